What follows belongs to an exercise in optimizing a design on an open flow for small area, a short achievable clock period and few clock cycles; a production flow would make more cautious choices.
Only simulation tests tie the RTL to the original design; equivalence was not proved.
Order is by start time. A run may have started before the one above it ended, and the first run may already hold edits.
The series may have gaps, and a smaller design here may also do less where the tests do not look.

$ cat design.v
module sc57 (
    input  wire        clk,
    input  wire        rst,      
    input  wire        req,
    input  wire        we,
    input  wire [7:0]  addr,
    input  wire [63:0] wdata,
    output wire        ready,
    output reg         rvalid,
    output reg  [63:0] rdata
);
    localparam [2:0] ST_OK        = 3'd0,
                     ST_BADCODE   = 3'd1,
                     ST_BADXSUM   = 3'd2,
                     ST_RANGE     = 3'd3,
                     ST_ILLEGAL   = 3'd4;
    localparam [3:0] S_IDLE   = 4'd0,
                     S_PACK   = 4'd1,
                     S_ENC    = 4'd2,
                     S_DCHK   = 4'd3,
                     S_DTAG   = 4'd4,
                     S_DHYP   = 4'd5,
                     S_DCHR   = 4'd6,
                     S_DEND   = 4'd7,
                     S_DACC   = 4'd8,
                     S_DSTORE = 4'd9,
                     S_UNPK   = 4'd10,
                     S_DONE   = 4'd11;
    reg [2:0]  status_code;
    reg [6:0]  tlen;
    reg [7:0]  bufr [0:17];
    reg [7:0]  txt  [0:63];
    reg [63:0] m_matchid;
    reg [63:0] m_resid;
    reg [31:0] m_tvport;
    reg [15:0] x_gap;
    reg [15:0] x_outline;
    reg [7:0]  x_red;
    reg [7:0]  x_green;
    reg [7:0]  x_blue;
    reg [7:0]  x_alpha;
    reg [7:0]  x_splitdist;
    reg [15:0] x_fixedgap;
    reg [7:0]  x_color;
    reg        x_outline_en;
    reg [3:0]  x_inneralpha;
    reg [3:0]  x_outeralpha;
    reg [3:0]  x_splitratio;
    reg [15:0] x_thickness;
    reg [2:0]  x_style;
    reg        x_centerdot;
    reg        x_deployedgap;
    reg        x_alpha_en;
    reg        x_tstyle;
    reg [15:0] x_length;
    reg        x_followrecoil;
    reg [3:0]   state;
    reg         cmd_env;       
    reg         cmd_pay;
    reg         cmd_x;         
    reg [143:0] work;          
    reg [5:0]   rem;           
    reg [4:0]   byte_cnt;      
    reg [4:0]   dig_cnt;       
    reg [5:0]   txt_pos;       
    reg [2:0]   grp_cnt;       
    reg [2:0]   chr_cnt;       
    reg [149:0] digits;        
    reg [149:0] acc;           
    assign ready = (state == S_IDLE);
    wire accept   = req && ready;
    wire wr       = accept && we;
    wire rd       = accept && !we;
    wire [4:0] buf_idx = addr[4:0] - 5'h10;    
    function [7:0] alpha_char;
        input [5:0] d;
        begin
            if (d < 6'd8)       alpha_char = 8'h41 + {2'b00, d};           
            else if (d < 6'd25) alpha_char = 8'h42 + {2'b00, d};           
            else if (d < 6'd31) alpha_char = 8'h61 + {2'b00, d} - 8'd25;   
            else if (d < 6'd35) alpha_char = 8'h68 + {2'b00, d} - 8'd31;   
            else if (d < 6'd49) alpha_char = 8'h6D + {2'b00, d} - 8'd35;   
            else                alpha_char = 8'h32 + {2'b00, d} - 8'd49;   
        end
    endfunction
    function [6:0] alpha_index;
        input [7:0] c;
        reg   [7:0] t;
        begin
            t = 8'd0;
            alpha_index = 7'd0;
            if (c >= 8'h41 && c <= 8'h48)      begin t = c - 8'h41;          alpha_index = {1'b1, t[5:0]}; end
            else if (c >= 8'h4A && c <= 8'h5A) begin t = c - 8'h42;          alpha_index = {1'b1, t[5:0]}; end
            else if (c >= 8'h61 && c <= 8'h66) begin t = c - 8'h61 + 8'd25; alpha_index = {1'b1, t[5:0]}; end
            else if (c >= 8'h68 && c <= 8'h6B) begin t = c - 8'h68 + 8'd31; alpha_index = {1'b1, t[5:0]}; end
            else if (c >= 8'h6D && c <= 8'h7A) begin t = c - 8'h6D + 8'd35; alpha_index = {1'b1, t[5:0]}; end
            else if (c >= 8'h32 && c <= 8'h39) begin t = c - 8'h32 + 8'd49; alpha_index = {1'b1, t[5:0]}; end
        end
    endfunction
    wire [143:0] mpack_bytes = {
        m_matchid[7:0],   m_matchid[15:8],  m_matchid[23:16], m_matchid[31:24],
        m_matchid[39:32], m_matchid[47:40], m_matchid[55:48], m_matchid[63:56],
        m_resid[7:0],     m_resid[15:8],    m_resid[23:16],   m_resid[31:24],
        m_resid[39:32],   m_resid[47:40],   m_resid[55:48],   m_resid[63:56],
        m_tvport[7:0],    m_tvport[15:8]
    };
    wire [7:0] xb1  = 8'd1;
    wire [7:0] xb2  = x_gap[7:0];
    wire [7:0] xb3  = x_outline[7:0];
    wire [7:0] xb4  = x_red;
    wire [7:0] xb5  = x_green;
    wire [7:0] xb6  = x_blue;
    wire [7:0] xb7  = x_alpha;
    wire [7:0] xb8  = x_splitdist;
    wire [7:0] xb9  = x_fixedgap[7:0];
    wire [7:0] xb10 = {x_inneralpha, x_outline_en, x_color[2:0]};
    wire [7:0] xb11 = {x_splitratio, x_outeralpha};
    wire [7:0] xb12 = x_thickness[7:0];
    wire [7:0] xb13 = {x_tstyle, x_alpha_en, x_deployedgap, x_centerdot, x_style, 1'b0};
    wire [7:0] xb14 = x_length[7:0];
    wire [7:0] xb0  = xb1 + xb2 + xb3 + xb4 + xb5 + xb6 + xb7 + xb8 + xb9
                    + xb10 + xb11 + xb12 + xb13 + xb14;
    wire [143:0] xpack_bytes = {
        xb0, xb1, xb2, xb3, xb4, xb5, xb6, xb7, xb8, xb9,
        xb10, xb11, xb12, xb13, xb14, 8'd0, 8'd0, 8'd0
    };
    wire [7:0] buf_sum = bufr[1] + bufr[2] + bufr[3] + bufr[4] + bufr[5] + bufr[6]
                       + bufr[7] + bufr[8] + bufr[9] + bufr[10] + bufr[11] + bufr[12]
                       + bufr[13] + bufr[14] + bufr[15] + bufr[16] + bufr[17];
    wire [143:0] buf_flat = {
        bufr[0],  bufr[1],  bufr[2],  bufr[3],  bufr[4],  bufr[5],
        bufr[6],  bufr[7],  bufr[8],  bufr[9],  bufr[10], bufr[11],
        bufr[12], bufr[13], bufr[14], bufr[15], bufr[16], bufr[17]
    };
    wire [13:0] div_cur = {rem, work[143:136]};
    wire [13:0] div_q14 = div_cur / 14'd57;
    wire [13:0] div_r14 = div_cur % 14'd57;
    wire [7:0]  div_q   = div_q14[7:0];      
    wire [5:0]  div_r   = div_r14[5:0];
    wire [7:0] pchar     = txt[txt_pos];
    wire [6:0] pidx      = alpha_index(pchar);
    wire       p_in_text = ({1'b0, txt_pos} < tlen);
    wire [149:0] acc_next = (acc << 6) - (acc << 3) + acc + {144'd0, digits[5:0]};
    function legal_cmd;
        input [7:0] w;
        begin
            case (w)
                8'h02, 8'h03, 8'h0C, 8'h0D, 8'h0E, 8'h0F,
                8'h14, 8'h15, 8'h16, 8'h17: legal_cmd = 1'b1;
                default:                    legal_cmd = 1'b0;
            endcase
        end
    endfunction
    integer i;
    always @(posedge clk) begin
        if (rst) begin
            state       <= S_IDLE;
            status_code <= ST_OK;
            tlen        <= 7'd0;
        end else begin
            case (state)
            S_IDLE: begin
                if (wr) begin
                    case (addr)
                        8'h00: begin
                            if (!legal_cmd(wdata[7:0])) begin
                                status_code <= ST_ILLEGAL;
                            end else begin
                                cmd_env <= wdata[1];
                                cmd_pay <= wdata[2];
                                cmd_x   <= wdata[4];
                                if (wdata[0]) state <= S_DCHK;        
                                else if (wdata[2]) state <= S_PACK;   
                                else state <= S_ENC;
                                work     <= buf_flat;
                                rem      <= 6'd0;
                                byte_cnt <= 5'd0;
                                dig_cnt  <= 5'd0;
                                txt_pos  <= 6'd5;
                            end
                        end
                        8'h01: ;   
                        8'h02: tlen <= wdata[6:0];
                        8'h30: m_matchid <= wdata;
                        8'h31: m_resid   <= wdata;
                        8'h32: m_tvport  <= wdata[31:0];
                        8'h80: x_gap          <= wdata[15:0];
                        8'h81: x_outline      <= wdata[15:0];
                        8'h82: x_red          <= wdata[7:0];
                        8'h83: x_green        <= wdata[7:0];
                        8'h84: x_blue         <= wdata[7:0];
                        8'h85: x_alpha        <= wdata[7:0];
                        8'h86: x_splitdist    <= wdata[7:0];
                        8'h87: x_fixedgap     <= wdata[15:0];
                        8'h88: x_color        <= wdata[7:0];
                        8'h89: x_outline_en   <= wdata[0];
                        8'h8A: x_inneralpha   <= wdata[3:0];
                        8'h8B: x_outeralpha   <= wdata[3:0];
                        8'h8C: x_splitratio   <= wdata[3:0];
                        8'h8D: x_thickness    <= wdata[15:0];
                        8'h8E: x_style        <= wdata[2:0];
                        8'h8F: x_centerdot    <= wdata[0];
                        8'h90: x_deployedgap  <= wdata[0];
                        8'h91: x_alpha_en     <= wdata[0];
                        8'h92: x_tstyle       <= wdata[0];
                        8'h93: x_length       <= wdata[15:0];
                        8'h94: x_followrecoil <= wdata[0];
                        default: begin
                            if (addr >= 8'h10 && addr <= 8'h21)
                                bufr[buf_idx] <= wdata[7:0];
                            else if (addr >= 8'h40 && addr <= 8'h7F)
                                txt[addr[5:0]] <= wdata[7:0];
                        end
                    endcase
                end
            end
            S_PACK: begin
                for (i = 0; i < 18; i = i + 1) begin
                    bufr[i] <= cmd_x ? xpack_bytes[143 - 8*i -: 8] : mpack_bytes[143 - 8*i -: 8];
                end
                work  <= cmd_x ? xpack_bytes : mpack_bytes;
                state <= cmd_env ? S_ENC : S_DONE;
            end
            S_ENC: begin
                work <= {work[135:0], div_q};
                if (byte_cnt == 5'd17) begin
                    txt[txt_pos] <= alpha_char(div_r);
                    rem      <= 6'd0;
                    byte_cnt <= 5'd0;
                    dig_cnt  <= dig_cnt + 5'd1;
                    txt_pos  <= (dig_cnt == 5'd4 || dig_cnt == 5'd9 || dig_cnt == 5'd14 ||
                                 dig_cnt == 5'd19) ? txt_pos + 6'd2 : txt_pos + 6'd1;
                    if (dig_cnt == 5'd24) begin
                        txt[0]  <= 8'h43;   
                        txt[1]  <= 8'h53;   
                        txt[2]  <= 8'h47;   
                        txt[3]  <= 8'h4F;   
                        txt[4]  <= 8'h2D;
                        txt[10] <= 8'h2D;
                        txt[16] <= 8'h2D;
                        txt[22] <= 8'h2D;
                        txt[28] <= 8'h2D;
                        tlen    <= 7'd34;
                        state   <= S_DONE;
                    end
                end else begin
                    rem      <= div_r;
                    byte_cnt <= byte_cnt + 5'd1;
                end
            end
            S_DCHK: begin
                txt_pos <= 6'd0;
                grp_cnt <= 3'd0;
                chr_cnt <= 3'd0;
                if (!cmd_env) begin
                    state <= S_UNPK;                   
                end else if (tlen < 7'd29 || tlen > 7'd34) begin
                    status_code <= ST_BADCODE;
                    state       <= S_IDLE;
                end else begin
                    state <= S_DTAG;
                end
            end
            S_DTAG: begin
                if (pchar != ((txt_pos == 6'd0) ? 8'h43 : (txt_pos == 6'd1) ? 8'h53 :
                              (txt_pos == 6'd2) ? 8'h47 : 8'h4F)) begin
                    status_code <= ST_BADCODE;
                    state       <= S_IDLE;
                end else begin
                    txt_pos <= txt_pos + 6'd1;
                    if (txt_pos == 6'd3) state <= S_DHYP;
                end
            end
            S_DHYP: begin
                if (p_in_text && pchar == 8'h2D) txt_pos <= txt_pos + 6'd1;
                chr_cnt <= 3'd0;
                state   <= S_DCHR;
            end
            S_DCHR: begin
                if (!p_in_text || !pidx[6]) begin
                    status_code <= ST_BADCODE;
                    state       <= S_IDLE;
                end else begin
                    digits  <= {digits[143:0], pidx[5:0]};
                    txt_pos <= txt_pos + 6'd1;
                    if (chr_cnt == 3'd4) begin
                        grp_cnt <= grp_cnt + 3'd1;
                        state   <= (grp_cnt == 3'd4) ? S_DEND : S_DHYP;
                    end else begin
                        chr_cnt <= chr_cnt + 3'd1;
                    end
                end
            end
            S_DEND: begin
                if (p_in_text) begin                   
                    status_code <= ST_BADCODE;
                    state       <= S_IDLE;
                end else begin
                    acc     <= 150'd0;
                    dig_cnt <= 5'd0;
                    state   <= S_DACC;
                end
            end
            S_DACC: begin
                acc     <= acc_next;
                digits  <= digits >> 6;
                dig_cnt <= dig_cnt + 5'd1;
                if (dig_cnt == 5'd24) state <= S_DSTORE;
            end
            S_DSTORE: begin
                if (acc[149:144] != 6'd0) begin
                    status_code <= ST_RANGE;
                    state       <= S_IDLE;
                end else begin
                    for (i = 0; i < 18; i = i + 1) bufr[i] <= acc[143 - 8*i -: 8];
                    state <= cmd_pay ? S_UNPK : S_DONE;
                end
            end
            S_UNPK: begin
                if (!cmd_x) begin
                    m_matchid <= {bufr[7],  bufr[6],  bufr[5],  bufr[4],
                                  bufr[3],  bufr[2],  bufr[1],  bufr[0]};
                    m_resid   <= {bufr[15], bufr[14], bufr[13], bufr[12],
                                  bufr[11], bufr[10], bufr[9],  bufr[8]};
                    m_tvport  <= {16'd0, bufr[17], bufr[16]};
                    state     <= S_DONE;
                end else if (buf_sum != bufr[0]) begin
                    status_code <= ST_BADXSUM;
                    state       <= S_IDLE;
                end else begin
                    x_gap         <= {{8{bufr[2][7]}}, bufr[2]};
                    x_outline     <= {8'd0, bufr[3]};
                    x_red         <= bufr[4];
                    x_green       <= bufr[5];
                    x_blue        <= bufr[6];
                    x_alpha       <= bufr[7];
                    x_splitdist   <= bufr[8];
                    x_fixedgap    <= {{8{bufr[9][7]}}, bufr[9]};
                    x_color       <= {5'd0, bufr[10][2:0]};
                    x_outline_en  <= bufr[10][3];
                    x_inneralpha  <= bufr[10][7:4];
                    x_outeralpha  <= bufr[11][3:0];
                    x_splitratio  <= bufr[11][7:4];
                    x_thickness   <= {8'd0, bufr[12]};
                    x_style       <= bufr[13][3:1];
                    x_centerdot   <= bufr[13][4];
                    x_deployedgap <= bufr[13][5];
                    x_alpha_en    <= bufr[13][6];
                    x_tstyle      <= bufr[13][7];
                    x_length      <= {8'd0, bufr[14]};
                    state         <= S_DONE;
                end
            end
            S_DONE: begin
                status_code <= ST_OK;
                state       <= S_IDLE;
            end
            default: state <= S_IDLE;
            endcase
        end
    end
    reg [63:0] rd_mux;
    always @(*) begin
        rd_mux = 64'd0;
        case (addr)
            8'h01: rd_mux = {61'd0, status_code};
            8'h02: rd_mux = {57'd0, tlen};
            8'h30: rd_mux = m_matchid;
            8'h31: rd_mux = m_resid;
            8'h32: rd_mux = {32'd0, m_tvport};
            8'h80: rd_mux = {48'd0, x_gap};
            8'h81: rd_mux = {48'd0, x_outline};
            8'h82: rd_mux = {56'd0, x_red};
            8'h83: rd_mux = {56'd0, x_green};
            8'h84: rd_mux = {56'd0, x_blue};
            8'h85: rd_mux = {56'd0, x_alpha};
            8'h86: rd_mux = {56'd0, x_splitdist};
            8'h87: rd_mux = {48'd0, x_fixedgap};
            8'h88: rd_mux = {56'd0, x_color};
            8'h89: rd_mux = {63'd0, x_outline_en};
            8'h8A: rd_mux = {60'd0, x_inneralpha};
            8'h8B: rd_mux = {60'd0, x_outeralpha};
            8'h8C: rd_mux = {60'd0, x_splitratio};
            8'h8D: rd_mux = {48'd0, x_thickness};
            8'h8E: rd_mux = {61'd0, x_style};
            8'h8F: rd_mux = {63'd0, x_centerdot};
            8'h90: rd_mux = {63'd0, x_deployedgap};
            8'h91: rd_mux = {63'd0, x_alpha_en};
            8'h92: rd_mux = {63'd0, x_tstyle};
            8'h93: rd_mux = {48'd0, x_length};
            8'h94: rd_mux = {63'd0, x_followrecoil};
            default: begin
                if (addr >= 8'h10 && addr <= 8'h21)
                    rd_mux = {56'd0, bufr[buf_idx]};
                else if (addr >= 8'h40 && addr <= 8'h7F)
                    rd_mux = {56'd0, txt[addr[5:0]]};
            end
        endcase
    end
    always @(posedge clk) begin
        if (rst) begin
            rvalid <= 1'b0;
        end else begin
            rvalid <= rd;
            if (rd) rdata <= rd_mux;
        end
    end
endmodule
$ cat run.sh
#!/bin/bash
# synth_recipe.tcl (not shown) runs the flow's synth.tcl, then flattens the netlist and writes it again
# the make line also repeats each setting of config.mk as NAME=value (left out here)
make -C /OpenROAD-flow-scripts/flow DESIGN_CONFIG=/design/flow/config.mk WORK_HOME=/design/flow/orfs CLKGATE_MAP_FILE= SYNTH_SCRIPT=/design/flow/synth_recipe.tcl finish
$ cat config.mk
export PLATFORM = sky130hd
export DESIGN_NAME = sc57
export DESIGN_NICKNAME = sc57
export VERILOG_FILES = /design/flow/design.v
export SDC_FILE = /design/flow/constraint.sdc
export NUM_CORES = 4
export LEC_CHECK = 0
export CAP_MARGIN = 20
export CORE_MARGIN = 2
export CORE_UTILIZATION = 40
export PLACE_DENSITY = 0.6
export SLEW_MARGIN = 20
$ cat constraint.sdc
create_clock -name core_clock -period 12.0 [get_ports {clk}]
set_input_delay 2.4000 -clock core_clock [delete_from_list [all_inputs] [get_ports {clk}]]
set_output_delay 2.4000 -clock core_clock [all_outputs]
set_load 0.01 [all_outputs]
==> results of run 1 <==
-- critical path: cells and delay by family (launching register included) --
family | cells | cell delay (ps)
buffers and inverters | 4 | 680
DFF | 1 | 500
and+or+nand+nor | 10 | 2540
AOI/OAI and AO/OA | 17 | 4980
adders and majority gates | 4 | 1250
xor gates and xnor gates | 3 | 960
-- cell type report --
class                   count  area share, %
clock inverters           128           1.59
clock buffers             211           4.38
inverters                 714           2.49
flip-flops and latches   1637           44.8
well taps                3167           3.68
repair buffers            325           2.72
multi-input cells        5269           40.4
diodes                     12         0.0279
-- flip-flops by register name, summed over array words and instances, names as in the netlist, 32 cells and up, named ones only --
name,cells
txt,512
bufr,256
acc,150
digits,150
work,144
m_matchid,64
m_resid,64
rdata,64
m_tvport,32
-- cell usage after synthesis, types with 14 or more instances --
master,n
edfxtp_1,1544
nand2_1,1165
inv_1,705
nor2_1,644
mux4_2,418
clkbuf_1,328
fa_1,307
a21oi_1,292
o21ai_0,269
ha_1,219
xnor2_1,150
a221o_1,140
mux2i_1,137
a21o_1,132
a211o_1,117
nand3_1,104
dfxtp_1,93
a22oi_1,85
xor2_1,81
buf_1,75
nor3_1,71
nand2b_1,58
a31oi_1,50
nor2b_1,48
nand4_1,47
a22o_1,41
and2_1,38
a211oi_1,35
o21ai_1,30
and3_1,29
o211ai_1,28
o21bai_1,27
a222oi_1,25
o21a_1,25
or2_2,25
nor4_1,18
o31ai_1,18
a221oi_1,15
buf_2,14
-- logic make-up (layout without fill, tap and decap cells) --
kind of cell / count (synthesis) / in the layout / share of synthesized area [%]
and+or+nand+nor: 2318 / 2318 / 10.4
DFF: 1637 / 1637 / 50.6
AOI/OAI and AO/OA: 1497 / 1497 / 11.3
buffers and inverters: 1138 / 1378 / 4.53
muxes: 572 / 572 / 11.5
adders and majority gates: 534 / 534 / 9.41
xor gates and xnor gates: 236 / 236 / 2.23
other: 1 / 124 / 0.00393
-- metrics by stage --
stage	hold slack (ps)	instance area (sq um)	setup WS [ps]
6_report	475	108000	828
5_1_grt	490	108000	-26.4
4_1_cts	473	108000	405
3_5_place_dp	464	101000	490
3_3_place_gp	463	101000	383
2_1_floorplan	431	95800	30.4
-- routing by layer --
layer	global-route usage (%)	vias up
met4	14.6	12
met2	41.7	4045
met5	0	-
li1	-	29400
met3	7.35	788
met1	38.9	35400
-- repair_timing --
action,in CTS,in global routing
setup endpoints to repair,0,429
endpoints found under the hold margin,0,0
resized for setup,0,3
setup buffers,0,15
-- worst max-delay path by stage --
stage | from | to | slack (ps) | depth (start not counted)
6_report | rem[1]$_SDFFCE_PP0P_ | txt[12][1]$_DFFE_PP_ | 830 | 38
5_1_grt | rem[1]$_SDFFCE_PP0P_ | txt[15][1]$_DFFE_PP_ | -30 | 38
3_3_place_gp | rem[0]$_SDFFCE_PP0P_ | txt[38][1]$_DFFE_PP_ | 380 | 36
2_1_floorplan | addr[0] | work[0]$_DFFE_PP_ | 30 | 6
4_1_cts | rem[0]$_SDFFCE_PP0P_ | txt[12][1]$_DFFE_PP_ | 410 | 36
3_5_place_dp | rem[0]$_SDFFCE_PP0P_ | txt[39][1]$_DFFE_PP_ | 490 | 36
==> impl_metrics.tcl, run 1 <==
set metrics [dict create \
    netlist_area_sq_mm 0.0953 \
    yosys_warnings 1 \
    path_clk_slew_ps 60 \
    mostFrequentLayoutCell "edfxtp_1" \
    hpwl_mm 259 \
    cp_slowest_cell "a2111oi_2" \
    grt_pass1_vias 67000 \
    place.gp.congestion 1.02 \
    htreeDepth 4 \
    drt_wl_total_mm 350 \
    worstPathArrival_ps 11820 \
    grt_pass1_wl_mm 497 \
    wl_per_cell_microns 30.6 \
    port_buffers 141 \
    final_cells 11500 \
    netlist_top_cells_area "edfxtp_1 (49%), mux4_2 (9.9%), fa_1 (6.4%)" \
    syn-instance-count 7933 \
    ioPinCount 142 \
    core_sq_mm 0.237 \
    final.fill_count 21600 \
    synth-main-ff-cell "edfxtp_1" \
    multiInputGateArea_sq_mm 0.0435 \
    holdCritPathClass "reg2reg" \
    rows 179 \
    status "finished clean" \
    dieArea_sq_mm 0.242 \
    cp_data_required_time_ps 12650 \
    ys_seq_area_share_pct 50.6 \
    min_from "txt[0][7]$_SDFFE_PP0P_" \
    worstMarginPinSlew_ps 1310 \
    wl_met3_mm 38.9 \
    worstPathMaxFanout 55 \
    start_util_pct 40.2 \
    reg2reg_setup_slack_ps 830 \
    drive_gt1_share_pct 12.9 \
    setup.worst_path.class "reg2reg" \
    slowest_delay_ps 630 \
    worst_r2r_endpoint "txt[12][1]$_DFFE_PP_" \
    cp-start-kind "flop" \
    grt_use_total_pct 28.4 \
    drc_errors 0 \
    insertion_delay_ps 910 \
    fin_skew_ps 122 \
    drt_first_pass_iters 9 \
    vias 69700 \
    ant_nets 0 \
    syn_avg_cell_area_sq_um 12.0 \
    gr-total-overflow 0 \
    ys_async_sr_fraction_pct 0 \
    ys_ff_latch 1637 \
    min_delay_path_depth 2 \
    timing.final.crit_share_pct 93.1 \
    highest_layer "met5" \
    whs_endpoint "txt[0][7]$_SDFFE_PP0P_" \
    yosys.cell_types.count 135 \
    final_util_pct 45.4 \
    regArea_sq_mm 0.0482 \
    grt_max_degree 145 \
    synth_top_area_share_pct 48.6 \
    hold_violations 0 \
    cts.sinks 1637 \
    fin_crit_ps 11170 \
    cts_hold_buf 0 \
    die_y_microns 492 \
    cts_made_buffers 182 \
    cts_tree "done" \
    place_inst 11100 \
    synth_edf_count 1544 \
    fmax_mhz 89.5 \
    relSlewSlack_pct 10.3 \
    finalSetupTns_ps 0 \
    clk_path_buf_depth 3 \
    reg2reg_from "rem[1]$_SDFFCE_PP0P_" \
    rr_worst_depth 38 \
    final_max_slew_viol_count 0 \
    finalNetCount 8731 \
    critPathCaptureType "flop" \
    synth_top_cell_by_area "edfxtp_1" \
    final_cell_mix "edfxtp_1 (1544), nand2_1 (1163), inv_1 (705)" \
    antenna_found_initial 18 \
    wl_met2_mm 151 \
    vias_per_cell 6.08 \
    setup_viol 0 \
    cap_violations 0 \
    wirelength_met1_mm 139 \
    fp.dieW_microns 492 \
    root_buffer "clkbuf_16" \
    first_iter_violations 9811 \
    area_delta_synth_final_pct 13.1 \
]
Testbench counts, summed over its fixed seeds: cycles 129,248.
Power of run 1 is not shown: the default activity estimate is doubtful for this run.
==> run 2: changes to the inputs <==
--- a/design.v
+++ b/design.v
@@ -16,14 +16,10 @@
                      ST_ILLEGAL   = 3'd4;
-    localparam [3:0] S_IDLE   = 4'd0,
-                     S_PACK   = 4'd1,
-                     S_ENC    = 4'd2,
-                     S_DCHK   = 4'd3,
-                     S_DTAG   = 4'd4,
-                     S_DHYP   = 4'd5,
-                     S_DCHR   = 4'd6,
-                     S_DEND   = 4'd7,
-                     S_DACC   = 4'd8,
-                     S_DSTORE = 4'd9,
-                     S_UNPK   = 4'd10,
-                     S_DONE   = 4'd11;
+    localparam [2:0] S_IDLE   = 3'd0,
+                     S_PACK   = 3'd1,
+                     S_XSUM   = 3'd2,
+                     S_ENC    = 3'd3,
+                     S_DCHK   = 3'd4,
+                     S_DEC    = 3'd5,
+                     S_DSTORE = 3'd6,
+                     S_UNPK   = 3'd7;
     reg [2:0]  status_code;
@@ -56,3 +52,3 @@
     reg        x_followrecoil;
-    reg [3:0]   state;
+    reg [2:0]   state;
     reg         cmd_env;       
@@ -60,11 +56,13 @@
     reg         cmd_x;         
-    reg [143:0] work;          
-    reg [5:0]   rem;           
-    reg [4:0]   byte_cnt;      
-    reg [4:0]   dig_cnt;       
-    reg [5:0]   txt_pos;       
-    reg [2:0]   grp_cnt;       
-    reg [2:0]   chr_cnt;       
-    reg [149:0] digits;        
-    reg [149:0] acc;           
+    reg [6:0]   cnt;           
+    reg [149:0] w;             
+    reg [7:0]   gcar;          
+    reg [7:0]   raddr;         
+    reg [2:0]   dchr;          
+    reg [2:0]   dgrp;          
+    reg         dafter;        
+    reg         dlast;         
+    reg         pd_v;          
+    reg [5:0]   pd;
+    reg         ovf;           
     assign ready = (state == S_IDLE);
@@ -106,21 +104,10 @@
     };
-    wire [7:0] xb1  = 8'd1;
-    wire [7:0] xb2  = x_gap[7:0];
-    wire [7:0] xb3  = x_outline[7:0];
-    wire [7:0] xb4  = x_red;
-    wire [7:0] xb5  = x_green;
-    wire [7:0] xb6  = x_blue;
-    wire [7:0] xb7  = x_alpha;
-    wire [7:0] xb8  = x_splitdist;
-    wire [7:0] xb9  = x_fixedgap[7:0];
-    wire [7:0] xb10 = {x_inneralpha, x_outline_en, x_color[2:0]};
-    wire [7:0] xb11 = {x_splitratio, x_outeralpha};
-    wire [7:0] xb12 = x_thickness[7:0];
-    wire [7:0] xb13 = {x_tstyle, x_alpha_en, x_deployedgap, x_centerdot, x_style, 1'b0};
-    wire [7:0] xb14 = x_length[7:0];
-    wire [7:0] xb0  = xb1 + xb2 + xb3 + xb4 + xb5 + xb6 + xb7 + xb8 + xb9
-                    + xb10 + xb11 + xb12 + xb13 + xb14;
     wire [143:0] xpack_bytes = {
-        xb0, xb1, xb2, xb3, xb4, xb5, xb6, xb7, xb8, xb9,
-        xb10, xb11, xb12, xb13, xb14, 8'd0, 8'd0, 8'd0
+        8'd0, 8'd1, x_gap[7:0], x_outline[7:0], x_red, x_green, x_blue, x_alpha,
+        x_splitdist, x_fixedgap[7:0],
+        x_inneralpha, x_outline_en, x_color[2:0],
+        x_splitratio, x_outeralpha,
+        x_thickness[7:0],
+        x_tstyle, x_alpha_en, x_deployedgap, x_centerdot, x_style, 1'b0,
+        x_length[7:0], 8'd0, 8'd0, 8'd0
     };
@@ -134,15 +121,53 @@
     };
-    wire [13:0] div_cur = {rem, work[143:136]};
-    wire [13:0] div_q14 = div_cur / 14'd57;
-    wire [13:0] div_r14 = div_cur % 14'd57;
-    wire [7:0]  div_q   = div_q14[7:0];      
-    wire [5:0]  div_r   = div_r14[5:0];
-    wire [7:0] pchar     = txt[txt_pos];
-    wire [6:0] pidx      = alpha_index(pchar);
-    wire       p_in_text = ({1'b0, txt_pos} < tlen);
-    wire [149:0] acc_next = (acc << 6) - (acc << 3) + acc + {144'd0, digits[5:0]};
+    wire [7:0] enc_pos = {cnt, 1'b0};                
+    wire [1:0] enc_bits = {buf_flat[8'd143 - enc_pos], buf_flat[8'd142 - enc_pos]};
+    reg [149:0] w_enc;
+    reg [7:0]   gcar_n;
+    reg [4:0]   g_act;
+    integer s, j, g;
+    reg ec, eco, egg, epp;
+    reg [5:0] ed;
+    reg [2:0] elo;
+    always @(*) begin
+        w_enc  = w;
+        gcar_n = gcar;
+        for (g = 0; g < 5; g = g + 1) begin
+            for (s = 0; s < 2; s = s + 1) begin
+                ec = (g == 0) ? enc_bits[1 - s] : gcar[(g - 1) * 2 + s];
+                for (j = g * 5; j < g * 5 + 5; j = j + 1) begin
+                    ed  = w_enc[6 * j +: 6];
+                    egg = ed[5] | (ed[4] & ed[3] & ed[2] & (ed[1] | ed[0]));   
+                    epp = (ed == 6'd28);
+                    eco = egg | (epp & ec);
+                    elo = {ed[1:0], ec};
+                    w_enc[6 * j +: 6] = eco ? {ed[4:2] + {2'b00, |elo}, elo - 3'd1}
+                                            : {ed[4:0], ec};
+                    ec = eco;
+                end
+                if (g < 4) gcar_n[g * 2 + s] = ec;
+            end
+        end
+    end
+    always @(*) begin
+        for (g = 0; g < 5; g = g + 1)
+            g_act[g] = (cnt >= g) && (cnt < 72 + g);
+    end
+    reg [149:0] w_encg;
+    always @(*) begin
+        for (g = 0; g < 5; g = g + 1)
+            w_encg[30 * g +: 30] = g_act[g] ? w_enc[30 * g +: 30] : w[30 * g +: 30];
+    end
+    wire [7:0]   pchar = rdata[7:0];            
+    wire [6:0]   pidx  = alpha_index(pchar);
+    wire         phyp  = (pchar == 8'h2D);
+    wire [5:0]   ppos  = raddr[5:0];
+    wire [149:0] acc_next = {w[143:0], 6'd0} - {3'd0, w[143:0], 3'd0} + {6'd0, w[143:0]}
+                          + {144'd0, pd};
+    wire csgo_ok = (txt[0] == 8'h43) && (txt[1] == 8'h53) && (txt[2] == 8'h47) &&
+                   (txt[3] == 8'h4F);
+    wire txt4_hyp = (txt[4] == 8'h2D);
     function legal_cmd;
-        input [7:0] w;
+        input [7:0] wd;
         begin
-            case (w)
+            case (wd)
                 8'h02, 8'h03, 8'h0C, 8'h0D, 8'h0E, 8'h0F,
@@ -174,7 +199,5 @@
                                 else state <= S_ENC;
-                                work     <= buf_flat;
-                                rem      <= 6'd0;
-                                byte_cnt <= 5'd0;
-                                dig_cnt  <= 5'd0;
-                                txt_pos  <= 6'd5;
+                                cnt  <= 7'd0;
+                                w    <= 150'd0;
+                                gcar <= 8'd0;
                             end
@@ -220,30 +243,29 @@
                 end
-                work  <= cmd_x ? xpack_bytes : mpack_bytes;
-                state <= cmd_env ? S_ENC : S_DONE;
+                state <= cmd_x ? S_XSUM : (cmd_env ? S_ENC : S_IDLE);
+                if (!cmd_x && !cmd_env) status_code <= ST_OK;
+            end
+            S_XSUM: begin
+                bufr[0] <= buf_sum;
+                state   <= cmd_env ? S_ENC : S_IDLE;
+                if (!cmd_env) status_code <= ST_OK;
             end
             S_ENC: begin
-                work <= {work[135:0], div_q};
-                if (byte_cnt == 5'd17) begin
-                    txt[txt_pos] <= alpha_char(div_r);
-                    rem      <= 6'd0;
-                    byte_cnt <= 5'd0;
-                    dig_cnt  <= dig_cnt + 5'd1;
-                    txt_pos  <= (dig_cnt == 5'd4 || dig_cnt == 5'd9 || dig_cnt == 5'd14 ||
-                                 dig_cnt == 5'd19) ? txt_pos + 6'd2 : txt_pos + 6'd1;
-                    if (dig_cnt == 5'd24) begin
-                        txt[0]  <= 8'h43;   
-                        txt[1]  <= 8'h53;   
-                        txt[2]  <= 8'h47;   
-                        txt[3]  <= 8'h4F;   
-                        txt[4]  <= 8'h2D;
-                        txt[10] <= 8'h2D;
-                        txt[16] <= 8'h2D;
-                        txt[22] <= 8'h2D;
-                        txt[28] <= 8'h2D;
-                        tlen    <= 7'd34;
-                        state   <= S_DONE;
-                    end
-                end else begin
-                    rem      <= div_r;
-                    byte_cnt <= byte_cnt + 5'd1;
+                w    <= w_encg;
+                gcar <= gcar_n;
+                cnt  <= cnt + 7'd1;
+                if (cnt == 7'd76) begin
+                    for (i = 0; i < 25; i = i + 1)
+                        txt[5 + i + i / 5] <= alpha_char(w[6 * i +: 6]);
+                    txt[0]  <= 8'h43;   
+                    txt[1]  <= 8'h53;   
+                    txt[2]  <= 8'h47;   
+                    txt[3]  <= 8'h4F;   
+                    txt[4]  <= 8'h2D;
+                    txt[10] <= 8'h2D;
+                    txt[16] <= 8'h2D;
+                    txt[22] <= 8'h2D;
+                    txt[28] <= 8'h2D;
+                    tlen        <= 7'd34;
+                    status_code <= ST_OK;
+                    state       <= S_IDLE;
                 end
@@ -251,5 +273,9 @@
             S_DCHK: begin
-                txt_pos <= 6'd0;
-                grp_cnt <= 3'd0;
-                chr_cnt <= 3'd0;
+                dchr   <= 3'd0;
+                dgrp   <= 3'd0;
+                dafter <= 1'b0;
+                dlast  <= 1'b0;
+                pd_v   <= 1'b0;
+                pd     <= 6'd0;
+                ovf    <= 1'b0;
                 if (!cmd_env) begin
@@ -260,22 +286,16 @@
                 end else begin
-                    state <= S_DTAG;
+                    state <= S_DEC;
                 end
             end
-            S_DTAG: begin
-                if (pchar != ((txt_pos == 6'd0) ? 8'h43 : (txt_pos == 6'd1) ? 8'h53 :
-                              (txt_pos == 6'd2) ? 8'h47 : 8'h4F)) begin
-                    status_code <= ST_BADCODE;
-                    state       <= S_IDLE;
-                end else begin
-                    txt_pos <= txt_pos + 6'd1;
-                    if (txt_pos == 6'd3) state <= S_DHYP;
+            S_DEC: begin
+                if (pd_v) begin
+                    w[143:0] <= acc_next[143:0];
+                    if (acc_next[149:144] != 6'd0) ovf <= 1'b1;
                 end
-            end
-            S_DHYP: begin
-                if (p_in_text && pchar == 8'h2D) txt_pos <= txt_pos + 6'd1;
-                chr_cnt <= 3'd0;
-                state   <= S_DCHR;
-            end
-            S_DCHR: begin
-                if (!p_in_text || !pidx[6]) begin
+                pd_v <= 1'b0;
+                if (dlast) begin
+                    state <= S_DSTORE;
+                end else if (dafter && phyp) begin
+                    dafter <= 1'b0;                    
+                end else if (!pidx[6]) begin
                     status_code <= ST_BADCODE;
@@ -283,9 +303,19 @@
                 end else begin
-                    digits  <= {digits[143:0], pidx[5:0]};
-                    txt_pos <= txt_pos + 6'd1;
-                    if (chr_cnt == 3'd4) begin
-                        grp_cnt <= grp_cnt + 3'd1;
-                        state   <= (grp_cnt == 3'd4) ? S_DEND : S_DHYP;
+                    pd     <= pidx[5:0];
+                    pd_v   <= 1'b1;
+                    dafter <= 1'b0;
+                    if (dchr == 3'd4) begin
+                        dchr   <= 3'd0;
+                        dgrp   <= dgrp + 3'd1;
+                        dafter <= 1'b1;
+                        if (dgrp == 3'd4) begin
+                            if (csgo_ok && (ppos == 6'd4 || (ppos == 6'd5 && txt4_hyp))) begin
+                                dlast <= 1'b1;
+                            end else begin
+                                status_code <= ST_BADCODE;
+                                state       <= S_IDLE;
+                            end
+                        end
                     end else begin
-                        chr_cnt <= chr_cnt + 3'd1;
+                        dchr <= dchr + 3'd1;
                     end
@@ -293,20 +323,4 @@
             end
-            S_DEND: begin
-                if (p_in_text) begin                   
-                    status_code <= ST_BADCODE;
-                    state       <= S_IDLE;
-                end else begin
-                    acc     <= 150'd0;
-                    dig_cnt <= 5'd0;
-                    state   <= S_DACC;
-                end
-            end
-            S_DACC: begin
-                acc     <= acc_next;
-                digits  <= digits >> 6;
-                dig_cnt <= dig_cnt + 5'd1;
-                if (dig_cnt == 5'd24) state <= S_DSTORE;
-            end
             S_DSTORE: begin
-                if (acc[149:144] != 6'd0) begin
+                if (ovf) begin
                     status_code <= ST_RANGE;
@@ -314,4 +328,9 @@
                 end else begin
-                    for (i = 0; i < 18; i = i + 1) bufr[i] <= acc[143 - 8*i -: 8];
-                    state <= cmd_pay ? S_UNPK : S_DONE;
+                    for (i = 0; i < 18; i = i + 1) bufr[i] <= w[143 - 8*i -: 8];
+                    if (cmd_pay) begin
+                        state <= S_UNPK;
+                    end else begin
+                        status_code <= ST_OK;
+                        state       <= S_IDLE;
+                    end
                 end
@@ -319,2 +338,3 @@
             S_UNPK: begin
+                state <= S_IDLE;
                 if (!cmd_x) begin
@@ -325,6 +345,5 @@
                     m_tvport  <= {16'd0, bufr[17], bufr[16]};
-                    state     <= S_DONE;
+                    status_code <= ST_OK;
                 end else if (buf_sum != bufr[0]) begin
                     status_code <= ST_BADXSUM;
-                    state       <= S_IDLE;
                 end else begin
@@ -350,9 +369,5 @@
                     x_length      <= {8'd0, bufr[14]};
-                    state         <= S_DONE;
+                    status_code   <= ST_OK;
                 end
             end
-            S_DONE: begin
-                status_code <= ST_OK;
-                state       <= S_IDLE;
-            end
             default: state <= S_IDLE;
@@ -361,37 +376,46 @@
     end
-    reg [63:0] rd_mux;
+    always @(posedge clk) begin
+        if (rd)
+            raddr <= addr;
+        else if (state == S_DCHK)
+            raddr <= {2'b01, tlen[5:0] - 6'd1};
+        else if (state == S_DEC && !dlast &&
+                 ((dafter && phyp) || pidx[6]))
+            raddr <= raddr - 8'd1;
+    end
+    wire [4:0] rbuf_idx = raddr[4:0] - 5'h10;
     always @(*) begin
-        rd_mux = 64'd0;
-        case (addr)
-            8'h01: rd_mux = {61'd0, status_code};
-            8'h02: rd_mux = {57'd0, tlen};
-            8'h30: rd_mux = m_matchid;
-            8'h31: rd_mux = m_resid;
-            8'h32: rd_mux = {32'd0, m_tvport};
-            8'h80: rd_mux = {48'd0, x_gap};
-            8'h81: rd_mux = {48'd0, x_outline};
-            8'h82: rd_mux = {56'd0, x_red};
-            8'h83: rd_mux = {56'd0, x_green};
-            8'h84: rd_mux = {56'd0, x_blue};
-            8'h85: rd_mux = {56'd0, x_alpha};
-            8'h86: rd_mux = {56'd0, x_splitdist};
-            8'h87: rd_mux = {48'd0, x_fixedgap};
-            8'h88: rd_mux = {56'd0, x_color};
-            8'h89: rd_mux = {63'd0, x_outline_en};
-            8'h8A: rd_mux = {60'd0, x_inneralpha};
-            8'h8B: rd_mux = {60'd0, x_outeralpha};
-            8'h8C: rd_mux = {60'd0, x_splitratio};
-            8'h8D: rd_mux = {48'd0, x_thickness};
-            8'h8E: rd_mux = {61'd0, x_style};
-            8'h8F: rd_mux = {63'd0, x_centerdot};
-            8'h90: rd_mux = {63'd0, x_deployedgap};
-            8'h91: rd_mux = {63'd0, x_alpha_en};
-            8'h92: rd_mux = {63'd0, x_tstyle};
-            8'h93: rd_mux = {48'd0, x_length};
-            8'h94: rd_mux = {63'd0, x_followrecoil};
+        rdata = 64'd0;
+        case (raddr)
+            8'h01: rdata = {61'd0, status_code};
+            8'h02: rdata = {57'd0, tlen};
+            8'h30: rdata = m_matchid;
+            8'h31: rdata = m_resid;
+            8'h32: rdata = {32'd0, m_tvport};
+            8'h80: rdata = {48'd0, x_gap};
+            8'h81: rdata = {48'd0, x_outline};
+            8'h82: rdata = {56'd0, x_red};
+            8'h83: rdata = {56'd0, x_green};
+            8'h84: rdata = {56'd0, x_blue};
+            8'h85: rdata = {56'd0, x_alpha};
+            8'h86: rdata = {56'd0, x_splitdist};
+            8'h87: rdata = {48'd0, x_fixedgap};
+            8'h88: rdata = {56'd0, x_color};
+            8'h89: rdata = {63'd0, x_outline_en};
+            8'h8A: rdata = {60'd0, x_inneralpha};
+            8'h8B: rdata = {60'd0, x_outeralpha};
+            8'h8C: rdata = {60'd0, x_splitratio};
+            8'h8D: rdata = {48'd0, x_thickness};
+            8'h8E: rdata = {61'd0, x_style};
+            8'h8F: rdata = {63'd0, x_centerdot};
+            8'h90: rdata = {63'd0, x_deployedgap};
+            8'h91: rdata = {63'd0, x_alpha_en};
+            8'h92: rdata = {63'd0, x_tstyle};
+            8'h93: rdata = {48'd0, x_length};
+            8'h94: rdata = {63'd0, x_followrecoil};
             default: begin
-                if (addr >= 8'h10 && addr <= 8'h21)
-                    rd_mux = {56'd0, bufr[buf_idx]};
-                else if (addr >= 8'h40 && addr <= 8'h7F)
-                    rd_mux = {56'd0, txt[addr[5:0]]};
+                if (raddr >= 8'h10 && raddr <= 8'h21)
+                    rdata = {56'd0, bufr[rbuf_idx]};
+                else if (raddr >= 8'h40 && raddr <= 8'h7F)
+                    rdata = {56'd0, txt[raddr[5:0]]};
             end
@@ -400,8 +424,4 @@
     always @(posedge clk) begin
-        if (rst) begin
-            rvalid <= 1'b0;
-        end else begin
-            rvalid <= rd;
-            if (rd) rdata <= rd_mux;
-        end
+        if (rst) rvalid <= 1'b0;
+        else     rvalid <= rd;
     end
==> impl_metrics.tcl, run 2 <==
set metrics [dict create \
    port_buffers 141 \
    grt_max_degree 119 \
    ant_nets 0 \
    place.gp.congestion 1.08 \
    cts_resized 0 \
    timing.final.crit_share_pct 71.5 \
    netlist_top_cells_area "edfxtp_1 (37%), ha_1 (6.8%), mux4_2 (5.0%)" \
    rsz0062_at_grt "false" \
    grt_pass1_vias 83400 \
    grt_pass1_wl_mm 688 \
    wl_met2_mm 216 \
    syn_avg_cell_area_sq_um 9.62 \
    core_sq_mm 0.240 \
    drt_first_pass_iters 11 \
    critPathCaptureType "primary output" \
    setup.worst_path.class "reg2out" \
    root_buffer "clkbuf_16" \
    synth_commonest_cells "nand2_1 (1209), edfxtp_1 (1181), a21oi_1 (721), inv_1 (696), o21ai_0 (601)" \
    mostFrequentLayoutCell "nand2_1" \
    fin_crit_ps 8570 \
    netlist_area_sq_mm 0.0966 \
    syn-instance-count 10000 \
    top_register "txt" \
    dieArea_sq_mm 0.245 \
    critical_path_buf_inv_count 5 \
    antenna_found_initial 64 \
    hold_violations 0 \
    fmax_mhz 117 \
    clk_path_buf_depth 3 \
    final_cells 13400 \
    ys_ff_latch 1273 \
    rows 180 \
    wl_met3_mm 57.4 \
    finalNetCount 10900 \
    grt_use_total_pct 40.3 \
    cp-start-kind "flop" \
    highest_layer "met5" \
    cts_hold_buf 0 \
    critPathTopFamily "buffers and inverters" \
    synth_edf_count 1181 \
    reg2reg_setup_slack_ps 3870 \
    yosys.cell_types.count 113 \
    status "finished clean" \
    vias 89500 \
    area_delta_synth_final_pct 11.8 \
    ys_seq_area_share_pct 38.6 \
    yosysMostFrequentCell "nand2_1" \
    ioPinCount 142 \
    cts_made_buffers 158 \
    slowest_delay_ps 710 \
    setup_viol 0 \
    cts_tree "done" \
    final_cell_mix "nand2_1 (1200), edfxtp_1 (1181), a21oi_1 (711)" \
    synth_top_cell_by_area "edfxtp_1" \
    gr-total-overflow 0 \
    cts.sinks 1273 \
    drc_errors 0 \
    drive_gt1_share_pct 9.93 \
    holdCritPathClass "reg2reg" \
    place_inst 13100 \
    wirelength_met1_mm 194 \
    wl_per_cell_microns 37.7 \
    cp_data_required_time_ps 9600 \
    first_iter_violations 13300 \
    dpl_cell_area_sq_mm 0.102 \
    htreeDepth 4 \
    worstPathMaxFanout 32 \
    cp_slowest_cell "o21ai_0" \
    worstMarginPinSlew_ps 1280 \
    path_clk_slew_ps 60 \
    drt_wl_total_mm 506 \
    largest_register_ffs 512 \
    fin_skew_ps 75.4 \
    synth_top_area_share_pct 36.7 \
    cp_cell_sequence "buf_4, buf_4, mux4_2, a22o_1, o21ai_0, o211ai_1, a2111oi_2, buf_2, a41o_1, inv_1, clkdlybuf4s50_1" \
    insertion_delay_ps 890 \
    worstPathArrival_ps 6170 \
    start_util_pct 40.2 \
    postCtsSetupBuffers 0 \
    final_max_slew_viol_count 0 \
    hpwl_mm 392 \
    final_cell_area_sq_mm 0.108 \
    path_common_cell "buf_4" \
    synth-main-ff-cell "edfxtp_1" \
    vias_per_cell 6.67 \
    die_y_microns 495 \
    top_regs "txt: 512 flops, bufr: 240 flops, w: 150 flops" \
    ys_async_sr_fraction_pct 0 \
    cap_violations 0 \
    relSlewSlack_pct 14.2 \
    fp.dieW_microns 495 \
    yosys_warnings 1 \
    finalSetupTns_ps 0 \
]
## run 2: logic make-up (layout without fill, tap and decap cells)
| kind of cell | count (synthesis) | in the layout | synth area share (%) |
|---|---|---|---|
| other | 1 | 154 | 0.00388 |
| AO/OA/AOI/OAI | 2866 | 2866 | 19.2 |
| XOR/XNOR | 381 | 381 | 3.46 |
| adder cells (fa/ha/maj) | 760 | 760 | 11.7 |
| multiplexers | 477 | 477 | 7.83 |
| flip-flops | 1273 | 1273 | 38.6 |
| AND/OR/NAND/NOR | 2866 | 2866 | 13.5 |
| buffers and inverters | 1409 | 1463 | 5.69 |
## run 2: final timing paths
check | depth (start not counted) | start | endpoint
worst min-delay path | 2 | txt[10][7]$_SDFFE_PP0P_ | txt[10][7]$_SDFFE_PP0P_
worst max-delay path | 11 | raddr[0]$_DFFE_PN_ | rdata[0]
worst min register to register | 2 | txt[10][7]$_SDFFE_PP0P_ | txt[10][7]$_SDFFE_PP0P_
worst max register to register | 21 | w[53]$_DFFE_PP_ | ovf$_DFFE_PP_
## run 2: cell type report
cell class	instances	area, sq um
fill	22800	132000
multi-input combinational	7446	54600
timing repair buffer	450	3800
inverter	726	2730
antenna	58	145
tap	3185	3990
clock buffer	196	4150
sequential	1273	37300
clock inverter	91	1210
## run 2: metal layers
layer  global-route usage [%]  vias to the layer above
li1                         -                    37200
met1                     51.4                    44900
met2                     59.5                     6109
met3                     12.1                     1323
met4                     25.2                       40
met5                        0                        -
## run 2: tightest hold or removal path: stages, from the launching register on
cell and delay, ps:
dfxtp_1 300, nand2_1 50, a21oi_1 60
## run 2: stage by stage
step | util, % | hold WS [ps] | worst slack, ps
floorplan | - | 433 | 5140
global placement | 42.5 | 441 | 3030
detailed placement | 42.6 | 454 | 4130
CTS | 44.8 | 462 | 3510
global route | 44.9 | 481 | 3330
finish | 44.9 | 460 | 3430
Testbench counts for the RTL of run 2, summed over its fixed seeds: cycles 40,448.
Power of run 2 is not shown: the default activity estimate is doubtful for this run.
==> run 3: changes to the inputs <==
--- a/design.v
+++ b/design.v
@@ -20,5 +20,4 @@
                      S_ENC    = 3'd3,
-                     S_DCHK   = 3'd4,
                      S_DEC    = 3'd5,
-                     S_DSTORE = 3'd6,
+                     S_XCHK   = 3'd6,
                      S_UNPK   = 3'd7;
@@ -59,6 +58,5 @@
     reg [7:0]   gcar;          
-    reg [7:0]   raddr;         
     reg [2:0]   dchr;          
     reg [2:0]   dgrp;          
-    reg         dafter;        
+    reg         xok;           
     reg         dlast;         
@@ -67,2 +65,3 @@
     reg         ovf;           
+    reg [7:0]   raddr;         
     assign ready = (state == S_IDLE);
@@ -123,2 +122,3 @@
     wire [1:0] enc_bits = {buf_flat[8'd143 - enc_pos], buf_flat[8'd142 - enc_pos]};
+    integer i, ci, ri, gi, ga, gb;
     reg [149:0] w_enc;
@@ -151,4 +151,17 @@
     always @(*) begin
-        for (g = 0; g < 5; g = g + 1)
-            g_act[g] = (cnt >= g) && (cnt < 72 + g);
+        for (ga = 0; ga < 5; ga = ga + 1)
+            g_act[ga] = (cnt >= ga) && (cnt < 72 + ga);
+    end
+    reg [29:0] conv_grp;
+    reg [39:0] conv_chr;
+    always @(*) begin
+        case (cnt[2:0])
+            3'd0:    conv_grp = w[29:0];       
+            3'd1:    conv_grp = w[59:30];
+            3'd2:    conv_grp = w[89:60];
+            3'd3:    conv_grp = w[119:90];
+            default: conv_grp = w[149:120];
+        endcase
+        for (ci = 0; ci < 5; ci = ci + 1)
+            conv_chr[8 * ci +: 8] = alpha_char(conv_grp[6 * ci +: 6]);
     end
@@ -156,4 +169,4 @@
     always @(*) begin
-        for (g = 0; g < 5; g = g + 1)
-            w_encg[30 * g +: 30] = g_act[g] ? w_enc[30 * g +: 30] : w[30 * g +: 30];
+        for (gb = 0; gb < 5; gb = gb + 1)
+            w_encg[30 * gb +: 30] = g_act[gb] ? w_enc[30 * gb +: 30] : w[30 * gb +: 30];
     end
@@ -161,3 +174,2 @@
     wire [6:0]   pidx  = alpha_index(pchar);
-    wire         phyp  = (pchar == 8'h2D);
     wire [5:0]   ppos  = raddr[5:0];
@@ -165,2 +177,15 @@
                           + {144'd0, pd};
+    reg hyp_prev;                                
+    always @(*) begin
+        case (ppos)
+            6'd10, 6'd11, 6'd15, 6'd16, 6'd17, 6'd20, 6'd21, 6'd22, 6'd23,
+            6'd25, 6'd26, 6'd27, 6'd28, 6'd29:
+                hyp_prev = (txt[ppos - 6'd1] == 8'h2D);
+            default:
+                hyp_prev = 1'b0;
+        endcase
+    end
+    wire dec_skip = (dchr == 3'd4) && (dgrp != 3'd4) && hyp_prev;
+    wire dec_ovf  = ovf || (acc_next[149:144] != 6'd0);
+    wire tlen_ok  = (tlen >= 7'd29) && (tlen <= 7'd34);
     wire csgo_ok = (txt[0] == 8'h43) && (txt[1] == 8'h53) && (txt[2] == 8'h47) &&
@@ -178,3 +203,2 @@
     endfunction
-    integer i;
     always @(posedge clk) begin
@@ -196,5 +220,18 @@
                                 cmd_x   <= wdata[4];
-                                if (wdata[0]) state <= S_DCHK;        
+                                if (wdata[0]) begin                   
+                                    if (!wdata[1])
+                                        state <= wdata[4] ? S_XCHK : S_UNPK;
+                                    else if (!tlen_ok)
+                                        status_code <= ST_BADCODE;
+                                    else
+                                        state <= S_DEC;
+                                end
                                 else if (wdata[2]) state <= S_PACK;   
                                 else state <= S_ENC;
+                                dchr <= 3'd0;
+                                dgrp <= 3'd0;
+                                dlast <= 1'b0;
+                                pd_v <= 1'b0;
+                                pd   <= 6'd0;
+                                ovf  <= 1'b0;
                                 cnt  <= 7'd0;
@@ -255,5 +292,7 @@
                 cnt  <= cnt + 7'd1;
+                for (gi = 0; gi < 5; gi = gi + 1)
+                    if (cnt == 7'd72 + gi)
+                        for (i = 0; i < 5; i = i + 1)
+                            txt[5 + 6 * gi + i] <= conv_chr[8 * i +: 8];
                 if (cnt == 7'd76) begin
-                    for (i = 0; i < 25; i = i + 1)
-                        txt[5 + i + i / 5] <= alpha_char(w[6 * i +: 6]);
                     txt[0]  <= 8'h43;   
@@ -272,19 +311,2 @@
             end
-            S_DCHK: begin
-                dchr   <= 3'd0;
-                dgrp   <= 3'd0;
-                dafter <= 1'b0;
-                dlast  <= 1'b0;
-                pd_v   <= 1'b0;
-                pd     <= 6'd0;
-                ovf    <= 1'b0;
-                if (!cmd_env) begin
-                    state <= S_UNPK;                   
-                end else if (tlen < 7'd29 || tlen > 7'd34) begin
-                    status_code <= ST_BADCODE;
-                    state       <= S_IDLE;
-                end else begin
-                    state <= S_DEC;
-                end
-            end
             S_DEC: begin
@@ -292,3 +314,3 @@
                     w[143:0] <= acc_next[143:0];
-                    if (acc_next[149:144] != 6'd0) ovf <= 1'b1;
+                    ovf      <= dec_ovf;
                 end
@@ -296,5 +318,14 @@
                 if (dlast) begin
-                    state <= S_DSTORE;
-                end else if (dafter && phyp) begin
-                    dafter <= 1'b0;                    
+                    if (dec_ovf) begin
+                        status_code <= ST_RANGE;
+                        state       <= S_IDLE;
+                    end else begin
+                        for (i = 0; i < 18; i = i + 1) bufr[i] <= acc_next[143 - 8*i -: 8];
+                        if (cmd_pay) begin
+                            state <= cmd_x ? S_XCHK : S_UNPK;
+                        end else begin
+                            status_code <= ST_OK;
+                            state       <= S_IDLE;
+                        end
+                    end
                 end else if (!pidx[6]) begin
@@ -303,9 +334,7 @@
                 end else begin
-                    pd     <= pidx[5:0];
-                    pd_v   <= 1'b1;
-                    dafter <= 1'b0;
+                    pd   <= pidx[5:0];
+                    pd_v <= 1'b1;
                     if (dchr == 3'd4) begin
-                        dchr   <= 3'd0;
-                        dgrp   <= dgrp + 3'd1;
-                        dafter <= 1'b1;
+                        dchr <= 3'd0;
+                        dgrp <= dgrp + 3'd1;
                         if (dgrp == 3'd4) begin
@@ -323,15 +352,5 @@
             end
-            S_DSTORE: begin
-                if (ovf) begin
-                    status_code <= ST_RANGE;
-                    state       <= S_IDLE;
-                end else begin
-                    for (i = 0; i < 18; i = i + 1) bufr[i] <= w[143 - 8*i -: 8];
-                    if (cmd_pay) begin
-                        state <= S_UNPK;
-                    end else begin
-                        status_code <= ST_OK;
-                        state       <= S_IDLE;
-                    end
-                end
+            S_XCHK: begin
+                xok   <= (buf_sum == bufr[0]);
+                state <= S_UNPK;
             end
@@ -346,3 +365,3 @@
                     status_code <= ST_OK;
-                end else if (buf_sum != bufr[0]) begin
+                end else if (!xok) begin
                     status_code <= ST_BADXSUM;
@@ -376,48 +395,62 @@
     end
+    reg        rs_stat, rs_tlen, rs_buf, rs_txt;
+    reg [2:0]  rs_m;
+    reg [20:0] rs_x;
+    wire a_buf = (addr >= 8'h10) && (addr <= 8'h21);
+    wire start_dec = wr && (addr == 8'h00) && legal_cmd(wdata[7:0]) && wdata[0] && wdata[1] &&
+                     tlen_ok;
+    wire a_txt = (addr[7:6] == 2'b01);
     always @(posedge clk) begin
-        if (rd)
-            raddr <= addr;
-        else if (state == S_DCHK)
-            raddr <= {2'b01, tlen[5:0] - 6'd1};
-        else if (state == S_DEC && !dlast &&
-                 ((dafter && phyp) || pidx[6]))
-            raddr <= raddr - 8'd1;
+        if (rd) begin
+            raddr   <= addr;
+            rs_stat <= (addr == 8'h01);
+            rs_tlen <= (addr == 8'h02);
+            rs_buf  <= a_buf;
+            rs_txt  <= a_txt;
+            for (ri = 0; ri < 3; ri = ri + 1)  rs_m[ri] <= (addr == 8'h30 + ri);
+            for (ri = 0; ri < 21; ri = ri + 1) rs_x[ri] <= (addr == 8'h80 + ri);
+        end else if (start_dec) begin
+            raddr   <= {2'b01, tlen[5:0] - 6'd1};
+            rs_stat <= 1'b0;
+            rs_tlen <= 1'b0;
+            rs_buf  <= 1'b0;
+            rs_txt  <= 1'b1;
+            rs_m    <= 3'd0;
+            rs_x    <= 21'd0;
+        end else if (state == S_DEC && !dlast && pidx[6]) begin
+            raddr <= raddr - (dec_skip ? 8'd2 : 8'd1);
+        end
     end
     wire [4:0] rbuf_idx = raddr[4:0] - 5'h10;
+    wire [7:0] rbuf = bufr[rbuf_idx];
+    wire [7:0] rtxt = txt[raddr[5:0]];
     always @(*) begin
-        rdata = 64'd0;
-        case (raddr)
-            8'h01: rdata = {61'd0, status_code};
-            8'h02: rdata = {57'd0, tlen};
-            8'h30: rdata = m_matchid;
-            8'h31: rdata = m_resid;
-            8'h32: rdata = {32'd0, m_tvport};
-            8'h80: rdata = {48'd0, x_gap};
-            8'h81: rdata = {48'd0, x_outline};
-            8'h82: rdata = {56'd0, x_red};
-            8'h83: rdata = {56'd0, x_green};
-            8'h84: rdata = {56'd0, x_blue};
-            8'h85: rdata = {56'd0, x_alpha};
-            8'h86: rdata = {56'd0, x_splitdist};
-            8'h87: rdata = {48'd0, x_fixedgap};
-            8'h88: rdata = {56'd0, x_color};
-            8'h89: rdata = {63'd0, x_outline_en};
-            8'h8A: rdata = {60'd0, x_inneralpha};
-            8'h8B: rdata = {60'd0, x_outeralpha};
-            8'h8C: rdata = {60'd0, x_splitratio};
-            8'h8D: rdata = {48'd0, x_thickness};
-            8'h8E: rdata = {61'd0, x_style};
-            8'h8F: rdata = {63'd0, x_centerdot};
-            8'h90: rdata = {63'd0, x_deployedgap};
-            8'h91: rdata = {63'd0, x_alpha_en};
-            8'h92: rdata = {63'd0, x_tstyle};
-            8'h93: rdata = {48'd0, x_length};
-            8'h94: rdata = {63'd0, x_followrecoil};
-            default: begin
-                if (raddr >= 8'h10 && raddr <= 8'h21)
-                    rdata = {56'd0, bufr[rbuf_idx]};
-                else if (raddr >= 8'h40 && raddr <= 8'h7F)
-                    rdata = {56'd0, txt[raddr[5:0]]};
-            end
-        endcase
+        rdata = ({64{rs_stat}} & {61'd0, status_code})
+              | ({64{rs_tlen}} & {57'd0, tlen})
+              | ({64{rs_buf}}  & {56'd0, rbuf})
+              | ({64{rs_txt}}  & {56'd0, rtxt})
+              | ({64{rs_m[0]}} & m_matchid)
+              | ({64{rs_m[1]}} & m_resid)
+              | ({64{rs_m[2]}} & {32'd0, m_tvport})
+              | ({64{rs_x[0]}}  & {48'd0, x_gap})
+              | ({64{rs_x[1]}}  & {48'd0, x_outline})
+              | ({64{rs_x[2]}}  & {56'd0, x_red})
+              | ({64{rs_x[3]}}  & {56'd0, x_green})
+              | ({64{rs_x[4]}}  & {56'd0, x_blue})
+              | ({64{rs_x[5]}}  & {56'd0, x_alpha})
+              | ({64{rs_x[6]}}  & {56'd0, x_splitdist})
+              | ({64{rs_x[7]}}  & {48'd0, x_fixedgap})
+              | ({64{rs_x[8]}}  & {56'd0, x_color})
+              | ({64{rs_x[9]}}  & {63'd0, x_outline_en})
+              | ({64{rs_x[10]}} & {60'd0, x_inneralpha})
+              | ({64{rs_x[11]}} & {60'd0, x_outeralpha})
+              | ({64{rs_x[12]}} & {60'd0, x_splitratio})
+              | ({64{rs_x[13]}} & {48'd0, x_thickness})
+              | ({64{rs_x[14]}} & {61'd0, x_style})
+              | ({64{rs_x[15]}} & {63'd0, x_centerdot})
+              | ({64{rs_x[16]}} & {63'd0, x_deployedgap})
+              | ({64{rs_x[17]}} & {63'd0, x_alpha_en})
+              | ({64{rs_x[18]}} & {63'd0, x_tstyle})
+              | ({64{rs_x[19]}} & {48'd0, x_length})
+              | ({64{rs_x[20]}} & {63'd0, x_followrecoil});
     end
--- a/config.mk
+++ b/config.mk
@@ -9,4 +9,6 @@
 export CORE_MARGIN = 2
-export CORE_UTILIZATION = 40
+export CORE_UTILIZATION = 45
 export PLACE_DENSITY = 0.6
+export SETUP_SLACK_MARGIN = 5
 export SLEW_MARGIN = 20
+export TNS_END_PERCENT = 100
==> impl_metrics.tcl, run 3 <==
set metrics [dict create \
    path_clk_slew_ps 70 \
    htreeDepth 4 \
    vias 80400 \
    port_buffers 141 \
    worstPathArrival_ps 4800 \
    antenna_found_initial 63 \
    largest_register_ffs 512 \
    synth_edf_count 1223 \
    yosys_warnings 1 \
    gr-total-overflow 0 \
    grt_pass1_vias 75300 \
    final_util_pct 50.7 \
    cp_cell_sequence "buf_4, buf_4, a22oi_1, nand4_1, nor2_1, nand4_1, buf_4, clkdlybuf4s50_1" \
    setup_viol 0 \
    finalSetupTns_ps 0 \
    die_y_microns 451 \
    cp-start-kind "flop" \
    clk_path_buf_depth 3 \
    synth_top_cell_by_area "edfxtp_1" \
    cp_data_required_time_ps 9600 \
    fin_crit_ps 7200 \
    fmax_mhz 139 \
    worstPathMaxFanout 46 \
    syn_avg_cell_area_sq_um 10.4 \
    fp.dieW_microns 451 \
    synth-main-ff-cell "edfxtp_1" \
    synth_commonest_cells "edfxtp_1 (1223), nand2_1 (1016), inv_1 (759), a21oi_1 (550), o21ai_0 (496)" \
    drt_first_pass_iters 6 \
    ys_ff_latch 1315 \
    critPathTopFamily "buffers and inverters" \
    syn-instance-count 8696 \
    hpwl_mm 360 \
    drive_gt1_share_pct 11.4 \
    top_regs "txt: 512 flops, bufr: 256 flops, w: 150 flops" \
    place.gp.congestion 1.12 \
    hold_violations 0 \
    dieArea_sq_mm 0.204 \
    ys_async_sr_fraction_pct 0 \
    netlist_area_sq_mm 0.0900 \
    ant_nets 0 \
    grt_pass1_wl_mm 630 \
    rows 164 \
    status "finished clean" \
    area_delta_synth_final_pct 12.2 \
    setup.worst_path.class "reg2out" \
    cts_tree "done" \
    insertion_delay_ps 890 \
    rsz0062_at_grt "true" \
    final_cell_mix "edfxtp_1 (1223), nand2_1 (1009), inv_1 (759)" \
    worstMarginPinSlew_ps 1300 \
    critPathCaptureType "primary output" \
    critical_path_buf_inv_count 4 \
    drc_errors 0 \
    ys_seq_area_share_pct 42.8 \
    grt_use_total_pct 45.1 \
    first_iter_violations 12900 \
    path_common_cell "buf_4" \
    fin_skew_ps 72.0 \
    cts.sinks 1315 \
    core_sq_mm 0.199 \
    drt_wl_total_mm 469 \
    yosysMostFrequentCell "edfxtp_1" \
    relSlewSlack_pct 10.6 \
    cp_slowest_cell "nor2_1" \
    start_util_pct 45.2 \
    mostFrequentLayoutCell "edfxtp_1" \
    finalNetCount 9553 \
    top_register "txt" \
    netlist_top_cells_area "edfxtp_1 (41%), mux4_2 (5.8%), ha_1 (5.4%)" \
    grt_max_degree 142 \
    root_buffer "clkbuf_16" \
    wl_per_cell_microns 40.2 \
    vias_per_cell 6.88 \
    cap_violations 0 \
    final_max_slew_viol_count 0 \
    ioPinCount 142 \
    slowest_delay_ps 1010 \
    synth_top_area_share_pct 40.8 \
    holdCritPathClass "reg2reg" \
    timing.final.crit_share_pct 60.0 \
    cts_made_buffers 153 \
    yosys.cell_types.count 102 \
]
## run 3: cell types whose count changed after synthesis, sizes merged, moves of 119 or more
cell,before,now
clkbuf,554,402
nand2,1213,1016
ha,525,388
a211oi,204,55
a21oi,726,551
a21o,203,84
## run 3: stage by stage
stage	hold slack (ps)	setup slack [ps]	instance area, sq um	std cells
2_1_floorplan	441	5510	90400	8807
3_3_place_gp	460	3860	94900	11300
3_5_place_dp	466	4050	95000	11300
4_1_cts	474	4940	100000	11600
5_1_grt	494	4920	101000	11600
6_report	475	4800	101000	11700
## run 3: final cells by class
type,instances,area [sq um]
multi-input combinational,6206,47500
sequential,1315,38600
inverter,778,2930
antenna,44,110
tap,2656,3320
clock inverter,86,970
fill,18200,98300
clock buffer,195,4090
timing repair buffer,400,3500
## run 3: routing by layer
layer,vias to the layer above,GRT usage (%),wire length [microns]
met5,-,0.260,318
met4,38,38.3,49500
met3,1637,13.5,53500
met2,6142,67.0,202000
met1,40000,53.7,164000
li1,32500,-,-
## run 3: path summary, 6_finish.rpt
| kind | endpoint | slack, ps | cells past startpoint | from |
|---|---|---|---|---|
| worst max-delay path | rdata[4] | 4800 | 8 | rs_m[0]$_SDFFCE_PN0P_ |
| worst min-delay path | txt[10][1]$_SDFFE_PP0P_ | 470 | 2 | txt[10][1]$_SDFFE_PP0P_ |
| worst max register to register | bufr[10][2]$_DFFE_PP_ | 5030 | 20 | w[15]$_DFFE_PP_ |
| worst min register to register | txt[10][1]$_SDFFE_PP0P_ | 470 | 2 | txt[10][1]$_SDFFE_PP0P_ |
## run 3: worst reg2reg max path, stage by stage (launching register included)
cell	delay, ps
edfxtp_1	700
inv_1	280
fa_1	590
inv_1	40
ha_1	410
nand4_1	260
nor4_1	430
nand2_1	130
o221ai_2	340
o2111ai_1	310
a221oi_1	410
buf_4	270
a21oi_1	100
buf_4	190
o31ai_1	320
xor2_1	260
nor2_4	100
and4_4	270
buf_6	240
nor2_4	910
a221o_1	330
## run 3: kinds of logic (layout without fill, tap and decap cells)
group | count (synthesis) | after routing | share of synthesized area [%]
simple gates | 2427 | 2428 | 12.5
xor+xnor | 351 | 351 | 3.42
mux | 488 | 488 | 8.82
compound gates | 2204 | 2204 | 16.1
flops | 1315 | 1315 | 42.8
buf+inv | 1287 | 1459 | 5.63
fa+ha+maj | 623 | 623 | 10.6
other cells | 1 | 156 | 0.00417
## run 3: what timing repair did
| action | CTS | global route |
|---|---|---|
| hold buffers | 0 | 0 |
| cloned | 3 | 0 |
| setup buffers | 29 | 27 |
| setup endpoints to repair | 302 | 296 |
| gates resized for setup | 31 | 26 |
| endpoints found under the hold margin | 0 | 0 |
| pin swaps | 8 | 4 |
Testbench counts for the RTL of run 3, summed over its fixed seeds: cycles 39,712.
Power of run 3 is not shown: the default activity estimate is doubtful for this run.
==> run 4: changes to the inputs <==
--- a/design.v
+++ b/design.v
@@ -57,3 +57,3 @@
     reg [149:0] w;             
-    reg [7:0]   gcar;          
+    reg [11:0]  gcar;          
     reg [2:0]   dchr;          
@@ -120,7 +120,8 @@
     };
-    wire [7:0] enc_pos = {cnt, 1'b0};                
-    wire [1:0] enc_bits = {buf_flat[8'd143 - enc_pos], buf_flat[8'd142 - enc_pos]};
+    wire [7:0] enc_pos = {1'b0, cnt} + {cnt, 1'b0};    
+    wire [2:0] enc_bits = {buf_flat[8'd143 - enc_pos], buf_flat[8'd142 - enc_pos],
+                           buf_flat[8'd141 - enc_pos]};
     integer i, ci, ri, gi, ga, gb;
     reg [149:0] w_enc;
-    reg [7:0]   gcar_n;
+    reg [11:0]  gcar_n;
     reg [4:0]   g_act;
@@ -134,4 +135,4 @@
         for (g = 0; g < 5; g = g + 1) begin
-            for (s = 0; s < 2; s = s + 1) begin
-                ec = (g == 0) ? enc_bits[1 - s] : gcar[(g - 1) * 2 + s];
+            for (s = 0; s < 3; s = s + 1) begin
+                ec = (g == 0) ? enc_bits[2 - s] : gcar[(g - 1) * 3 + s];
                 for (j = g * 5; j < g * 5 + 5; j = j + 1) begin
@@ -146,3 +147,3 @@
                 end
-                if (g < 4) gcar_n[g * 2 + s] = ec;
+                if (g < 4) gcar_n[g * 3 + s] = ec;
             end
@@ -152,3 +153,3 @@
         for (ga = 0; ga < 5; ga = ga + 1)
-            g_act[ga] = (cnt >= ga) && (cnt < 72 + ga);
+            g_act[ga] = (cnt >= ga) && (cnt < 48 + ga);
     end
@@ -238,3 +239,3 @@
                                 w    <= 150'd0;
-                                gcar <= 8'd0;
+                                gcar <= 12'd0;
                             end
@@ -293,6 +294,6 @@
                 for (gi = 0; gi < 5; gi = gi + 1)
-                    if (cnt == 7'd72 + gi)
+                    if (cnt == 7'd48 + gi)
                         for (i = 0; i < 5; i = i + 1)
                             txt[5 + 6 * gi + i] <= conv_chr[8 * i +: 8];
-                if (cnt == 7'd76) begin
+                if (cnt == 7'd52) begin
                     txt[0]  <= 8'h43;   
==> impl_metrics.tcl, run 4 <==
set metrics [dict create \
    status "finished clean" \
    cp_slowest_cell "a222oi_1" \
    critical_path_buf_inv_count 3 \
    ioPinCount 142 \
    syn_avg_cell_area_sq_um 10.3 \
    grt_pass1_wl_mm 650 \
    fin_skew_ps 65.0 \
    finalNetCount 10800 \
    port_buffers 141 \
    cap_violations 0 \
    ys_ff_latch 1319 \
    hpwl_mm 357 \
    cp_data_required_time_ps 9600 \
    fp.dieW_microns 473 \
    syn-instance-count 9588 \
    worstMarginPinSlew_ps 1370 \
    vias 88000 \
    antenna_found_initial 59 \
    path_clk_slew_ps 60 \
    worstPathMaxFanout 46 \
    netlist_area_sq_mm 0.0989 \
    drt_wl_total_mm 476 \
    setup_viol 0 \
    core_sq_mm 0.219 \
    slowest_delay_ps 1010 \
    drc_errors 0 \
    rows 172 \
    setup.worst_path.class "reg2out" \
    rsz0062_at_grt "true" \
    ys_seq_area_share_pct 39.1 \
    finalSetupTns_ps 0 \
    grt_use_total_pct 41.6 \
    yosys.cell_types.count 132 \
    largest_register_ffs 512 \
    mostFrequentLayoutCell "edfxtp_1" \
    insertion_delay_ps 880 \
    synth-main-ff-cell "edfxtp_1" \
    top_regs "txt: 512 flops, bufr: 256 flops, w: 150 flops" \
    fmax_mhz 140 \
    gr-total-overflow 0 \
    wl_per_cell_microns 36.6 \
    hold_violations 0 \
    cts_tree "done" \
    root_buffer "clkbuf_16" \
    ant_nets 0 \
    grt_pass1_vias 82000 \
    grt_max_degree 117 \
    clk_path_buf_depth 3 \
    critPathCaptureType "primary output" \
    netlist_top_cells_area "edfxtp_1 (37%), mux4_2 (8.4%), ha_1 (6.1%)" \
    reg2reg_setup_slack_ps 4940 \
    fin_crit_ps 7140 \
    synth_top_area_share_pct 37.3 \
    holdCritPathClass "reg2reg" \
    die_y_microns 473 \
    relSlewSlack_pct 7.98 \
    final_max_slew_viol_count 0 \
    vias_per_cell 6.77 \
    top_register "txt" \
    cp_cell_sequence "buf_4, buf_4, a222oi_1, nand3_1, nor2_1, o211ai_4, dlygate4sd2_1" \
    cts.sinks 1319 \
    cts_made_buffers 153 \
    synth_commonest_cells "edfxtp_1 (1227), nand2_1 (1102), inv_1 (825), a21oi_1 (567), nor2_1 (532)" \
    timing.final.crit_share_pct 59.5 \
    path_common_cell "buf_4" \
    start_util_pct 45.1 \
    htreeDepth 4 \
    synth_edf_count 1227 \
    place.gp.congestion 1.09 \
    critPathTopFamily "compound AO/OA/AOI/OAI gates" \
    ys_async_sr_fraction_pct 0 \
    yosysMostFrequentCell "edfxtp_1" \
    dieArea_sq_mm 0.224 \
    area_delta_synth_final_pct 14.7 \
    yosys_warnings 1 \
    first_iter_violations 14200 \
    drive_gt1_share_pct 15.8 \
    worstPathArrival_ps 4740 \
    final.fill_count 19800 \
    final_cell_mix "edfxtp_1 (1227), nand2_1 (1092), inv_1 (815)" \
    drt_first_pass_iters 7 \
    synth_top_cell_by_area "edfxtp_1" \
    cp-start-kind "flop" \
]
-- run 4: cell count changes after synthesis, sizes merged, moves of 49 or more --
| cell | before | now |
|---|---|---|
| nor2 | 479 | 534 |
| o22ai | 63 | 183 |
| mux4 | 231 | 377 |
| ha | 388 | 485 |
| mux2 | 114 | 65 |
| a21o | 84 | 189 |
| nand2 | 1016 | 1102 |
| inv | 762 | 839 |
| mux2i | 143 | 228 |
| a221o | 106 | 22 |
| a22oi | 200 | 140 |
-- run 4: area by class of cell --
type / instances / area, sq um / share of cell area, %
Clock buffer: 187 / 4010 / 3.53
Antenna cell: 25 / 62.6 / 0.0551
Sequential cell: 1319 / 38700 / 34.1
Inverter: 854 / 3230 / 2.85
Timing Repair Buffer: 643 / 5930 / 5.22
Clock inverter: 99 / 1220 / 1.08
Tap cell: 2871 / 3590 / 3.17
Multi-Input combinational cell: 7001 / 56700 / 50.0
-- run 4: tightest hold or removal path: cells and delay by family (launching register included) --
| kind | cells | cell delay (ps) |
|---|---|---|
| AOI/OAI and AO/OA | 1 | 50 |
| DFF | 1 | 320 |
| and+or+nand+nor | 1 | 60 |
-- run 4: layer usage --
layer	vias to the layer above	track usage [%]	routed length (microns)
met3	1366	14.2	64200
li1	36400	-	-
met2	6508	58.5	195000
met5	-	0.130	347
met1	43700	54.3	178000
met4	36	26.8	39100
-- run 4: path summary, 6_finish.rpt --
kind,startpoint,endpoint,cells after the start
min,txt[4][4]$_SDFFE_PP0P_,txt[4][4]$_SDFFE_PP0P_,2
min reg2reg,txt[4][4]$_SDFFE_PP0P_,txt[4][4]$_SDFFE_PP0P_,2
max,rs_m[0]$_SDFFCE_PN0P_,rdata[4],7
max reg2reg,w[18]$_DFFE_PP_,bufr[1][6]$_DFFE_PP_,20
-- run 4: logic make-up after synthesis --
group           count (synthesis)  synth area share (%)
simple gates                 2697                  12.9
compound gates               2386                  16.2
buf+inv                      1379                  5.54
flops                        1319                  39.1
fa+ha+maj                     721                  10.9
mux                           670                  11.7
xor+xnor                      415                  3.69
other cells                     1               0.00379
-- run 4: per-stage QoR --
stage	std cells	instance area (sq um)	worst slack [ps]	hold WS [ps]	utilization, %
final	13000	113000	4860	483	51.8
after global routing	13000	113000	4890	498	51.8
after CTS	12800	112000	4840	477	50.9
after detailed placement	12400	104000	2500	469	47.6
after global placement	12400	104000	2550	460	47.6
after floorplan	9699	99300	5000	442	-
-- run 4: repair_timing --
item                       4_1_cts  5_1_grt
gates resized for setup        156      111
setup buffers                  107      135
gates cloned                    12        2
setup endpoints to repair      406      698
hold buffers                     0        0
pin swaps                       37       37
Testbench counts for the RTL of run 4, summed over its fixed seeds: cycles 34,336.
Power of run 4 is not shown: the default activity estimate is doubtful for this run.
==> run 5: changes to the inputs <==
--- a/design.v
+++ b/design.v
@@ -121,8 +121,7 @@
     wire [7:0] enc_pos = {1'b0, cnt} + {cnt, 1'b0};    
-    wire [2:0] enc_bits = {buf_flat[8'd143 - enc_pos], buf_flat[8'd142 - enc_pos],
-                           buf_flat[8'd141 - enc_pos]};
-    integer i, ci, ri, gi, ga, gb;
+    wire [2:0] enc_bits = (cnt < 7'd48) ? {buf_flat[8'd143 - enc_pos], buf_flat[8'd142 - enc_pos],
+                                           buf_flat[8'd141 - enc_pos]} : 3'd0;
+    integer i, ci, ri, gi;
     reg [149:0] w_enc;
     reg [11:0]  gcar_n;
-    reg [4:0]   g_act;
     integer s, j, g;
@@ -151,6 +150,2 @@
     end
-    always @(*) begin
-        for (ga = 0; ga < 5; ga = ga + 1)
-            g_act[ga] = (cnt >= ga) && (cnt < 48 + ga);
-    end
     reg [29:0] conv_grp;
@@ -168,8 +163,4 @@
     end
-    reg [149:0] w_encg;
-    always @(*) begin
-        for (gb = 0; gb < 5; gb = gb + 1)
-            w_encg[30 * gb +: 30] = g_act[gb] ? w_enc[30 * gb +: 30] : w[30 * gb +: 30];
-    end
-    wire [7:0]   pchar = rdata[7:0];            
+    wire [7:0]   rtxt  = txt[raddr[5:0]];
+    wire [7:0]   pchar = rtxt;                  
     wire [6:0]   pidx  = alpha_index(pchar);
@@ -290,3 +281,3 @@
             S_ENC: begin
-                w    <= w_encg;
+                w    <= w_enc;
                 gcar <= gcar_n;
@@ -426,3 +417,2 @@
     wire [7:0] rbuf = bufr[rbuf_idx];
-    wire [7:0] rtxt = txt[raddr[5:0]];
     always @(*) begin
--- a/config.mk
+++ b/config.mk
@@ -10,2 +10,3 @@
 export CORE_UTILIZATION = 45
+export CTS_BUF_LIST = sky130_fd_sc_hd__clkbuf_8
 export PLACE_DENSITY = 0.6
==> impl_metrics.tcl, run 5 <==
set metrics [dict create \
    grt_pass1_vias 80900 \
    cts_tree "done" \
    final_cell_mix "edfxtp_1 (1227), nand2_1 (1079), inv_1 (865)" \
    final_max_slew_viol_count 0 \
    insertion_delay_ps 1090 \
    ys_seq_area_share_pct 39.8 \
    die_y_microns 469 \
    htreeDepth 4 \
    slowest_delay_ps 600 \
    cp_data_required_time_ps 12700 \
    syn_avg_cell_area_sq_um 10.4 \
    rows 170 \
    status "finished clean" \
    yosys_warnings 1 \
    whs_endpoint "txt[3][7]$_SDFFE_PP0P_" \
    setup_slack_ps 4440 \
    drc_errors 0 \
    synth_commonest_cells "edfxtp_1 (1227), nand2_1 (1092), inv_1 (812), a21oi_1 (568), ha_1 (475)" \
    netlist_top_cells_area "edfxtp_1 (38%), mux4_2 (8.4%), ha_1 (6.1%)" \
    cap_violations 0 \
    ys_async_sr_fraction_pct 0 \
    rr_worst_depth 37 \
    fin_skew_ps 105 \
    largest_register_ffs 512 \
    holdCritPathClass "reg2reg" \
    worst_r2r_endpoint "w[29]$_DFFE_PP_" \
    timing.final.crit_share_pct 63.0 \
    core_sq_mm 0.215 \
    start_util_pct 45.3 \
    port_buffers 141 \
    ioPinCount 142 \
    finalSetupTns_ps 0 \
    cts.sinks 1319 \
    min_from "txt[3][7]$_SDFFE_PP0P_" \
    hpwl_mm 359 \
    cts_hold_buf 0 \
    top_regs "txt: 512 flops, bufr: 256 flops, w: 150 flops" \
    antenna_found_initial 63 \
    setup.worst_path.class "reg2reg" \
    dieArea_sq_mm 0.220 \
    reg2reg_from "cnt[1]$_SDFFCE_PN0P_" \
    synth-main-ff-cell "edfxtp_1" \
    drive_gt1_share_pct 16.7 \
    final.fill_count 19400 \
    vias 86700 \
    rsz0062_at_grt "true" \
    vias_per_cell 6.74 \
    cp-start-kind "flop" \
    reg2reg_setup_slack_ps 4440 \
    ant_nets 0 \
    grt_use_total_pct 42.6 \
    min_delay_path_depth 2 \
    grt_max_degree 93 \
    netlist_area_sq_mm 0.0972 \
    critPathCaptureType "flop" \
    worstPathArrival_ps 8260 \
    drt_first_pass_iters 7 \
    path_common_cell "ha_4" \
    synth_top_cell_by_area "edfxtp_1" \
    area_delta_synth_final_pct 14.7 \
    fp.dieW_microns 469 \
    grt_pass1_wl_mm 649 \
    wl_per_cell_microns 37.1 \
    first_iter_violations 13500 \
    fin_crit_ps 7560 \
    pre_cts_ws_ps 2480 \
    clk_path_buf_depth 3 \
    setup_viol 0 \
    finalNetCount 10600 \
    root_buffer "clkbuf_8" \
    worstPathMaxFanout 7 \
    ys_ff_latch 1319 \
    mostFrequentLayoutCell "edfxtp_1" \
    fmax_mhz 132 \
    yosys.cell_types.count 139 \
    drt_wl_total_mm 478 \
    synth_top_area_share_pct 37.9 \
    cp_slowest_cell "fa_2" \
    hold_violations 0 \
    path_clk_slew_ps 60 \
    worstMarginPinSlew_ps 1290 \
    place.gp.congestion 1.05 \
    synth_edf_count 1227 \
    syn-instance-count 9328 \
    yosysMostFrequentCell "edfxtp_1" \
    top_register "txt" \
    cts_made_buffers 232 \
    relSlewSlack_pct 13.6 \
    gr-total-overflow 0 \
]
[run 5: worst max-delay path, delay by kind of cell (launching register included)]
| family | cells | cell delay [ps] |
|---|---|---|
| AO/OA/AOI/OAI | 10 | 1490 |
| XOR/XNOR | 1 | 220 |
| adder cells (fa/ha/maj) | 7 | 1730 |
| buffers and inverters | 7 | 920 |
| flip-flops | 1 | 480 |
| multiplexers | 3 | 1110 |
| AND/OR/NAND/NOR | 9 | 1270 |
[run 5: cell type report]
class                           count  area, sq um  share of cell area, %
Multi-Input combinational cell   6749        55300                   49.6
Sequential cell                  1319        38700                   34.7
Timing Repair Buffer              645         5820                   5.22
Tap cell                         2838         3550                   3.19
Clock buffer                      244         3360                   3.01
Inverter                          843         3190                   2.87
Clock inverter                    194         1370                   1.23
Antenna cell                       46          115                  0.103
[run 5: worst max-delay path by stage]
stage	slack (ps)	from	cells after the start	endpoint
after CTS	4650	cnt[1]$_SDFFCE_PN0P_	37	w[29]$_DFFE_PP_
final	4440	cnt[1]$_SDFFCE_PN0P_	37	w[29]$_DFFE_PP_
after global routing	4310	cnt[1]$_SDFFCE_PN0P_	37	w[29]$_DFFE_PP_
after global placement	2690	w[4]$_DFFE_PP_	22	bufr[7][3]$_DFFE_PP_
after floorplan	5010	cnt[0]$_SDFFCE_PN0P_	38	w[29]$_DFFE_PP_
after detailed placement	2480	w[17]$_DFFE_PP_	21	bufr[6][0]$_DFFE_PP_
[run 5: stage by stage]
stage	hold slack, ps	utilization (%)	area [sq um]	instances
2_1_floorplan	441	-	97800	9439
3_3_place_gp	461	47.8	103000	12100
3_5_place_dp	470	47.8	103000	12100
4_1_cts	480	51.2	110000	12700
5_1_grt	497	51.9	111000	12800
6_report	479	51.9	111000	12900
[run 5: repair_timing]
| item | CTS | global route |
|---|---|---|
| endpoints found under the setup margin | 372 | 308 |
| pin swaps | 45 | 49 |
| gates resized for setup | 160 | 114 |
| setup buffers | 160 | 90 |
| gates cloned | 14 | 0 |
[run 5: logic make-up (layout without fill, tap and decap cells)]
family,Yosys count,in the layout,share of synthesized area [%]
AND/OR/NAND/NOR,2589,2591,12.7
AO/OA/AOI/OAI,2254,2254,15.5
buffers and inverters,1374,1926,5.53
flip-flops,1319,1319,39.8
adder cells (fa/ha/maj),712,712,11.0
multiplexers,664,664,11.6
XOR/XNOR,415,416,3.79
other,1,158,0.00386
[run 5: per-layer routing]
layer  part of all wire [%]  GRT usage [%]  vias to the layer above
met5                   0.12              0                        -
met4                    6.8           23.3                       37
met3                     14           16.2                     1237
met2                     41           60.1                     6496
met1                     38           56.2                    43300
li1                       -              -                    35700
Testbench counts for the RTL of run 5, summed over its fixed seeds: cycles 34,336.
Power of run 5 is not shown: the default activity estimate is doubtful for this run.
==> run 6: changes to the inputs <==
--- a/design.v
+++ b/design.v
@@ -66,3 +66,17 @@
     reg [7:0]   raddr;         
-    assign ready = (state == S_IDLE);
+    reg       enc_rd_ok;
+    always @(*) begin
+        enc_rd_ok = 1'b1;
+        if (addr[7:6] == 2'b01) begin
+            case (addr[5:0])
+                6'd5,  6'd6,  6'd7,  6'd8,  6'd9:  enc_rd_ok = (cnt >= 7'd48);
+                6'd11, 6'd12, 6'd13, 6'd14, 6'd15: enc_rd_ok = (cnt >= 7'd49);
+                6'd17, 6'd18, 6'd19, 6'd20, 6'd21: enc_rd_ok = (cnt >= 7'd50);
+                6'd23, 6'd24, 6'd25, 6'd26, 6'd27: enc_rd_ok = (cnt >= 7'd51);
+                6'd29, 6'd30, 6'd31, 6'd32, 6'd33: enc_rd_ok = (cnt >= 7'd52);
+                default:                           enc_rd_ok = 1'b1;
+            endcase
+        end
+    end
+    assign ready = (state == S_IDLE) || (state == S_ENC && !we && enc_rd_ok);
     wire accept   = req && ready;
@@ -120,5 +134,15 @@
     };
-    wire [7:0] enc_pos = {1'b0, cnt} + {cnt, 1'b0};    
-    wire [2:0] enc_bits = (cnt < 7'd48) ? {buf_flat[8'd143 - enc_pos], buf_flat[8'd142 - enc_pos],
-                                           buf_flat[8'd141 - enc_pos]} : 3'd0;
+    wire [6:0] enc_nk  = cnt + 7'd1;
+    wire [7:0] enc_pos = {1'b0, enc_nk} + {enc_nk, 1'b0};    
+    wire [2:0] enc_nxt = (enc_nk < 7'd48) ? {buf_flat[8'd143 - enc_pos], buf_flat[8'd142 - enc_pos],
+                                             buf_flat[8'd141 - enc_pos]} : 3'd0;
+    reg  [2:0] enc_bits;
+    always @(posedge clk) begin
+        case (state)
+            S_ENC:   enc_bits <= enc_nxt;
+            S_PACK:  enc_bits <= mpack_bytes[143:141];
+            S_XSUM:  enc_bits <= buf_sum[7:5];
+            default: enc_bits <= buf_flat[143:141];
+        endcase
+    end
     integer i, ci, ri, gi;
@@ -288,3 +312,3 @@
                             txt[5 + 6 * gi + i] <= conv_chr[8 * i +: 8];
-                if (cnt == 7'd52) begin
+                if (cnt == 7'd0) begin
                     txt[0]  <= 8'h43;   
@@ -300,4 +324,5 @@
                     status_code <= ST_OK;
-                    state       <= S_IDLE;
                 end
+                if (cnt == 7'd52)
+                    state <= S_IDLE;
             end
@@ -387,29 +412,20 @@
     end
-    reg        rs_stat, rs_tlen, rs_buf, rs_txt;
-    reg [2:0]  rs_m;
-    reg [20:0] rs_x;
-    wire a_buf = (addr >= 8'h10) && (addr <= 8'h21);
     wire start_dec = wr && (addr == 8'h00) && legal_cmd(wdata[7:0]) && wdata[0] && wdata[1] &&
                      tlen_ok;
-    wire a_txt = (addr[7:6] == 2'b01);
     always @(posedge clk) begin
-        if (rd) begin
-            raddr   <= addr;
-            rs_stat <= (addr == 8'h01);
-            rs_tlen <= (addr == 8'h02);
-            rs_buf  <= a_buf;
-            rs_txt  <= a_txt;
-            for (ri = 0; ri < 3; ri = ri + 1)  rs_m[ri] <= (addr == 8'h30 + ri);
-            for (ri = 0; ri < 21; ri = ri + 1) rs_x[ri] <= (addr == 8'h80 + ri);
-        end else if (start_dec) begin
-            raddr   <= {2'b01, tlen[5:0] - 6'd1};
-            rs_stat <= 1'b0;
-            rs_tlen <= 1'b0;
-            rs_buf  <= 1'b0;
-            rs_txt  <= 1'b1;
-            rs_m    <= 3'd0;
-            rs_x    <= 21'd0;
-        end else if (state == S_DEC && !dlast && pidx[6]) begin
+        if (rd)
+            raddr <= addr;
+        else if (start_dec)
+            raddr <= {2'b01, tlen[5:0] - 6'd1};
+        else if (state == S_DEC && !dlast && pidx[6])
             raddr <= raddr - (dec_skip ? 8'd2 : 8'd1);
-        end
+    end
+    wire       rs_stat = (raddr == 8'h01);
+    wire       rs_tlen = (raddr == 8'h02);
+    wire       rs_buf  = (raddr >= 8'h10) && (raddr <= 8'h21);
+    wire       rs_txt  = (raddr[7:6] == 2'b01);
+    wire [2:0] rs_m    = {raddr == 8'h32, raddr == 8'h31, raddr == 8'h30};
+    reg  [20:0] rs_x;
+    always @(*) begin
+        for (ri = 0; ri < 21; ri = ri + 1) rs_x[ri] = (raddr == 8'h80 + ri);
     end
--- a/config.mk
+++ b/config.mk
@@ -9,4 +9,3 @@
 export CORE_MARGIN = 2
-export CORE_UTILIZATION = 45
-export CTS_BUF_LIST = sky130_fd_sc_hd__clkbuf_8
+export CORE_UTILIZATION = 40
 export PLACE_DENSITY = 0.6
==> impl_metrics.tcl, run 6 <==
set metrics [dict create \
    status "finished clean" \
    slowest_delay_ps 790 \
    relSlewSlack_pct 6.61 \
    setup_viol 0 \
    fmax_mhz 142 \
    insertion_delay_ps 880 \
    netlist_area_sq_mm 0.0983 \
    drive_gt1_share_pct 13.5 \
    first_iter_violations 14400 \
    finalNetCount 10900 \
    grt_pass1_wl_mm 683 \
    place.gp.congestion 1.11 \
    grt_max_degree 136 \
    synth_comb_area_leader "compound AO/OA/AOI/OAI gates" \
    die_y_microns 500 \
    mostFrequentLayoutCell "edfxtp_1" \
    crit_path_start "raddr[0]$_DFFE_PN_" \
    worstPathMaxFanout 14 \
    antenna_found_initial 84 \
    largest_register_ffs 512 \
    vias_per_cell 6.69 \
    rsz0062_at_grt "false" \
    rr_worst_depth 19 \
    top_regs "txt: 512 flops, bufr: 256 flops, w: 150 flops" \
    synth_top_cell_by_area "edfxtp_1" \
    synthXorXnorAreaFrac_pct 3.53 \
    ant_nets 0 \
    final_cell_mix "edfxtp_1 (1201), nand2_1 (1165), inv_1 (782)" \
    yosys.area_share.simple_pct 13.6 \
    grt_pass1_vias 84400 \
    fp.dieW_microns 500 \
    setup.worst_path.class "reg2out" \
    holdCritPathClass "reg2reg" \
    min_from "txt[4][4]$_SDFFE_PP0P_" \
    ys_seq_area_share_pct 38.6 \
    finalSetupTns_ps 0 \
    cts_made_buffers 154 \
    cap_violations 0 \
    synth_commonest_cells "edfxtp_1 (1201), nand2_1 (1179), inv_1 (783), a21oi_1 (650), nor2_1 (575)" \
    syn_avg_cell_area_sq_um 9.97 \
    final.fill_count 23100 \
    cp_cell_sequence "buf_8, clkinvlp_4, buf_12, ha_4, nand2_4, nor2_4, a222oi_1, nand4_1, nor4_4, o21ai_2, dlygate4sd2_1" \
    hpwl_mm 387 \
    gr-total-overflow 0 \
    timing.final.crit_share_pct 58.6 \
    fin_crit_ps 7030 \
    worstMarginPinSlew_ps 1390 \
    dieArea_sq_mm 0.250 \
    synth_compound_area_share_pct 17.0 \
    cts_tree "done" \
    path_clk_slew_ps 60 \
    place_inst 13100 \
    start_util_pct 40.1 \
    cp_slowest_cell "a222oi_1" \
    netlist_top_cells_area "edfxtp_1 (37%), mux4_2 (7.9%), ha_1 (6.0%)" \
    cp-start-kind "flop" \
    htreeDepth 4 \
    ys_async_sr_fraction_pct 0 \
    area_delta_synth_final_pct 14.0 \
    final_cells 13500 \
    synth_top_area_share_pct 36.7 \
    rows 182 \
    drt_first_pass_iters 8 \
    core_sq_mm 0.245 \
    synthAdderAreaFrac_pct 10.8 \
    final_max_slew_viol_count 0 \
    syn-instance-count 9856 \
    synth_edf_count 1201 \
    cp.depth 11 \
    top_register "txt" \
    wl_per_cell_microns 37.1 \
    yosysMostFrequentCell "edfxtp_1" \
    root_buffer "clkbuf_16" \
    yosys.cell_types.count 111 \
    vias 90600 \
    reg2reg_from "raddr[0]$_DFFE_PN_" \
    cts_hold_buf 0 \
    synth_mux_area_share_pct 11.1 \
    hold_violations 0 \
    ys_ff_latch 1296 \
    min_delay_path_depth 2 \
    drt_wl_total_mm 502 \
    critPathTopFamily "simple AND/OR/NAND/NOR gates" \
    grt_use_total_pct 39.1 \
    cp_data_required_time_ps 9600 \
    drc_errors 0 \
    critPathCaptureType "primary output" \
    ioPinCount 142 \
    port_buffers 141 \
    fin_skew_ps 74.5 \
    cts.sinks 1296 \
    worstPathArrival_ps 4630 \
    clk_path_buf_depth 3 \
    synth-main-ff-cell "edfxtp_1" \
    yosys_warnings 1 \
    critical_path_buf_inv_count 4 \
]
run 6: cell types whose count changed in the layout (fill, tap and decap cells not counted), sizes merged, moves of 52 or more:
cell and delta:
inv -87, nand2 +82, nor2 +115, nand3 +64, a21o -79, o21ai +108
buf -68, clkbuf -52, a21oi +72
run 6: tightest hold or removal path, delay by kind of cell, from the launching register on:
family / cells / cell delay (ps)
AO/OA/AOI/OAI: 1 / 50
flip-flops: 1 / 320
AND/OR/NAND/NOR: 1 / 60
run 6: layout make-up:
cell class / count / area (sq um) / share of cell area, %
clock inverters: 94 / 1030 / 0.915
diodes: 35 / 87.6 / 0.0781
clock buffers: 190 / 4050 / 3.61
inverters: 810 / 3050 / 2.72
well taps: 3220 / 4030 / 3.59
flip-flops and latches: 1296 / 38000 / 33.9
repair buffers: 575 / 5140 / 4.58
multi-input cells: 7325 / 56700 / 50.6
run 6: repair_timing:
item / 4_1_cts / 5_1_grt
endpoints found under the setup margin: 353 / 285
pin swaps: 18 / 13
cloned: 6 / 3
resized for setup: 121 / 59
setup buffers: 52 / 106
run 6: metal layers:
layer | part of all wire (%) | GRT usage, % | up-vias
li1 | - | - | 37400
met5 | 0.056 | 0 | -
met2 | 41 | 55.3 | 6531
met3 | 13 | 13.3 | 1321
met1 | 39 | 51.8 | 45300
met4 | 7.5 | 23.2 | 40
run 6: final timing paths:
check / slack, ps / end
max: 4970 / rdata[0]
min: 470 / txt[4][4]$_SDFFE_PP0P_
max reg2reg: 5000 / raddr[6]$_DFFE_PN_
min reg2reg: 470 / txt[4][4]$_SDFFE_PP0P_
run 6: cell families after synthesis:
kind of cell / count (synthesis)
AOI/OAI and AO/OA: 2563
xor gates and xnor gates: 396
adders and majority gates: 710
buffers and inverters: 1346
DFF: 1296
muxes: 655
other: 1
and+or+nand+nor: 2889
run 6: through the flow:
stage | hold slack, ps | util, % | setup WS (ps) | cell area (sq um)
floorplan | 436 | - | 4050 | 98800
global placement | 456 | 42.6 | 3810 | 105000
detailed placement | 460 | 42.7 | 3790 | 105000
CTS | 469 | 45.2 | 4880 | 111000
global route | 490 | 45.7 | 5000 | 112000
finish | 468 | 45.7 | 4970 | 112000
Testbench counts for the RTL of run 6, summed over its fixed seeds: cycles 31,648.
Power of run 6 is not shown: the default activity estimate is doubtful for this run.
==> run 7: changes to the inputs <==
--- a/config.mk
+++ b/config.mk
@@ -7,3 +7,3 @@
 export LEC_CHECK = 0
-export CAP_MARGIN = 20
+export CAP_MARGIN = 5
 export CORE_MARGIN = 2
@@ -12,3 +12,3 @@
 export SETUP_SLACK_MARGIN = 5
-export SLEW_MARGIN = 20
+export SLEW_MARGIN = 5
 export TNS_END_PERCENT = 100
==> impl_metrics.tcl, run 7 <==
set metrics [dict create \
    relSlewSlack_pct -1.09 \
    ioPinCount 142 \
    netlist_top_cells_area "edfxtp_1 (37%), mux4_2 (7.9%), ha_1 (6.0%)" \
    htreeDepth 4 \
    drt_first_pass_iters 7 \
    drt_wl_total_mm 502 \
    core_sq_mm 0.245 \
    vias 90300 \
    grt_pass1_wl_mm 684 \
    top_regs "txt: 512 flops, bufr: 256 flops, w: 150 flops" \
    mostFrequentLayoutCell "edfxtp_1" \
    ys_ff_latch 1296 \
    final_max_slew_viol_count 3 \
    path_clk_slew_ps 60 \
    drc_errors 0 \
    synth_top_cell_by_area "edfxtp_1" \
    yosysMostFrequentCell "edfxtp_1" \
    rsz0062_at_grt "true" \
    fmax_mhz 140 \
    synth_top_area_share_pct 36.7 \
    grt_use_total_pct 39.2 \
    yosys.cell_types.count 111 \
    cap_violations 2 \
    yosys_warnings 1 \
    fin_skew_ps 89.0 \
    syn_avg_cell_area_sq_um 9.97 \
    grt_pass1_vias 84700 \
    setup.worst_path.class "reg2out" \
    rows 182 \
    cts_made_buffers 152 \
    synth_mux_area_share_pct 11.1 \
    cp_data_required_time_ps 9600 \
    critPathCaptureType "primary output" \
    final.fill_count 23200 \
    cp-start-kind "flop" \
    vias_per_cell 6.69 \
    synthAdderAreaFrac_pct 10.8 \
    finalNetCount 10900 \
    first_iter_violations 14400 \
    cts.sinks 1296 \
    dieArea_sq_mm 0.250 \
    cts_tree "done" \
    final_cell_mix "edfxtp_1 (1201), nand2_1 (1166), inv_1 (781)" \
    place_inst 13100 \
    fin_crit_ps 7140 \
    synth_edf_count 1201 \
    ys_async_sr_fraction_pct 0 \
    worstPathMaxFanout 14 \
    start_util_pct 40.1 \
    wl_per_cell_microns 37.2 \
    timing.final.crit_share_pct 59.5 \
    worstMarginPinSlew_ps 1510 \
    insertion_delay_ps 900 \
    ant_nets 0 \
    area_delta_synth_final_pct 13.6 \
    port_buffers 141 \
    ys_seq_area_share_pct 38.6 \
    setup_viol 0 \
    cts_hold_buf 0 \
    status "complete, but fails checks" \
    antenna_found_initial 77 \
    clk_path_buf_depth 3 \
    grt_max_degree 136 \
    syn-instance-count 9856 \
    worstPathArrival_ps 4740 \
    synth_comb_area_leader "compound AO/OA/AOI/OAI gates" \
    largest_register_ffs 512 \
    synthXorXnorAreaFrac_pct 3.53 \
    final_cells 13500 \
    holdCritPathClass "reg2reg" \
    dpl_cell_area_sq_mm 0.105 \
    hold_violations 0 \
    drive_gt1_share_pct 13.1 \
    reg2reg_setup_slack_ps 4950 \
    hpwl_mm 387 \
    final_cell_area_sq_mm 0.112 \
    so.violations "capacitance limit, slew limit" \
    root_buffer "clkbuf_16" \
    synth_compound_area_share_pct 17.0 \
    netlist_area_sq_mm 0.0983 \
    yosys.area_share.simple_pct 13.6 \
    synth-main-ff-cell "edfxtp_1" \
    fp.dieW_microns 500 \
    place.gp.congestion 1.11 \
    top_register "txt" \
    synth_commonest_cells "edfxtp_1 (1201), nand2_1 (1179), inv_1 (783), a21oi_1 (650), nor2_1 (575)" \
    finalSetupTns_ps 0 \
    gr-total-overflow 0 \
    die_y_microns 500 \
]
[run 7: cell counts after synthesis]
No cell type changed its count.
[run 7: metrics by stage]
stage	hold slack [ps]	setup WS (ps)	util (%)
finish	472	4860	45.6
global route	490	4990	45.5
CTS	468	4890	45.2
detailed placement	459	3770	42.6
global placement	456	3810	42.6
floorplan	436	4050	-
[run 7: what timing repair did]
action                                  4_1_cts  5_1_grt
gates cloned                                  4        2
gates resized for setup                     126       47
endpoints found under the setup margin      362      286
pin swaps                                    16       12
setup buffers                                47       75
[run 7: kinds of logic (layout without fill, tap and decap cells)]
group	Yosys count	in the layout
AND/OR/NAND/NOR	2889	2889
AO/OA/AOI/OAI	2563	2563
flip-flops	1296	1296
multiplexers	655	655
other	1	149
XOR/XNOR	396	396
buffers and inverters	1346	1624
adder cells (fa/ha/maj)	710	710
[run 7: routing by layer]
metal / routed length (microns) / track usage [%] / up-vias / share of wire (%)
li1: - / - / 37300 / -
met1: 195000 / 51.9 / 45200 / 39
met2: 206000 / 55.5 / 6463 / 41
met3: 65800 / 13.1 / 1288 / 13
met4: 35300 / 22.7 / 46 / 7.0
met5: 357 / 0.251 / - / 0.071
[run 7: worst paths after layout]
path,from,endpoint,depth (start not counted)
max,raddr[0]$_DFFE_PN_,rdata[0],11
min,txt[22][4]$_SDFFE_PP0P_,txt[22][4]$_SDFFE_PP0P_,2
max reg2reg,w[45]$_DFFE_PP_,bufr[10][0]$_DFFE_PP_,20
min reg2reg,txt[22][4]$_SDFFE_PP0P_,txt[22][4]$_SDFFE_PP0P_,2
[run 7: area by class of cell]
cell class	count	area, sq um	share of cell area (%)
Multi-Input combinational cell	7325	56600	50.7
Sequential cell	1296	38000	34.0
Timing Repair Buffer	535	4760	4.26
Tap cell	3220	4030	3.61
Clock buffer	174	3930	3.52
Inverter	810	3050	2.73
Clock inverter	105	1260	1.13
Antenna cell	37	92.6	0.0829
[run 7: worst max-delay path, cell delays in order (launching register included)]
cell and delay, ps:
edfxtp_1 350, buf_6 210, clkinvlp_4 160, buf_12 170, ha_4 230, nand2_4 140, nor2_4 130, a222oi_1 800
nand4_1 680, nor4_4 440, o21ai_2 180, dlygate4sd2_1 320
Power of run 7 is not shown: the default activity estimate is doubtful for this run.
==> run 8: changes to the inputs <==
--- a/design.v
+++ b/design.v
@@ -142,5 +142,4 @@
             S_ENC:   enc_bits <= enc_nxt;
-            S_PACK:  enc_bits <= mpack_bytes[143:141];
             S_XSUM:  enc_bits <= buf_sum[7:5];
-            default: enc_bits <= buf_flat[143:141];
+            default: enc_bits <= wdata[2] ? mpack_bytes[143:141] : buf_flat[143:141];
         endcase
@@ -244,3 +243,10 @@
                                 end
-                                else if (wdata[2]) state <= S_PACK;   
+                                else if (wdata[2]) begin              
+                                    for (i = 0; i < 18; i = i + 1)
+                                        bufr[i] <= wdata[4] ? xpack_bytes[143 - 8*i -: 8]
+                                                            : mpack_bytes[143 - 8*i -: 8];
+                                    if (wdata[4])      state <= S_XSUM;    
+                                    else if (wdata[1]) state <= S_ENC;
+                                    else               status_code <= ST_OK;
+                                end
                                 else state <= S_ENC;
@@ -292,9 +298,2 @@
             end
-            S_PACK: begin
-                for (i = 0; i < 18; i = i + 1) begin
-                    bufr[i] <= cmd_x ? xpack_bytes[143 - 8*i -: 8] : mpack_bytes[143 - 8*i -: 8];
-                end
-                state <= cmd_x ? S_XSUM : (cmd_env ? S_ENC : S_IDLE);
-                if (!cmd_x && !cmd_env) status_code <= ST_OK;
-            end
             S_XSUM: begin
--- a/config.mk
+++ b/config.mk
@@ -7,3 +7,3 @@
 export LEC_CHECK = 0
-export CAP_MARGIN = 5
+export CAP_MARGIN = 20
 export CORE_MARGIN = 2
@@ -12,3 +12,3 @@
 export SETUP_SLACK_MARGIN = 5
-export SLEW_MARGIN = 5
+export SLEW_MARGIN = 20
 export TNS_END_PERCENT = 100
==> impl_metrics.tcl, run 8 <==
set metrics [dict create \
    cts.sinks 1296 \
    htreeDepth 4 \
    cp_data_required_time_ps 12620 \
    cts_made_buffers 153 \
    top_regs "txt: 512 flops, bufr: 256 flops, w: 150 flops" \
    port_buffers 141 \
    ys_async_sr_fraction_pct 0 \
    synth_edf_count 1201 \
    hold_violations 0 \
    dpl_cell_area_sq_mm 0.106 \
    drt_wl_total_mm 474 \
    ioPinCount 142 \
    ys_seq_area_share_pct 37.8 \
    hpwl_mm 361 \
    whs_endpoint "txt[2][4]$_SDFFE_PP0P_" \
    grt_use_total_pct 36.0 \
    vias 89800 \
    min_delay_path_depth 2 \
    cts_tree "done" \
    rows 183 \
    wl_met2_mm 204 \
    slowest_delay_ps 940 \
    cp_slowest_cell "xnor2_1" \
    insertion_delay_ps 870 \
    ant_nets 0 \
    area_delta_synth_final_pct 12.4 \
    fin_skew_ps 61.5 \
    final_util_pct 45.3 \
    first_iter_violations 13800 \
    fp.dieW_microns 505 \
    wl_met3_mm 58.2 \
    fmax_mhz 141 \
    root_buffer "clkbuf_16" \
    reg2reg_setup_slack_ps 4890 \
    fin_crit_ps 7110 \
    drc_errors 0 \
    holdCritPathClass "reg2reg" \
    yosys.cell_types.count 133 \
    core_sq_mm 0.249 \
    top_register "txt" \
    mostFrequentLayoutCell "edfxtp_1" \
    final_cell_area_sq_mm 0.113 \
    setup_viol 0 \
    worst_r2r_endpoint "bufr[1][5]$_DFFE_PP_" \
    die_y_microns 505 \
    netlist_top_cells_area "edfxtp_1 (36%), mux4_2 (7.8%), ha_1 (5.9%)" \
    final_max_slew_viol_count 0 \
    syn-instance-count 9988 \
    critPathCaptureType "flop" \
    grt_pass1_vias 85100 \
    finalNetCount 10900 \
    cp-start-kind "flop" \
    wirelength_met1_mm 175 \
    yosysMostFrequentCell "edfxtp_1" \
    drive_gt1_share_pct 13.1 \
    reg2reg_from "w[3]$_DFFE_PP_" \
    wl_per_cell_microns 34.7 \
    drt_first_pass_iters 6 \
    timing.final.crit_share_pct 59.2 \
    setup.worst_path.class "reg2reg" \
    place.gp.congestion 1.05 \
    cap_violations 0 \
    finalSetupTns_ps 0 \
    worstPathMaxFanout 9 \
    vias_per_cell 6.58 \
    setup_slack_ps 4890 \
    gr-total-overflow 0 \
    synth_top_cell_by_area "edfxtp_1" \
    rsz0062_at_grt "true" \
    critPathTopFamily "compound AO/OA/AOI/OAI gates" \
    clk_path_buf_depth 3 \
    path_clk_slew_ps 70 \
    cp_cell_sequence "inv_1, fa_1, inv_1, ha_1, o211ai_1, o21ai_0, o211ai_1, nand3_1, a31oi_1, o32a_1, a21oi_1, a211oi_1, buf_4, a31o_2, o21ai_0, xnor2_1, o221ai_1, o21a_1" \
    worstPathArrival_ps 7730 \
    synth-main-ff-cell "edfxtp_1" \
    antenna_found_initial 69 \
    grt_max_degree 117 \
    yosys_warnings 1 \
    pre_cts_ws_ps 3500 \
    syn_avg_cell_area_sq_um 10.0 \
    worstMarginPinSlew_ps 1380 \
    final_cell_mix "edfxtp_1 (1201), nand2_1 (1125), inv_1 (766)" \
    largest_register_ffs 512 \
    grt_pass1_wl_mm 653 \
    rr_worst_depth 18 \
    highest_layer "met5" \
    dieArea_sq_mm 0.255 \
    synth_top_area_share_pct 35.9 \
    synth_commonest_cells "edfxtp_1 (1201), nand2_1 (1134), inv_1 (770), a21oi_1 (642), nor2_1 (617)" \
    start_util_pct 40.3 \
    critical_path_buf_inv_count 3 \
    status "finished clean" \
    netlist_area_sq_mm 0.100 \
    ys_ff_latch 1296 \
    relSlewSlack_pct 7.37 \
    min_from "txt[2][4]$_SDFFE_PP0P_" \
]
-- run 8: tightest hold or removal path, stage by stage, from the launching register on --
cell and delay, ps:
dfxtp_1 330, nand2_1 60, a21oi_1 60
-- run 8: worst max path at each step --
| stage | cells after the start | end | from |
|---|---|---|---|
| after floorplan | 7 | m_resid[0]$_DFFE_PP_ | addr[0] |
| after global placement | 10 | ready | addr[3] |
| after detailed placement | 19 | bufr[15][4]$_DFFE_PP_ | w[5]$_DFFE_PP_ |
| after CTS | 9 | rdata[2] | raddr[0]$_DFFE_PN_ |
| after global routing | 19 | bufr[15][4]$_DFFE_PP_ | w[62]$_DFFE_PP_ |
| final | 18 | bufr[1][5]$_DFFE_PP_ | w[3]$_DFFE_PP_ |
-- run 8: cells by family (layout without fill, tap and decap cells) --
logic type	Yosys count	count (layout)	share of synthesized area, %
simple gates	2917	2918	13.6
fa+ha+maj	711	711	10.6
compound gates	2489	2489	16.3
mux	830	830	12.8
other cells	1	143	0.00374
flops	1296	1296	37.8
xor+xnor	408	408	3.57
buf+inv	1336	1523	5.25
-- run 8: stage by stage --
step,instances,hold WS (ps)
2_1_floorplan,10100,444
3_3_place_gp,13300,471
3_5_place_dp,13300,491
4_1_cts,13600,497
5_1_grt,13600,528
6_report,13600,496
-- run 8: area by class of cell --
type,count,area (sq um)
fill,23800,136000
multi-input combinational,7468,58300
sequential,1296,38000
tap,3330,4170
timing repair buffer,445,4060
clock buffer,191,4010
inverter,797,3020
clock inverter,90,1180
antenna,31,77.6
-- run 8: per-layer routing --
layer  track usage [%]  up-vias
li1                  -    37500
met1              45.4    44700
met2              54.0     6109
met3              10.5     1371
met4              22.7       28
met5                 0        -
-- run 8: repair_timing --
action / CTS / global route
endpoints found under the setup margin: 301 / 244
hold buffers: 0 / 0
gates cloned: 6 / 1
setup buffers: 16 / 40
gates resized for setup: 102 / 41
pin swaps: 6 / 8
Testbench counts for the RTL of run 8, summed over its fixed seeds: cycles 31,456.
Power of run 8 is not shown: the default activity estimate is doubtful for this run.
==> run 9: changes to the inputs <==
--- a/design.v
+++ b/design.v
@@ -17,3 +17,2 @@
     localparam [2:0] S_IDLE   = 3'd0,
-                     S_PACK   = 3'd1,
                      S_XSUM   = 3'd2,
==> flow/run.sh (new file) <==
#!/bin/bash
set -euo pipefail
export SETUP_SLACK_MARGIN=5.8
bash standard.sh > standard_flow.log 2>&1
==> standard.sh (new file) <==
#!/bin/bash
# synth_recipe.tcl (not shown) runs the flow's synth.tcl, then flattens the netlist and writes it again
# the make line also repeats each setting of config.mk as NAME=value (left out here)
make -C /OpenROAD-flow-scripts/flow DESIGN_CONFIG=/design/flow/config.mk WORK_HOME=/design/flow/orfs CLKGATE_MAP_FILE= SYNTH_SCRIPT=/design/flow/synth_recipe.tcl "${@:-finish}"
--- a/config.mk
+++ b/config.mk
@@ -11,3 +11,2 @@
 export PLACE_DENSITY = 0.6
-export SETUP_SLACK_MARGIN = 5
 export SLEW_MARGIN = 20
removed: run.sh
==> impl_metrics.tcl, run 9 <==
set metrics [dict create \
    worstPathMaxFanout 5 \
    place.gp.congestion 1.06 \
    fin_crit_ps 6460 \
    root_buffer "clkbuf_16" \
    fp.dieW_microns 505 \
    first_iter_violations 13200 \
    worstMarginPinSlew_ps 1360 \
    start_util_pct 40.3 \
    netlist_area_sq_mm 0.100 \
    final_cell_mix "edfxtp_1 (1201), nand2_1 (1118), inv_1 (758)" \
    setup_viol 0 \
    gr-total-overflow 0 \
    fmax_mhz 155 \
    ys_async_sr_fraction_pct 0 \
    rsz0062_at_grt "true" \
    fin_skew_ps 74.1 \
    timing.final.crit_share_pct 53.9 \
    largest_register_ffs 512 \
    top_register "txt" \
    yosys.cell_types.count 133 \
    critPathCaptureType "primary output" \
    drive_gt1_share_pct 17.2 \
    drc_errors 0 \
    cts_tree "done" \
    top_regs "txt: 512 flops, bufr: 256 flops, w: 150 flops" \
    cp_data_required_time_ps 9600 \
    drt_wl_total_mm 496 \
    yosys_warnings 1 \
    relSlewSlack_pct 8.95 \
    netlist_top_cells_area "edfxtp_1 (36%), mux4_2 (7.8%), ha_1 (5.9%)" \
    holdCritPathClass "reg2reg" \
    grt_use_total_pct 37.5 \
    cp_slowest_cell "a311o_1" \
    setup.worst_path.class "in2out" \
    ioPinCount 142 \
    syn-instance-count 9988 \
    rows 183 \
    port_buffers 141 \
    htreeDepth 4 \
    cp-start-kind "primary input" \
    area_delta_synth_final_pct 16.4 \
    hold_violations 0 \
    wl_per_cell_microns 35.6 \
    place_inst 13300 \
    hpwl_mm 370 \
    drt_first_pass_iters 7 \
    grt_max_degree 122 \
    yosysMostFrequentCell "edfxtp_1" \
    clk_path_buf_depth 3 \
    cp_cell_sequence "buf_12, buf_12, nor2_4, nor3b_2, a21oi_1, a2111oi_2, nor2_1, nor2_1, o22ai_1, a311o_1, nand2_2, buf_6" \
    final.fill_count 23500 \
    cts.sinks 1296 \
    synth_commonest_cells "edfxtp_1 (1201), nand2_1 (1134), inv_1 (770), a21oi_1 (642), nor2_1 (617)" \
    vias_per_cell 6.61 \
    ys_ff_latch 1296 \
    die_y_microns 505 \
    final_cells 14000 \
    ant_nets 0 \
    cts_hold_buf 0 \
    vias 92300 \
    grt_pass1_vias 86300 \
    finalNetCount 11300 \
    antenna_found_initial 79 \
    core_sq_mm 0.249 \
    final_max_slew_viol_count 0 \
    pre_cts_ws_ps 3770 \
    slowest_delay_ps 290 \
    synth_top_cell_by_area "edfxtp_1" \
    finalSetupTns_ps 0 \
    dieArea_sq_mm 0.255 \
    synth-main-ff-cell "edfxtp_1" \
    grt_pass1_wl_mm 677 \
    synth_top_area_share_pct 35.9 \
    insertion_delay_ps 900 \
    path_clk_slew_ps 60 \
    worstPathArrival_ps 4060 \
    synth_edf_count 1201 \
    setup_slack_ps 5540 \
    cap_violations 0 \
    ys_seq_area_share_pct 37.8 \
    status "finished clean" \
    mostFrequentLayoutCell "edfxtp_1" \
    hold_ws_ps 500 \
    cts_made_buffers 153 \
    syn_avg_cell_area_sq_um 10.0 \
]
## run 9: cell counts after synthesis
Identical to the previous run, type by type.
## run 9: critical path, delay by kind of cell
family	cells	cell delay, ps
AO/OA/AOI/OAI	4	730
buffers and inverters	3	360
AND/OR/NAND/NOR	5	560
## run 9: repair_timing
item                                    4_1_cts  5_1_grt
pin swaps                                    34       33
cloned                                       17        3
endpoints found under the setup margin      718      412
setup buffers                               150      198
resized for setup                           297      143
## run 9: cells by family (layout without fill, tap and decap cells)
logic type               after synthesis  after routing  share of synthesized area [%]
multiplexers                         830            830                           12.8
adder cells (fa/ha/maj)              711            711                           10.6
AO/OA/AOI/OAI                       2489           2490                           16.3
buffers and inverters               1336           1846                           5.25
XOR/XNOR                             408            408                           3.57
flip-flops                          1296           1296                           37.8
other                                  1            134                        0.00374
AND/OR/NAND/NOR                     2917           2918                           13.6
## run 9: per-layer routing
metal | routed length (microns) | track usage, %
met5 | 281 | 0
met4 | 39700 | 23.6
met3 | 63100 | 11.8
met2 | 212000 | 56.0
met1 | 181000 | 47.1
## run 9: final cells by class
type	count	area [sq um]	share of cell area, %
Tap cell	3330	4170	3.57
Timing Repair Buffer	765	7050	6.04
Antenna cell	22	55.1	0.0471
Sequential cell	1296	38000	32.5
Inverter	797	3040	2.60
Clock buffer	183	4000	3.43
Clock inverter	101	1270	1.09
Multi-Input combinational cell	7469	59200	50.7
## run 9: path summary, 6_finish.rpt
kind,start,end,slack (ps),cells past startpoint
max reg2reg,w[72]$_DFFE_PP_,w[137]$_DFFE_PP_,5820,18
min reg2reg,txt[2][4]$_SDFFE_PP0P_,txt[2][4]$_SDFFE_PP0P_,500,2
min,txt[2][4]$_SDFFE_PP0P_,txt[2][4]$_SDFFE_PP0P_,500,2
max,addr[0],ready,5540,12
## run 9: per-stage QoR
stage               instance area (sq um)  utilization (%)
global route                       117000             46.9
finish                             117000             46.9
global placement                   106000             42.7
floorplan                          101000                -
CTS                                115000             46.0
detailed placement                 106000             42.7
Testbench counts for the RTL of run 9, summed over its fixed seeds: cycles 31,456.
Power of run 9 is not shown: the default activity estimate is doubtful for this run.

-- separate check: timing with driven ports --
The results above use ideal ports. As a check the final layouts listed here were re-extracted and re-timed, cells and wires unchanged. Step 1: set_driving_cell puts a clkbuf_16 on clk and a buf_2 on each other input, an assumption about the parent block. Step 2, shift: input delay + t, output delay - t, t = (earliest + latest rising clock arrival at the registers) / 2. This alone moves slack from input paths to output paths. a / b / c = ideal ports / drivers / drivers and shift; a / b = the first two.
run	shift t [ns]	setup slack, ns	latest minus earliest clock arrival (ns)	worst register clock-pin slew, ns	worst data-port slew with drivers (ns)
run 1	0.933	0.828 / 0.828 / 0.828	0.132 / 0.132	0.07 / 0.07	0.06
run 2	0.959	3.425 / 3.322 / 3.868	0.076 / 0.076	0.07 / 0.07	0.13
run 3	0.955	4.797 / 4.698 / 4.572	0.072 / 0.072	0.07 / 0.07	0.11
run 4	0.941	4.864 / 4.773 / 4.064	0.069 / 0.069	0.07 / 0.07	0.16
run 5	1.136	4.439 / 4.439 / 4.084	0.110 / 0.110	0.08 / 0.08	0.16
run 6	0.946	4.970 / 4.870 / 4.811	0.074 / 0.074	0.08 / 0.08	0.13
run 7	0.953	4.859 / 4.761 / 4.827	0.090 / 0.090	0.07 / 0.07	0.12
run 8	0.947	4.891 / 4.826 / 4.690	0.061 / 0.062	0.07 / 0.07	0.16
run 9	0.969	5.536 / 5.426 / 5.130	0.076 / 0.075	0.07 / 0.07	0.14
The setup slack of run 4, which loses most, moves by -0.091 ns with the drivers and by -0.800 ns with both steps.
